Context: an optimization exercise on an open-source flow, tuned for small area, a short achievable clock period and few clock cycles per item. The choices shown serve that exercise and are no tape-out recipe. RTL that was checked went through simulation tests only; none was proved equivalent to the original. Order is by start time. A run may have started before the one above it ended, and the first run may already hold edits. The series may have gaps, and a smaller design here may also do less where the tests do not look. Only the layout flow was run in run 1; the RTL was not checked for function there. Power figures rest on the tool's default switching activity, not on a simulated workload.

## run.sh

```bash
#!/bin/bash
# synth_recipe.tcl (not shown) runs the flow's synth.tcl, then flattens the netlist and writes it again
# the make line also repeats each setting of config.mk as NAME=value (left out here)
make -C /OpenROAD-flow-scripts/flow DESIGN_CONFIG=/design/flow/config.mk WORK_HOME=/design/flow/orfs CLKGATE_MAP_FILE= SYNTH_SCRIPT=/design/flow/synth_recipe.tcl finish
```

## config.mk

```make
export PLATFORM = sky130hd
export DESIGN_NAME = dsdec
export DESIGN_NICKNAME = dsdec
export VERILOG_FILES = /design/flow/design.v
export SDC_FILE = /design/flow/constraint.sdc
export NUM_CORES = 4
export LEC_CHECK = 0
export ABC_CLOCK_PERIOD_IN_PS = 35000
export CAP_MARGIN = 20
export CORE_MARGIN = 2
export CORE_UTILIZATION = 40
export SLEW_MARGIN = 20
```

## constraint.sdc

```tcl
create_clock -name core_clock -period 40.0 [get_ports {clk}]
set_input_delay 8.0000 -clock core_clock [delete_from_list [all_inputs] [get_ports {clk}]]
set_output_delay 8.0000 -clock core_clock [all_outputs]
set_load 0.01 [all_outputs]
```

## design.v

```verilog
module dsdec_il_enc (
    input  wire [23:0] n,
    input  wire [3:0]  groups,
    output reg  [7:0]  x,
    output reg  [7:0]  y,
    output reg  [7:0]  z
);
    integer g;
    always @* begin
        x = 8'd0;
        y = 8'd0;
        z = 8'd0;
        for (g = 0; g < 8; g = g + 1) begin
            if (g < groups) begin
                x[g] = n[3*g+2];
                y[g] = n[3*g+1];
                z[g] = n[3*g];
            end
        end
    end
endmodule
module dsdec_il_dec (
    input  wire [7:0]  x,
    input  wire [7:0]  y,
    input  wire [7:0]  z,
    input  wire [3:0]  groups,
    output reg  [23:0] v
);
    integer g;
    always @* begin
        v = 24'd0;
        for (g = 0; g < 8; g = g + 1) begin
            if (g < groups) begin
                v[3*g+2] = x[g];
                v[3*g+1] = y[g];
                v[3*g]   = z[g];
            end
        end
    end
endmodule
module dsdec_hto (
    input  wire [7:0] xi,
    input  wire [7:0] yi,
    input  wire [7:0] zi,
    input  wire [3:0] a,
    output reg  [7:0] xo,
    output reg  [7:0] yo,
    output reg  [7:0] zo
);
    reg [7:0] x0, x1, x2, mask, p, t;
    integer k;
    always @* begin
        p    = 8'd0;
        t    = 8'd0;
        mask = (8'd1 << a) - 8'd1;
        x0 = xi & mask;
        x1 = yi & mask;
        x2 = zi & mask;
        for (k = 7; k >= 1; k = k - 1) begin
            if (k < a) begin
                p = (8'd1 << k) - 8'd1;
                if (x0[k]) x0 = x0 ^ p;
                if (x1[k]) x0 = x0 ^ p;
                else begin
                    t  = (x0 ^ x1) & p;
                    x0 = x0 ^ t;
                    x1 = x1 ^ t;
                end
                if (x2[k]) x0 = x0 ^ p;
                else begin
                    t  = (x0 ^ x2) & p;
                    x0 = x0 ^ t;
                    x2 = x2 ^ t;
                end
            end
        end
        x1 = x1 ^ x0;
        x2 = x2 ^ x1;
        t = 8'd0;
        for (k = 7; k >= 1; k = k - 1) begin
            if (k < a && x2[k]) t = t ^ ((8'd1 << k) - 8'd1);
        end
        xo = x0 ^ t;
        yo = x1 ^ t;
        zo = x2 ^ t;
    end
endmodule
module dsdec_hfrom (
    input  wire [7:0] xi,
    input  wire [7:0] yi,
    input  wire [7:0] zi,
    input  wire [3:0] a,
    output reg  [7:0] xo,
    output reg  [7:0] yo,
    output reg  [7:0] zo
);
    reg [7:0] x0, x1, x2, mask, p, t;
    integer k;
    always @* begin
        p    = 8'd0;
        t    = 8'd0;
        mask = (8'd1 << a) - 8'd1;
        x0 = xi & mask;
        x1 = yi & mask;
        x2 = zi & mask;
        t  = x2 >> 1;
        x2 = x2 ^ x1;
        x1 = x1 ^ x0;
        x0 = x0 ^ t;
        for (k = 1; k <= 7; k = k + 1) begin
            if (k < a) begin
                p = (8'd1 << k) - 8'd1;
                if (x2[k]) x0 = x0 ^ p;
                else begin
                    t  = (x0 ^ x2) & p;
                    x0 = x0 ^ t;
                    x2 = x2 ^ t;
                end
                if (x1[k]) x0 = x0 ^ p;
                else begin
                    t  = (x0 ^ x1) & p;
                    x0 = x0 ^ t;
                    x1 = x1 ^ t;
                end
                if (x0[k]) x0 = x0 ^ p;
            end
        end
        xo = x0;
        yo = x1;
        zo = x2;
    end
endmodule
module dsdec_hsplit (
    input  wire [7:0]       c,
    input  wire [3:0]       a,
    output wire signed [8:0] f,
    output wire [7:0]       coarse
);
    wire [3:0] s4    = 4'd8 - a;
    wire [2:0] s     = s4[2:0];
    wire [7:0] side  = 8'd1 << s;
    wire [7:0] half  = side >> 1;
    wire [8:0] amask = (9'd1 << a) - 9'd1;
    wire [7:0] frac  = c & (side - 8'd1);
    wire       recentre = frac > half;
    wire [8:0] cn    = {1'b0, c} + (recentre ? {1'b0, half} : 9'd0);
    wire [8:0] cs    = cn >> s;
    assign f      = recentre ? $signed({1'b0, frac}) - $signed({1'b0, side})
                             : $signed({1'b0, frac});
    assign coarse = cs[7:0] & amask[7:0];
endmodule
module dsdec_dec_hilbert (
    input  wire [7:0]  r,
    input  wire [7:0]  g,
    input  wire [7:0]  b,
    input  wire [4:0]  q,
    input  wire [3:0]  a,
    output wire [15:0] depth
);
    wire [3:0] s4 = 4'd8 - a;
    wire [2:0] s  = s4[2:0];
    wire signed [8:0] f_r, f_g, f_b;
    wire [7:0] co_r, co_g, co_b;
    dsdec_hsplit u_split_r (.c(r), .a(a), .f(f_r), .coarse(co_r));
    dsdec_hsplit u_split_g (.c(g), .a(a), .f(f_g), .coarse(co_g));
    dsdec_hsplit u_split_b (.c(b), .a(a), .f(f_b), .coarse(co_b));
    wire [7:0]  h0, h1, h2;
    wire [23:0] d;
    dsdec_hto    u_hto (.xi(co_b), .yi(co_g), .zi(co_r), .a(a), .xo(h0), .yo(h1), .zo(h2));
    dsdec_il_dec u_dec (.x(h0), .y(h1), .z(h2), .groups(a), .v(d));
    wire [23:0] top   = (24'd1 << q) - 24'd1;
    wire [24:0] d_inc = {1'b0, d} + 25'd1;
    wire [23:0] d_dec = d - 24'd1;
    wire [23:0] dn    = (d_inc > {1'b0, top}) ? top : d_inc[23:0];
    wire [23:0] dp    = (d == 24'd0) ? 24'd0 : (d_dec > top) ? top : d_dec;
    wire [7:0] en0, en1, en2, ep0, ep1, ep2;
    wire [7:0] n0, n1, n2, p0, p1, p2;
    dsdec_il_enc u_enc_n  (.n(dn), .groups(a), .x(en0), .y(en1), .z(en2));
    dsdec_il_enc u_enc_p  (.n(dp), .groups(a), .x(ep0), .y(ep1), .z(ep2));
    dsdec_hfrom  u_from_n (.xi(en0), .yi(en1), .zi(en2), .a(a), .xo(n0), .yo(n1), .zo(n2));
    dsdec_hfrom  u_from_p (.xi(ep0), .yi(ep1), .zi(ep2), .a(a), .xo(p0), .yo(p1), .zo(p2));
    wire signed [9:0] t_r = (n2 > p2) ? f_r : (n2 < p2) ? -f_r : 10'sd0;
    wire signed [9:0] t_g = (n1 > p1) ? f_g : (n1 < p1) ? -f_g : 10'sd0;
    wire signed [9:0] t_b = (n0 > p0) ? f_b : (n0 < p0) ? -f_b : 10'sd0;
    wire [31:0]        d_sh = {8'd0, d} << s;
    wire signed [31:0] acc  = $signed(d_sh) + t_r + t_g + t_b;
    wire [31:0] scaled = acc << (5'd16 - q);
    assign depth = scaled[15:0];
endmodule
module dsdec_phase_rom (
    input  wire [7:0]  c,
    output reg  [13:0] p
);
    always @* begin
        case (c)
            8'd0: p = 14'd8192;
            8'd1: p = 14'd7865;
            8'd2: p = 14'd7730;
            8'd3: p = 14'd7625;
            8'd4: p = 14'd7537;
            8'd5: p = 14'd7459;
            8'd6: p = 14'd7389;
            8'd7: p = 14'd7324;
            8'd8: p = 14'd7263;
            8'd9: p = 14'd7206;
            8'd10: p = 14'd7152;
            8'd11: p = 14'd7101;
            8'd12: p = 14'd7052;
            8'd13: p = 14'd7004;
            8'd14: p = 14'd6959;
            8'd15: p = 14'd6914;
            8'd16: p = 14'd6872;
            8'd17: p = 14'd6830;
            8'd18: p = 14'd6790;
            8'd19: p = 14'd6750;
            8'd20: p = 14'd6712;
            8'd21: p = 14'd6674;
            8'd22: p = 14'd6637;
            8'd23: p = 14'd6601;
            8'd24: p = 14'd6566;
            8'd25: p = 14'd6531;
            8'd26: p = 14'd6497;
            8'd27: p = 14'd6464;
            8'd28: p = 14'd6431;
            8'd29: p = 14'd6398;
            8'd30: p = 14'd6366;
            8'd31: p = 14'd6335;
            8'd32: p = 14'd6304;
            8'd33: p = 14'd6273;
            8'd34: p = 14'd6243;
            8'd35: p = 14'd6213;
            8'd36: p = 14'd6183;
            8'd37: p = 14'd6154;
            8'd38: p = 14'd6125;
            8'd39: p = 14'd6097;
            8'd40: p = 14'd6068;
            8'd41: p = 14'd6040;
            8'd42: p = 14'd6013;
            8'd43: p = 14'd5985;
            8'd44: p = 14'd5958;
            8'd45: p = 14'd5931;
            8'd46: p = 14'd5904;
            8'd47: p = 14'd5878;
            8'd48: p = 14'd5852;
            8'd49: p = 14'd5826;
            8'd50: p = 14'd5800;
            8'd51: p = 14'd5774;
            8'd52: p = 14'd5749;
            8'd53: p = 14'd5723;
            8'd54: p = 14'd5698;
            8'd55: p = 14'd5673;
            8'd56: p = 14'd5648;
            8'd57: p = 14'd5624;
            8'd58: p = 14'd5599;
            8'd59: p = 14'd5575;
            8'd60: p = 14'd5551;
            8'd61: p = 14'd5527;
            8'd62: p = 14'd5503;
            8'd63: p = 14'd5479;
            8'd64: p = 14'd5455;
            8'd65: p = 14'd5432;
            8'd66: p = 14'd5409;
            8'd67: p = 14'd5385;
            8'd68: p = 14'd5362;
            8'd69: p = 14'd5339;
            8'd70: p = 14'd5316;
            8'd71: p = 14'd5293;
            8'd72: p = 14'd5270;
            8'd73: p = 14'd5248;
            8'd74: p = 14'd5225;
            8'd75: p = 14'd5203;
            8'd76: p = 14'd5180;
            8'd77: p = 14'd5158;
            8'd78: p = 14'd5136;
            8'd79: p = 14'd5114;
            8'd80: p = 14'd5091;
            8'd81: p = 14'd5069;
            8'd82: p = 14'd5048;
            8'd83: p = 14'd5026;
            8'd84: p = 14'd5004;
            8'd85: p = 14'd4982;
            8'd86: p = 14'd4960;
            8'd87: p = 14'd4939;
            8'd88: p = 14'd4917;
            8'd89: p = 14'd4896;
            8'd90: p = 14'd4874;
            8'd91: p = 14'd4853;
            8'd92: p = 14'd4832;
            8'd93: p = 14'd4810;
            8'd94: p = 14'd4789;
            8'd95: p = 14'd4768;
            8'd96: p = 14'd4747;
            8'd97: p = 14'd4726;
            8'd98: p = 14'd4705;
            8'd99: p = 14'd4684;
            8'd100: p = 14'd4663;
            8'd101: p = 14'd4642;
            8'd102: p = 14'd4621;
            8'd103: p = 14'd4600;
            8'd104: p = 14'd4579;
            8'd105: p = 14'd4559;
            8'd106: p = 14'd4538;
            8'd107: p = 14'd4517;
            8'd108: p = 14'd4496;
            8'd109: p = 14'd4476;
            8'd110: p = 14'd4455;
            8'd111: p = 14'd4434;
            8'd112: p = 14'd4414;
            8'd113: p = 14'd4393;
            8'd114: p = 14'd4373;
            8'd115: p = 14'd4352;
            8'd116: p = 14'd4332;
            8'd117: p = 14'd4311;
            8'd118: p = 14'd4290;
            8'd119: p = 14'd4270;
            8'd120: p = 14'd4249;
            8'd121: p = 14'd4229;
            8'd122: p = 14'd4209;
            8'd123: p = 14'd4188;
            8'd124: p = 14'd4168;
            8'd125: p = 14'd4147;
            8'd126: p = 14'd4127;
            8'd127: p = 14'd4106;
            8'd128: p = 14'd4086;
            8'd129: p = 14'd4065;
            8'd130: p = 14'd4045;
            8'd131: p = 14'd4024;
            8'd132: p = 14'd4004;
            8'd133: p = 14'd3983;
            8'd134: p = 14'd3963;
            8'd135: p = 14'd3943;
            8'd136: p = 14'd3922;
            8'd137: p = 14'd3902;
            8'd138: p = 14'd3881;
            8'd139: p = 14'd3860;
            8'd140: p = 14'd3840;
            8'd141: p = 14'd3819;
            8'd142: p = 14'd3799;
            8'd143: p = 14'd3778;
            8'd144: p = 14'd3758;
            8'd145: p = 14'd3737;
            8'd146: p = 14'd3716;
            8'd147: p = 14'd3696;
            8'd148: p = 14'd3675;
            8'd149: p = 14'd3654;
            8'd150: p = 14'd3633;
            8'd151: p = 14'd3613;
            8'd152: p = 14'd3592;
            8'd153: p = 14'd3571;
            8'd154: p = 14'd3550;
            8'd155: p = 14'd3529;
            8'd156: p = 14'd3508;
            8'd157: p = 14'd3487;
            8'd158: p = 14'd3466;
            8'd159: p = 14'd3445;
            8'd160: p = 14'd3424;
            8'd161: p = 14'd3403;
            8'd162: p = 14'd3382;
            8'd163: p = 14'd3360;
            8'd164: p = 14'd3339;
            8'd165: p = 14'd3318;
            8'd166: p = 14'd3296;
            8'd167: p = 14'd3275;
            8'd168: p = 14'd3253;
            8'd169: p = 14'd3232;
            8'd170: p = 14'd3210;
            8'd171: p = 14'd3188;
            8'd172: p = 14'd3166;
            8'd173: p = 14'd3144;
            8'd174: p = 14'd3123;
            8'd175: p = 14'd3101;
            8'd176: p = 14'd3078;
            8'd177: p = 14'd3056;
            8'd178: p = 14'd3034;
            8'd179: p = 14'd3012;
            8'd180: p = 14'd2989;
            8'd181: p = 14'd2967;
            8'd182: p = 14'd2944;
            8'd183: p = 14'd2922;
            8'd184: p = 14'd2899;
            8'd185: p = 14'd2876;
            8'd186: p = 14'd2853;
            8'd187: p = 14'd2830;
            8'd188: p = 14'd2807;
            8'd189: p = 14'd2783;
            8'd190: p = 14'd2760;
            8'd191: p = 14'd2737;
            8'd192: p = 14'd2713;
            8'd193: p = 14'd2689;
            8'd194: p = 14'd2665;
            8'd195: p = 14'd2641;
            8'd196: p = 14'd2617;
            8'd197: p = 14'd2593;
            8'd198: p = 14'd2568;
            8'd199: p = 14'd2544;
            8'd200: p = 14'd2519;
            8'd201: p = 14'd2494;
            8'd202: p = 14'd2469;
            8'd203: p = 14'd2443;
            8'd204: p = 14'd2418;
            8'd205: p = 14'd2392;
            8'd206: p = 14'd2366;
            8'd207: p = 14'd2340;
            8'd208: p = 14'd2314;
            8'd209: p = 14'd2288;
            8'd210: p = 14'd2261;
            8'd211: p = 14'd2234;
            8'd212: p = 14'd2207;
            8'd213: p = 14'd2179;
            8'd214: p = 14'd2152;
            8'd215: p = 14'd2124;
            8'd216: p = 14'd2095;
            8'd217: p = 14'd2067;
            8'd218: p = 14'd2038;
            8'd219: p = 14'd2009;
            8'd220: p = 14'd1979;
            8'd221: p = 14'd1949;
            8'd222: p = 14'd1919;
            8'd223: p = 14'd1888;
            8'd224: p = 14'd1857;
            8'd225: p = 14'd1826;
            8'd226: p = 14'd1794;
            8'd227: p = 14'd1761;
            8'd228: p = 14'd1728;
            8'd229: p = 14'd1695;
            8'd230: p = 14'd1661;
            8'd231: p = 14'd1626;
            8'd232: p = 14'd1591;
            8'd233: p = 14'd1555;
            8'd234: p = 14'd1518;
            8'd235: p = 14'd1480;
            8'd236: p = 14'd1442;
            8'd237: p = 14'd1402;
            8'd238: p = 14'd1362;
            8'd239: p = 14'd1320;
            8'd240: p = 14'd1278;
            8'd241: p = 14'd1233;
            8'd242: p = 14'd1188;
            8'd243: p = 14'd1140;
            8'd244: p = 14'd1091;
            8'd245: p = 14'd1040;
            8'd246: p = 14'd986;
            8'd247: p = 14'd929;
            8'd248: p = 14'd868;
            8'd249: p = 14'd803;
            8'd250: p = 14'd733;
            8'd251: p = 14'd655;
            8'd252: p = 14'd567;
            8'd253: p = 14'd462;
            8'd254: p = 14'd327;
            8'd255: p = 14'd0;
            default: p = 14'd0;
        endcase
    end
endmodule
module dsdec_dec_triangle (
    input  wire [7:0]  r,
    input  wire [7:0]  g,
    input  wire [7:0]  b,
    output wire [15:0] depth
);
    wire [17:0] num  = {r, 10'd0} - 18'd255;           
    wire [17:0] quot = num / 18'd510;
    wire [1:0]  m    = (r == 8'd0) ? 2'd0 : quot[1:0];
    wire [7:0]  t    = (m == 2'd0) ? g :
                       (m == 2'd1) ? b :
                       (m == 2'd2) ? 8'd255 - g :
                                     8'd255 - b;
    wire [15:0] frac = {t, 8'd0} / 16'd255;             
    assign depth = {7'd0, m, 7'd0} + frac;
endmodule
module dsdec_dec_packed (
    input  wire [7:0]  r,
    input  wire [7:0]  g,
    input  wire [4:0]  q,
    input  wire [3:0]  a,
    input  wire        split,
    output wire [15:0] depth
);
    wire [4:0]  lw   = q - {1'b0, a};                   
    wire [7:0]  high = r >> (4'd8 - a);
    wire [7:0]  low0 = g >> (5'd8 - lw);
    wire [8:0]  lmax = (9'd1 << lw) - 9'd1;
    wire [7:0]  low  = (split && high[0]) ? (lmax[7:0] - low0) : low0;
    wire [16:0] comb = ({9'd0, high} << lw) + {9'd0, low};
    wire [31:0] sh   = {15'd0, comb} << (5'd16 - q);
    assign depth = sh[15:0];
endmodule
module dsdec_dec_phase (
    input  wire [7:0]  r,
    input  wire [7:0]  g,
    output wire [15:0] depth
);
    wire [13:0] p;
    dsdec_phase_rom u_rom (.c(r), .p(p));
    wire [23:0] g65535 = g * 24'd65535;
    wire [23:0] gamma  = g65535 / 24'd8192;
    wire [23:0] k      = (g65535 + 24'd8192) / 24'd16384;
    wire signed [31:0] base = $signed({k, 14'd0});
    wire signed [31:0] z    = gamma[0] ? base - $signed({18'd0, p})
                                       : base + $signed({18'd0, p});
    assign depth = (z < 0) ? 16'd0 : (z > 32'sd65535) ? 16'hFFFF : z[15:0];
endmodule
module dsdec_dec_hue (
    input  wire [7:0]  r,
    input  wire [7:0]  g,
    input  wire [7:0]  b,
    input  wire [4:0]  q,
    output wire [15:0] depth
);
    wire [9:0] sum = r + g + b;
    reg  signed [11:0] raw;
    always @* begin
        if (r >= g && r >= b) begin
            if (g >= b) raw = $signed({4'd0, g}) - $signed({4'd0, b});
            else        raw = $signed({4'd0, g}) - $signed({4'd0, b}) + 12'sd1529;
        end else if (g >= r && g >= b) begin
            raw = $signed({4'd0, b}) - $signed({4'd0, r}) + 12'sd510;
        end else begin
            raw = $signed({4'd0, r}) - $signed({4'd0, g}) + 12'sd1020;
        end
    end
    wire [16:0] qmax  = (17'd1 << q) - 17'd1;
    wire [27:0] prod  = raw[10:0] * qmax;
    wire [27:0] hq    = prod / 28'd1529;
    wire [31:0] sh    = {4'd0, hq} << (5'd16 - q);
    assign depth = (sum < 10'd255) ? 16'd0 : sh[15:0];
endmodule
module dsdec (
    input  wire        clk,
    input  wire        rst,
    input  wire        in_valid,
    output wire        in_ready,
    input  wire [15:0] in_cmd,
    input  wire [23:0] in_opnd,
    output reg         out_valid,
    input  wire        out_ready,
    output reg  [23:0] out_result,
    output reg  [1:0]  out_err
);
    wire [3:0] op  = in_cmd[15:12];
    wire [2:0] sel = in_cmd[11:9];
    wire [4:0] q   = in_cmd[8:4];
    wire [3:0] a   = in_cmd[3:0];
    wire [7:0] x = in_opnd[23:16];
    wire [7:0] y = in_opnd[15:8];
    wire [7:0] z = in_opnd[7:0];
    wire is_decode = (op == 4'h7);
    wire cfg_ok    = (q >= 5'd1) && (q <= 5'd16) && (a >= 4'd1) && (a <= 4'd8) &&
                     ({1'b0, a} <= q) &&
                     !(is_decode && (sel == 3'd3 || sel == 3'd4) && (q - {1'b0, a} > 5'd8));
    wire [1:0] err = (op == 4'h0 || op >= 4'h8) ? 2'd3 :
                     (is_decode && sel == 3'd7)  ? 2'd2 :
                     !cfg_ok                     ? 2'd1 : 2'd0;
    wire [30:0] menc_sh = {15'd0, in_opnd[15:0]} << (5'd16 - q);
    wire [7:0]  menc_x, menc_y, menc_z;
    dsdec_il_enc u_menc (.n({6'd0, menc_sh[17:0]}), .groups(4'd6),
                         .x(menc_x), .y(menc_y), .z(menc_z));
    wire [7:0] mench_x, mench_y, mench_z;
    dsdec_il_enc u_mench (.n(in_opnd), .groups(a), .x(mench_x), .y(mench_y), .z(mench_z));
    wire [23:0] mdec_v, mdech_v;
    dsdec_il_dec u_mdec  (.x(x), .y(y), .z(z), .groups(4'd6), .v(mdec_v));
    dsdec_il_dec u_mdech (.x(x), .y(y), .z(z), .groups(a), .v(mdech_v));
    wire [7:0] hto_x, hto_y, hto_z, hfrom_x, hfrom_y, hfrom_z;
    dsdec_hto   u_hto   (.xi(x), .yi(y), .zi(z), .a(a), .xo(hto_x), .yo(hto_y), .zo(hto_z));
    dsdec_hfrom u_hfrom (.xi(x), .yi(y), .zi(z), .a(a), .xo(hfrom_x), .yo(hfrom_y), .zo(hfrom_z));
    wire [15:0] dep_hilbert, dep_triangle, dep_morton, dep_packed, dep_split, dep_phase, dep_hue;
    wire [23:0] morton_v;
    dsdec_dec_hilbert  u_hil (.r(x), .g(y), .b(z), .q(q), .a(a), .depth(dep_hilbert));
    dsdec_dec_triangle u_tri (.r(x), .g(y), .b(z), .depth(dep_triangle));
    dsdec_il_dec       u_mor (.x(x), .y(y), .z(z), .groups(4'd6), .v(morton_v));
    assign dep_morton = morton_v[15:0];
    dsdec_dec_packed   u_pck (.r(x), .g(y), .q(q), .a(a), .split(1'b0), .depth(dep_packed));
    dsdec_dec_packed   u_spl (.r(x), .g(y), .q(q), .a(a), .split(1'b1), .depth(dep_split));
    dsdec_dec_phase    u_pha (.r(x), .g(y), .depth(dep_phase));
    dsdec_dec_hue      u_hue (.r(x), .g(y), .b(z), .q(q), .depth(dep_hue));
    reg [15:0] depth;
    always @* begin
        case (sel)
            3'd0:    depth = dep_hilbert;
            3'd1:    depth = dep_triangle;
            3'd2:    depth = dep_morton;
            3'd3:    depth = dep_packed;
            3'd4:    depth = dep_split;
            3'd5:    depth = dep_phase;
            default: depth = dep_hue;
        endcase
    end
    reg [23:0] result;
    always @* begin
        case (op)
            4'h1:    result = {menc_x, menc_y, menc_z};
            4'h2:    result = {mench_x, mench_y, mench_z};
            4'h3:    result = mdec_v;
            4'h4:    result = mdech_v;
            4'h5:    result = {hto_x, hto_y, hto_z};
            4'h6:    result = {hfrom_x, hfrom_y, hfrom_z};
            default: result = {8'd0, depth};
        endcase
        if (err != 2'd0) result = 24'd0;
    end
    assign in_ready = !out_valid || out_ready;
    always @(posedge clk) begin
        if (rst) begin
            out_valid <= 1'b0;
        end else if (in_valid && in_ready) begin
            out_valid <= 1'b1;
        end else if (out_ready) begin
            out_valid <= 1'b0;
        end
    end
    always @(posedge clk) begin
        if (!rst && in_valid && in_ready) begin
            out_result <= result;
            out_err    <= err;
        end
    end
endmodule
```

==> impl_metrics.env, run 1 <==
export IMPL_portBuffers=71
export IMPL_cp_required_ps=39950
export IMPL_dp_hpwl_um=173700
export IMPL_routedWlPerCell_um=23.68
export IMPL_grt_max_degree=78
export IMPL_fin_ws_ps=1882
export IMPL_fp_row_count=132
export IMPL_crit_path_frequent_cell="inv_1"
export IMPL_vias_per_cell=6.322
export IMPL_vias=58741
export IMPL_die_height_um=366.2
export IMPL_ant_nets=0
export IMPL_min_period_ps=38120
export IMPL_relSlewSlack=0.1673
export IMPL_synth_distinct_cells=182
export IMPL_wl_met2_um=93650
export IMPL_max_freq_mhz=26.23
export IMPL_areaGrowthSynthToFinish_pct=4.688
export IMPL_die_w_um=366.2
export IMPL_maxCapViolCount=0
export IMPL_io_pins=72
export IMPL_cts_buffers=3
export IMPL_arrival_ps=38060
export IMPL_final_cell_mix="949 x nor2_1, 881 x nand2_1, 667 x a21oi_1, 534 x o21ai_0, 429 x inv_1"
export IMPL_syn_area_mm2=0.05247
export IMPL_routed_wirelength_um=220000
export IMPL_synthesis_nets=8340
export IMPL_core_mm2=0.1298
export IMPL_gp_congestion=1.053
export IMPL_layout_commonest_cell="nor2_1"
export IMPL_worst_pin_slew_ps=1236
export IMPL_synth_main_ff_cell="edfxtp_1"
export IMPL_yosysSeqAreaShare=0.01526
export IMPL_synthCells=7726
export IMPL_async_reset_ff_frac=0
export IMPL_drt_iter0_drc=7105
export IMPL_clockRootBuffer="clkbuf_16"
export IMPL_synth_edff_count=26
export IMPL_hold_class="flip-flop to flip-flop"
export IMPL_avgSynthCellArea_um2=6.792
export IMPL_ys_warn_count=7
export IMPL_grt_pass1_wl_um=331800
export IMPL_cts_tree="done"
export IMPL_dr_pass1_iters=10
export IMPL_worstPathMaxFanout=17
export IMPL_antenna_found_initial=16
export IMPL_critPathCaptureType="flip-flop"
export IMPL_clock_skew_ps=21.86
export IMPL_finalHoldViolations=0
export IMPL_cp_slowest_cell="a221oi_1"
export IMPL_finalSetupViolCount=0
export IMPL_clk_latency_ps=290
export IMPL_drc=0
export IMPL_clockBufferDepth=2
export IMPL_drive_above_1_share=0.08509
export IMPL_fin_area_mm2=0.05493
export IMPL_cts_sinks=27
export IMPL_wl_met3_um=21740
export IMPL_path_clk_slew_ps=90
export IMPL_wl_met1_um=94970
export IMPL_startpoint_type="input pin"
export IMPL_grt_pass1_vias=54725
export IMPL_place_area_mm2=0.05462
export IMPL_ys_ff_latch=27
export IMPL_drv_slew=0
export IMPL_finalCritPeriodShare=0.9530
export IMPL_htree_num_levels=1
export IMPL_highest_layer="met5"
export IMPL_critPathKind="input pin to flip-flop"
export IMPL_hold_slack_ps=634.5
export IMPL_grt_usage=0.3100
export IMPL_grt_overflow_total=0
export IMPL_critPathMaxStageDelay_ps=840
export IMPL_finalNetCount=8160
export IMPL_place_ws_ps=523.7
export IMPL_status="finished clean"
export IMPL_start_util=0.4042
export IMPL_die_area_mm2=0.1341
[worst paths after layout]
check	startpoint	slack [ps]	cells after the start	end
max	in_opnd[1]	1880	87	out_result[1]
min reg2reg	out_valid	630	3	out_valid
max reg2reg	out_valid	38600	3	out_err[0]
min	out_valid	630	3	out_valid
[sequential cells by signal (all words and copies together) (netlist names)]
name        flops
out_err         2
out_result     24
out_valid       1
[cells by family after synthesis]
kind of cell,count (synthesis),share of synthesized area
flip-flops,27,0.01526
buffers and inverters,872,0.07125
XOR/XNOR,608,0.1041
AO/OA/AOI/OAI,2372,0.3001
multiplexers,441,0.08971
AND/OR/NAND/NOR,2820,0.2514
adder cells (fa/ha/maj),586,0.1682
[timing repair]
| item | 4_1_cts | 5_1_grt |
|---|---|---|
| endpoints found under the setup margin | 0 | 16 |
| hold buffers | 0 | 0 |
| setup buffers | 0 | 5 |
| resized for setup | 0 | 35 |
[cells in the mapped netlist, types with 104 or more instances]
master	instances	area share
a211oi_1	118	0.017
a21oi_1	675	0.064
clkbuf_1	296	0.021
fa_1	204	0.078
ha_1	366	0.087
inv_1	429	0.031
mux2i_1	350	0.067
nand2_1	881	0.063
nand3_1	127	0.012
nor2_1	955	0.068
nor3_1	170	0.016
o211ai_1	104	0.015
o21ai_0	540	0.052
xnor2_1	420	0.070
xor2_1	173	0.029
[cell type report]
class,count,area [um^2]
Fill cell,13859,74880
Clock buffer,4,78.83
Timing Repair Buffer,233,1884
Tap cell,1742,2180
Antenna cell,5,12.51
Multi-Input combinational cell,6827,48270
Inverter,454,1708
Sequential cell,27,800.8
[layer usage]
layer  up-vias  global-route usage
met1     27885              0.4279
met4        16              0.1149
met3       549             0.05978
met2      2861              0.4752
met5         -                   0
li1      27430                   -
[worst max-delay path, delay by kind of cell]
family                   cells  cell delay [ps]
buffers and inverters       10             2370
AND/OR/NAND/NOR             21             7550
adder cells (fa/ha/maj)      9             4210
AO/OA/AOI/OAI               42            13890
XOR/XNOR                     5             1960
[through the flow]
| step | setup TNS, ps | utilization | instances |
|---|---|---|---|
| floorplan | 0 | - | 7726 |
| global placement | 0 | 0.4207 | 9277 |
| detailed placement | 0 | 0.4208 | 9278 |
| CTS | 0 | 0.4214 | 9282 |
| global route | -51.57 | 0.4231 | 9287 |
| finish | 0 | 0.4232 | 9292 |
Power of run 1 is left out: the tool's default activity adds up to more than one toggle a clock period on the data nets, which glitch-free logic cannot reach.
==> run 2, diff against run 1 <==
==> design.v (replaced) <==
module dsdec_il_enc (
    input  wire [23:0] n,
    input  wire [3:0]  groups,
    output reg  [7:0]  x,
    output reg  [7:0]  y,
    output reg  [7:0]  z
);
    integer g;
    always @* begin
        x = 8'd0;
        y = 8'd0;
        z = 8'd0;
        for (g = 0; g < 8; g = g + 1) begin
            if (g < groups) begin
                x[g] = n[3*g+2];
                y[g] = n[3*g+1];
                z[g] = n[3*g];
            end
        end
    end
endmodule
module dsdec_il_dec (
    input  wire [7:0]  x,
    input  wire [7:0]  y,
    input  wire [7:0]  z,
    input  wire [3:0]  groups,
    output reg  [23:0] v
);
    integer g;
    always @* begin
        v = 24'd0;
        for (g = 0; g < 8; g = g + 1) begin
            if (g < groups) begin
                v[3*g+2] = x[g];
                v[3*g+1] = y[g];
                v[3*g]   = z[g];
            end
        end
    end
endmodule
module dsdec_hto_hi #(parameter KSPLIT = 5) (
    input  wire [7:0] xi,
    input  wire [7:0] yi,
    input  wire [7:0] zi,
    input  wire [3:0] a,
    output reg  [7:0] xo,
    output reg  [7:0] yo,
    output reg  [7:0] zo
);
    reg [7:0] x0, x1, x2, mask, p, t;
    integer k;
    always @* begin
        p    = 8'd0;
        t    = 8'd0;
        mask = (8'd1 << a) - 8'd1;
        x0 = xi & mask;
        x1 = yi & mask;
        x2 = zi & mask;
        for (k = 7; k >= KSPLIT; k = k - 1) begin
            if (k < a) begin
                p = (8'd1 << k) - 8'd1;
                if (x0[k]) x0 = x0 ^ p;
                if (x1[k]) x0 = x0 ^ p;
                else begin
                    t  = (x0 ^ x1) & p;
                    x0 = x0 ^ t;
                    x1 = x1 ^ t;
                end
                if (x2[k]) x0 = x0 ^ p;
                else begin
                    t  = (x0 ^ x2) & p;
                    x0 = x0 ^ t;
                    x2 = x2 ^ t;
                end
            end
        end
        xo = x0;
        yo = x1;
        zo = x2;
    end
endmodule
module dsdec_hto_lo #(parameter KSPLIT = 5) (
    input  wire [7:0] xi,
    input  wire [7:0] yi,
    input  wire [7:0] zi,
    input  wire [3:0] a,
    output reg  [7:0] xo,
    output reg  [7:0] yo,
    output reg  [7:0] zo
);
    reg [7:0] x0, x1, x2, p, t;
    integer k;
    always @* begin
        p  = 8'd0;
        t  = 8'd0;
        x0 = xi;
        x1 = yi;
        x2 = zi;
        for (k = KSPLIT - 1; k >= 1; k = k - 1) begin
            if (k < a) begin
                p = (8'd1 << k) - 8'd1;
                if (x0[k]) x0 = x0 ^ p;
                if (x1[k]) x0 = x0 ^ p;
                else begin
                    t  = (x0 ^ x1) & p;
                    x0 = x0 ^ t;
                    x1 = x1 ^ t;
                end
                if (x2[k]) x0 = x0 ^ p;
                else begin
                    t  = (x0 ^ x2) & p;
                    x0 = x0 ^ t;
                    x2 = x2 ^ t;
                end
            end
        end
        x1 = x1 ^ x0;
        x2 = x2 ^ x1;
        t = 8'd0;
        for (k = 7; k >= 1; k = k - 1) begin
            if (k < a && x2[k]) t = t ^ ((8'd1 << k) - 8'd1);
        end
        xo = x0 ^ t;
        yo = x1 ^ t;
        zo = x2 ^ t;
    end
endmodule
module dsdec_hfrom (
    input  wire [7:0] xi,
    input  wire [7:0] yi,
    input  wire [7:0] zi,
    input  wire [3:0] a,
    output reg  [7:0] xo,
    output reg  [7:0] yo,
    output reg  [7:0] zo
);
    reg [7:0] x0, x1, x2, mask, p, t;
    integer k;
    always @* begin
        p    = 8'd0;
        t    = 8'd0;
        mask = (8'd1 << a) - 8'd1;
        x0 = xi & mask;
        x1 = yi & mask;
        x2 = zi & mask;
        t  = x2 >> 1;
        x2 = x2 ^ x1;
        x1 = x1 ^ x0;
        x0 = x0 ^ t;
        for (k = 1; k <= 7; k = k + 1) begin
            if (k < a) begin
                p = (8'd1 << k) - 8'd1;
                if (x2[k]) x0 = x0 ^ p;
                else begin
                    t  = (x0 ^ x2) & p;
                    x0 = x0 ^ t;
                    x2 = x2 ^ t;
                end
                if (x1[k]) x0 = x0 ^ p;
                else begin
                    t  = (x0 ^ x1) & p;
                    x0 = x0 ^ t;
                    x1 = x1 ^ t;
                end
                if (x0[k]) x0 = x0 ^ p;
            end
        end
        xo = x0;
        yo = x1;
        zo = x2;
    end
endmodule
module dsdec_hsplit (
    input  wire [7:0]       c,
    input  wire [3:0]       a,
    output wire signed [7:0] f,      
    output wire [7:0]       coarse
);
    wire [3:0] s4    = 4'd8 - a;
    wire [2:0] s     = s4[2:0];
    wire [7:0] lmask = ~(8'hFF << s);                   
    wire [7:0] below = c & (lmask >> 1);                
    wire [7:0] top1  = c & ~(lmask >> 1) & lmask;       
    wire       recentre = (top1 != 8'd0) && (below != 8'd0);
    wire [7:0] amask = ~(8'hFF << a);
    assign f      = (c & lmask) | (recentre ? ~lmask : 8'd0);
    assign coarse = ((c >> s) + {7'd0, recentre}) & amask;
endmodule
module dsdec_hil_clamp (
    input  wire [23:0] d,
    input  wire [4:0]  q,
    output wire [2:0]  cl        
);
    wire [23:0] lo   = ~(24'hFFFFFF << q);                  
    wire        hi_nz = (d & ~lo) != 24'd0;
    wire        ones  = (d | ~lo) == 24'hFFFFFF;
    wire        pow   = d == (24'd1 << q);
    assign cl = {hi_nz | ones, hi_nz & !pow, d == 24'd0};
endmodule
module dsdec_hil_nb (
    input  wire [23:0] d,
    input  wire [23:0] h,
    input  wire [3:0]  a,
    input  wire [4:0]  q,
    input  wire [2:0]  cl,
    input  wire        from_cmd,
    output wire [23:0] nout,
    output wire [5:0]  dir,      
    output wire [15:0] dsh       
);
    wire [3:0] s4 = 4'd8 - a;
    wire [2:0] s  = s4[2:0];
    wire [23:0] top   = (24'd1 << q) - 24'd1;
    wire [23:0] d_inc = d + 24'd1;
    wire [23:0] d_dec = d - 24'd1;
    wire [23:0] dn    = cl[2] ? top : d_inc;
    wire [23:0] dp    = cl[0] ? 24'd0 : cl[1] ? top : d_dec;
    wire [7:0] en0, en1, en2, ep0, ep1, ep2;
    wire [7:0] n0, n1, n2, p0, p1, p2;
    dsdec_il_enc u_enc_n  (.n(dn), .groups(a), .x(en0), .y(en1), .z(en2));
    dsdec_il_enc u_enc_p  (.n(dp), .groups(a), .x(ep0), .y(ep1), .z(ep2));
    dsdec_hfrom  u_from_n (.xi(from_cmd ? h[23:16] : en0),
                           .yi(from_cmd ? h[15:8]  : en1),
                           .zi(from_cmd ? h[7:0]   : en2),
                           .a(a), .xo(n0), .yo(n1), .zo(n2));
    dsdec_hfrom  u_from_p (.xi(ep0), .yi(ep1), .zi(ep2), .a(a), .xo(p0), .yo(p1), .zo(p2));
    assign nout = {n0, n1, n2};
    assign dir  = {n2 > p2, n2 < p2, n1 > p1, n1 < p1, n0 > p0, n0 < p0};
    wire [31:0] d_sh = {8'd0, d} << s;
    assign dsh = d_sh[15:0];
endmodule
module dsdec_hil_fin (
    input  wire [15:0]       dsh,
    input  wire [5:0]        dir,
    input  wire signed [7:0] f_r,
    input  wire signed [7:0] f_g,
    input  wire signed [7:0] f_b,
    output wire [15:0]       acc
);
    wire use_r = dir[5] | dir[4], neg_r = !dir[5] & dir[4];
    wire use_g = dir[3] | dir[2], neg_g = !dir[3] & dir[2];
    wire use_b = dir[1] | dir[0], neg_b = !dir[1] & dir[0];
    wire [9:0]  t_r = use_r ? {{2{f_r[7]}}, f_r} ^ {10{neg_r}} : 10'd0;
    wire [9:0]  t_g = use_g ? {{2{f_g[7]}}, f_g} ^ {10{neg_g}} : 10'd0;
    wire [9:0]  t_b = use_b ? {{2{f_b[7]}}, f_b} ^ {10{neg_b}} : 10'd0;
    wire [9:0]  sum = t_r + t_g + t_b + {8'd0, neg_r} + {8'd0, neg_g} + {8'd0, neg_b};
    assign acc = dsh + {{6{sum[9]}}, sum};
endmodule
module dsdec_phase_rom (
    input  wire [7:0]  c,
    output wire [13:0] p
);
    wire [6:0] i = c[7] ? ~c[6:0] : c[6:0];
    reg  [11:0] w;
    always @* begin
        case (i)
            7'd0: w = 12'd0;
            7'd1: w = 12'd327;
            7'd2: w = 12'd462;
            7'd3: w = 12'd567;
            7'd4: w = 12'd655;
            7'd5: w = 12'd733;
            7'd6: w = 12'd803;
            7'd7: w = 12'd868;
            7'd8: w = 12'd929;
            7'd9: w = 12'd986;
            7'd10: w = 12'd1040;
            7'd11: w = 12'd1091;
            7'd12: w = 12'd1140;
            7'd13: w = 12'd1188;
            7'd14: w = 12'd1233;
            7'd15: w = 12'd1278;
            7'd16: w = 12'd1320;
            7'd17: w = 12'd1362;
            7'd18: w = 12'd1402;
            7'd19: w = 12'd1442;
            7'd20: w = 12'd1480;
            7'd21: w = 12'd1518;
            7'd22: w = 12'd1555;
            7'd23: w = 12'd1591;
            7'd24: w = 12'd1626;
            7'd25: w = 12'd1661;
            7'd26: w = 12'd1695;
            7'd27: w = 12'd1728;
            7'd28: w = 12'd1761;
            7'd29: w = 12'd1794;
            7'd30: w = 12'd1826;
            7'd31: w = 12'd1857;
            7'd32: w = 12'd1888;
            7'd33: w = 12'd1919;
            7'd34: w = 12'd1949;
            7'd35: w = 12'd1979;
            7'd36: w = 12'd2009;
            7'd37: w = 12'd2038;
            7'd38: w = 12'd2067;
            7'd39: w = 12'd2095;
            7'd40: w = 12'd2124;
            7'd41: w = 12'd2152;
            7'd42: w = 12'd2179;
            7'd43: w = 12'd2207;
            7'd44: w = 12'd2234;
            7'd45: w = 12'd2261;
            7'd46: w = 12'd2288;
            7'd47: w = 12'd2314;
            7'd48: w = 12'd2340;
            7'd49: w = 12'd2366;
            7'd50: w = 12'd2392;
            7'd51: w = 12'd2418;
            7'd52: w = 12'd2443;
            7'd53: w = 12'd2469;
            7'd54: w = 12'd2494;
            7'd55: w = 12'd2519;
            7'd56: w = 12'd2544;
            7'd57: w = 12'd2568;
            7'd58: w = 12'd2593;
            7'd59: w = 12'd2617;
            7'd60: w = 12'd2641;
            7'd61: w = 12'd2665;
            7'd62: w = 12'd2689;
            7'd63: w = 12'd2713;
            7'd64: w = 12'd2737;
            7'd65: w = 12'd2760;
            7'd66: w = 12'd2783;
            7'd67: w = 12'd2807;
            7'd68: w = 12'd2830;
            7'd69: w = 12'd2853;
            7'd70: w = 12'd2876;
            7'd71: w = 12'd2899;
            7'd72: w = 12'd2922;
            7'd73: w = 12'd2944;
            7'd74: w = 12'd2967;
            7'd75: w = 12'd2989;
            7'd76: w = 12'd3012;
            7'd77: w = 12'd3034;
            7'd78: w = 12'd3056;
            7'd79: w = 12'd3078;
            7'd80: w = 12'd3101;
            7'd81: w = 12'd3123;
            7'd82: w = 12'd3144;
            7'd83: w = 12'd3166;
            7'd84: w = 12'd3188;
            7'd85: w = 12'd3210;
            7'd86: w = 12'd3232;
            7'd87: w = 12'd3253;
            7'd88: w = 12'd3275;
            7'd89: w = 12'd3296;
            7'd90: w = 12'd3318;
            7'd91: w = 12'd3339;
            7'd92: w = 12'd3360;
            7'd93: w = 12'd3382;
            7'd94: w = 12'd3403;
            7'd95: w = 12'd3424;
            7'd96: w = 12'd3445;
            7'd97: w = 12'd3466;
            7'd98: w = 12'd3487;
            7'd99: w = 12'd3508;
            7'd100: w = 12'd3529;
            7'd101: w = 12'd3550;
            7'd102: w = 12'd3571;
            7'd103: w = 12'd3592;
            7'd104: w = 12'd3613;
            7'd105: w = 12'd3633;
            7'd106: w = 12'd3654;
            7'd107: w = 12'd3675;
            7'd108: w = 12'd3696;
            7'd109: w = 12'd3716;
            7'd110: w = 12'd3737;
            7'd111: w = 12'd3758;
            7'd112: w = 12'd3778;
            7'd113: w = 12'd3799;
            7'd114: w = 12'd3819;
            7'd115: w = 12'd3840;
            7'd116: w = 12'd3860;
            7'd117: w = 12'd3881;
            7'd118: w = 12'd3902;
            7'd119: w = 12'd3922;
            7'd120: w = 12'd3943;
            7'd121: w = 12'd3963;
            7'd122: w = 12'd3983;
            7'd123: w = 12'd4004;
            7'd124: w = 12'd4024;
            7'd125: w = 12'd4045;
            7'd126: w = 12'd4065;
            7'd127: w = 12'd4086;
            default: w = 12'd0;
        endcase
    end
    assign p = c[7] ? {2'd0, w} : 14'd8192 - {2'd0, w};
endmodule
module dsdec_dec_triangle (
    input  wire [7:0]  r,
    input  wire [7:0]  g,
    input  wire [7:0]  b,
    output wire [15:0] depth
);
    wire [17:0] num  = {r, 10'd0} - 18'd255;           
    wire [17:0] quot = num / 18'd510;
    wire [1:0]  m    = (r == 8'd0) ? 2'd0 : quot[1:0];
    wire [7:0]  t    = (m == 2'd0) ? g :
                       (m == 2'd1) ? b :
                       (m == 2'd2) ? 8'd255 - g :
                                     8'd255 - b;
    wire [15:0] frac = {8'd0, t} + {15'd0, &t};
    assign depth = {7'd0, m, 7'd0} + frac;
endmodule
module dsdec_dec_packed (
    input  wire [7:0]  r,
    input  wire [7:0]  g,
    input  wire [4:0]  q,
    input  wire [3:0]  a,
    input  wire        split,
    output wire [15:0] depth
);
    wire [4:0]  lw    = q - {1'b0, a};                  
    wire [7:0]  hmask = 8'hFF << (4'd8 - a);
    wire [7:0]  gmask = 8'hFF << (5'd8 - lw);
    wire [7:0]  hi    = r >> (4'd8 - a);
    wire        inv   = split && hi[0];
    wire [7:0]  lowf  = (g ^ {8{inv}}) & gmask;
    wire [15:0] lows  = {lowf, 8'd0} >> a;
    assign depth = {r & hmask, 8'd0} | lows;
endmodule
module dsdec_dec_phase (
    input  wire [7:0]  r,
    input  wire [7:0]  g,
    output wire [15:0] depth
);
    wire [13:0] p;
    dsdec_phase_rom u_rom (.c(r), .p(p));
    wire g0 = (g == 8'd0);
    wire g1 = (g == 8'd1);
    assign depth = g0 ? {2'd0, p} :
                   (g1 && p != 14'd0) ? (16'd0 - {2'd0, p}) : 16'hFFFF;
endmodule
module dsdec_hue_raw (
    input  wire [7:0]  r,
    input  wire [7:0]  g,
    input  wire [7:0]  b,
    output wire [10:0] raw_o
);
    wire [9:0] sum = r + g + b;
    reg  signed [11:0] raw;
    always @* begin
        if (r >= g && r >= b) begin
            if (g >= b) raw = $signed({4'd0, g}) - $signed({4'd0, b});
            else        raw = $signed({4'd0, g}) - $signed({4'd0, b}) + 12'sd1529;
        end else if (g >= r && g >= b) begin
            raw = $signed({4'd0, b}) - $signed({4'd0, r}) + 12'sd510;
        end else begin
            raw = $signed({4'd0, r}) - $signed({4'd0, g}) + 12'sd1020;
        end
    end
    wire zero = (sum < 10'd255);
    assign raw_o = zero ? 11'd0 : raw[10:0];
endmodule
module dsdec_hue_b (
    input  wire [10:0] raw,
    input  wire [4:0]  q,
    output wire [15:0] at
);
    wire [16:0] r43 = {raw, 6'd0} - {2'd0, raw, 4'd0} - {4'd0, raw, 2'd0} - {6'd0, raw};
    wire [14:0] r9  = {1'b0, raw, 3'd0} + {4'd0, raw};
    wire [15:0] cor = ({1'b0, r9} + 16'd63) >> 6;
    wire [15:0] ft  = r43[15:0] - cor;
    assign at = ft >> (5'd16 - q);
endmodule
module dsdec_hue_c (
    input  wire [10:0] raw,
    input  wire [15:0] at,
    input  wire [4:0]  q,
    output wire [15:0] hq
);
    wire [13:0] rq  = {3'd0, raw} << q;
    wire [13:0] a14 = at[13:0];
    wire signed [13:0] v = rq + (a14 << 9) + (a14 << 3) - {3'd0, raw} - (a14 << 11) - a14;
    wire ge0 = !v[13];
    wire ge1 = v >= 14'sd1529;
    wire ge2 = v >= 14'sd3058;
    wire ge3 = v >= 14'sd4587;
    wire [2:0] e1 = ge3 ? 3'd4 : ge2 ? 3'd3 : ge1 ? 3'd2 : ge0 ? 3'd1 : 3'd0;
    assign hq = at + {13'd0, e1} - 16'd1;
endmodule
module dsdec (
    input  wire        clk,
    input  wire        rst,
    input  wire        in_valid,
    output wire        in_ready,
    input  wire [15:0] in_cmd,
    input  wire [23:0] in_opnd,
    output wire        out_valid,
    input  wire        out_ready,
    output wire [23:0] out_result,
    output wire [1:0]  out_err
);
    reg go;
    assign in_ready = go;
    wire en;
    reg        v0;
    reg [15:0] cmd0;
    reg [23:0] opnd0;
    always @(posedge clk) begin
        if (rst)     v0 <= 1'b0;
        else if (en) v0 <= in_valid && go;
        if (en) begin
            cmd0  <= in_cmd;
            opnd0 <= in_opnd;
        end
    end
    wire [3:0] op  = cmd0[15:12];
    wire [2:0] sel = cmd0[11:9];
    wire [4:0] q   = cmd0[8:4];
    wire [3:0] a   = cmd0[3:0];
    wire [7:0] x   = opnd0[23:16];
    wire [7:0] y   = opnd0[15:8];
    wire [7:0] z   = opnd0[7:0];
    wire is_decode = (op == 4'h7);
    wire cfg_ok    = (q >= 5'd1) && (q <= 5'd16) && (a >= 4'd1) && (a <= 4'd8) &&
                     ({1'b0, a} <= q) &&
                     !(is_decode && (sel == 3'd3 || sel == 3'd4) && (q - {1'b0, a} > 5'd8));
    wire [1:0] err = (op == 4'h0 || op >= 4'h8) ? 2'd3 :
                     (is_decode && sel == 3'd7)  ? 2'd2 :
                     !cfg_ok                     ? 2'd1 : 2'd0;
    wire k_hil   = is_decode && sel == 3'd0;
    wire k_hue   = is_decode && sel == 3'd6;
    wire k_hto   = op == 4'h5;
    wire k_hfrom = op == 4'h6;
    wire [30:0] menc_sh = {15'd0, opnd0[15:0]} << (5'd16 - q);
    wire [3:0]  enc_g   = (op == 4'h1) ? 4'd6 : a;
    wire [23:0] enc_n   = (op == 4'h1) ? {6'd0, menc_sh[17:0]} : opnd0;
    wire [7:0]  enc_x, enc_y, enc_z;
    dsdec_il_enc u_enc (.n(enc_n), .groups(enc_g), .x(enc_x), .y(enc_y), .z(enc_z));
    wire [3:0]  dec_g   = (op == 4'h4) ? a : 4'd6;
    wire [23:0] dec_v;
    dsdec_il_dec u_dec (.x(x), .y(y), .z(z), .groups(dec_g), .v(dec_v));
    wire [15:0] dep_triangle, dep_packed, dep_phase;
    dsdec_dec_triangle u_tri (.r(x), .g(y), .b(z), .depth(dep_triangle));
    dsdec_dec_packed   u_pck (.r(x), .g(y), .q(q), .a(a), .split(sel == 3'd4), .depth(dep_packed));
    dsdec_dec_phase    u_pha (.r(x), .g(y), .depth(dep_phase));
    reg [23:0] res1;
    always @* begin
        case (op)
            4'h1, 4'h2: res1 = {enc_x, enc_y, enc_z};
            4'h3, 4'h4: res1 = dec_v;
            default: begin
                case (sel)
                    3'd1:       res1 = {8'd0, dep_triangle};
                    3'd2:       res1 = {8'd0, dec_v[15:0]};
                    3'd3, 3'd4: res1 = {8'd0, dep_packed};
                    default:    res1 = {8'd0, dep_phase};
                endcase
            end
        endcase
    end
    wire signed [7:0] f_r, f_g, f_b;
    wire [7:0] co_r, co_g, co_b;
    dsdec_hsplit u_split_r (.c(x), .a(a), .f(f_r), .coarse(co_r));
    dsdec_hsplit u_split_g (.c(y), .a(a), .f(f_g), .coarse(co_g));
    dsdec_hsplit u_split_b (.c(z), .a(a), .f(f_b), .coarse(co_b));
    wire [7:0] m0, m1, m2;
    dsdec_hto_hi u_hto_hi (.xi(k_hto ? x : co_b), .yi(k_hto ? y : co_g), .zi(k_hto ? z : co_r),
                           .a(a), .xo(m0), .yo(m1), .zo(m2));
    wire [10:0] hue_raw;
    dsdec_hue_raw u_hue_raw (.r(x), .g(y), .b(z), .raw_o(hue_raw));
    reg        v1;
    reg [1:0]  err1;
    reg        hil1, hue1, hto1, hfrom1;
    reg [3:0]  a1;
    reg [4:0]  q1;
    reg [23:0] h1r;        
    reg [23:0] aux1;       
    always @(posedge clk) begin
        if (rst)     v1 <= 1'b0;
        else if (en) v1 <= v0;
        if (en) begin
            err1   <= err;
            hil1   <= k_hil;
            hue1   <= k_hue;
            hto1   <= k_hto;
            hfrom1 <= k_hfrom;
            a1     <= a;
            q1     <= q;
            h1r    <= k_hfrom ? opnd0 : {m0, m1, m2};
            aux1   <= k_hil ? {f_r, f_g, f_b} :
                      k_hue ? {13'd0, hue_raw} : res1;
        end
    end
    wire [7:0] h0, h1, h2;
    dsdec_hto_lo u_hto_lo (.xi(h1r[23:16]), .yi(h1r[15:8]), .zi(h1r[7:0]), .a(a1),
                           .xo(h0), .yo(h1), .zo(h2));
    wire [23:0] hdist;
    dsdec_il_dec u_dist (.x(h0), .y(h1), .z(h2), .groups(a1), .v(hdist));
    wire [2:0] clamp;
    dsdec_hil_clamp u_clamp (.d(hdist), .q(q1), .cl(clamp));
    wire [15:0] hue_at;
    dsdec_hue_b u_hue_b (.raw(aux1[10:0]), .q(q1), .at(hue_at));
    wire [23:0] r2a = hil1   ? hdist :
                      hto1   ? {h0, h1, h2} :
                      hfrom1 ? h1r :
                      hue1   ? {8'd0, hue_at} : aux1[23:0];
    reg        v2;
    reg [1:0]  err2;
    reg        hil2, hue2, hfrom2;
    reg [3:0]  a2;
    reg [4:0]  q2;
    reg [23:0] r2ar;       
    reg [23:0] f2;
    reg [2:0]  cl2;
    always @(posedge clk) begin
        if (rst)     v2 <= 1'b0;
        else if (en) v2 <= v1;
        if (en) begin
            err2   <= err1;
            hil2   <= hil1;
            hue2   <= hue1;
            hfrom2 <= hfrom1;
            a2     <= a1;
            q2     <= q1;
            r2ar   <= r2a;
            f2     <= aux1;
            cl2    <= clamp;
        end
    end
    wire [23:0] nout;
    wire [5:0]  dir;
    wire [15:0] dsh;
    dsdec_hil_nb u_nb (.d(r2ar), .h(r2ar), .a(a2), .q(q2), .cl(cl2), .from_cmd(hfrom2),
                       .nout(nout), .dir(dir), .dsh(dsh));
    wire [15:0] hue_hq;
    dsdec_hue_c u_hue_c (.raw(f2[10:0]), .at(r2ar[15:0]), .q(q2), .hq(hue_hq));
    wire [45:0] r3a = hil2   ? {dir, f2, dsh} :
                      hue2   ? {30'd0, hue_hq} :
                      hfrom2 ? {22'd0, nout} : {22'd0, r2ar};
    reg        v3;
    reg [1:0]  err3;
    reg        hil3, hue3;
    reg [4:0]  q3;
    reg [45:0] r3ar;
    always @(posedge clk) begin
        if (rst)     v3 <= 1'b0;
        else if (en) v3 <= v2;
        if (en) begin
            err3  <= err2;
            hil3  <= hil2;
            hue3  <= hue2;
            q3    <= q2;
            r3ar  <= r3a;
        end
    end
    wire [15:0] hil_acc;
    dsdec_hil_fin u_fin (.dsh(r3ar[15:0]), .dir(r3ar[45:40]),
                         .f_r(r3ar[39:32]), .f_g(r3ar[31:24]), .f_b(r3ar[23:16]),
                         .acc(hil_acc));
    wire [15:0] scaled = (hil3 ? hil_acc : r3ar[15:0]) << (5'd16 - q3);
    wire [23:0] val4 = (hil3 || hue3) ? {8'd0, scaled} : r3ar[23:0];
    wire [25:0] res4 = {err3, (err3 == 2'd0) ? val4 : 24'd0};
    reg        hv, sv;
    reg [25:0] head, skid;
    assign en      = go || !v3;
    wire push      = go && v3;
    wire head_free = !hv || out_ready;
    wire hv_n      = head_free ? (sv || push) : 1'b1;
    wire sv_n      = head_free ? (sv && push) : (sv || push);
    always @(posedge clk) begin
        if (rst) begin
            hv <= 1'b0;
            sv <= 1'b0;
            go <= 1'b1;
        end else begin
            hv <= hv_n;
            sv <= sv_n;
            go <= !(hv_n && sv_n);
        end
        if (head_free) head <= sv ? skid : res4;
        if (push)      skid <= res4;
    end
    assign out_valid  = hv;
    assign out_result = head[23:0];
    assign out_err    = head[25:24];
endmodule
--- a/config.mk
+++ b/config.mk
@@ -6,7 +6,8 @@
 export NUM_CORES = 4
 export LEC_CHECK = 0
-export ABC_CLOCK_PERIOD_IN_PS = 35000
+export ABC_AREA = 1
+export ABC_CLOCK_PERIOD_IN_PS = 9000
 export CAP_MARGIN = 20
 export CORE_MARGIN = 2
-export CORE_UTILIZATION = 40
+export CORE_UTILIZATION = 50
 export SLEW_MARGIN = 20
==> run 2 against run 1 <==
Still clean on timing, DRC and antenna. First-iteration DRC count is 36% lower. Synthesized area is 22% lower. Clock skew is 7.4 ps higher. Die area is 37% lower. Cell area is 20% lower. Non-clock buffer count is 82 lower. Routed wire length is 28% lower. Worst hold slack worse by 220 ps. Global-route usage is 5.4 points higher. Synthesized cell count is 18% lower. Worst setup slack better by 29000 ps. Critical endpoint is now in_ready.
==> impl_metrics.env, run 2 <==
export IMPL_status="finished clean"
export IMPL_maxCapViolCount=0
export IMPL_cts_sinks=282
export IMPL_pwr_share_comb=0.763
export IMPL_worst_path_buf_inv=1
export IMPL_synthCells=6344
export IMPL_synth_main_ff_cell="edfxtp_1"
export IMPL_dr_pass1_iters=9
export IMPL_portBuffers=71
export IMPL_intPower_w=0.001417
export IMPL_swShare=0.5572
export IMPL_die_height_um=290.5
export IMPL_fp_row_count=105
export IMPL_htree_num_levels=2
export IMPL_synth_edff_count=275
export IMPL_critPathMaxStageDelay_ps=550
export IMPL_vias=44083
export IMPL_vias_per_cell=5.949
export IMPL_ff2ff_path_depth=60
export IMPL_ant_nets=0
export IMPL_async_reset_ff_frac=0
export IMPL_dp_hpwl_um=124400
export IMPL_seq_area_mm2=0.008398
export IMPL_arrival_ps=1500
export IMPL_grt_overflow_total=0
export IMPL_switchingPower_w=0.001784
export IMPL_rsz0062_at_grt="no"
export IMPL_drc=0
export IMPL_dp_cells=7343
export IMPL_die_w_um=290.5
export IMPL_yosysSeqAreaShare=0.2046
export IMPL_grt_pass1_wl_um=240600
export IMPL_grt_usage=0.3640
export IMPL_max_freq_mhz=105.3
export IMPL_final_cell_count_no_fill=7410
export IMPL_drv_slew=0
export IMPL_clockRootBuffer="clkbuf_16"
export IMPL_synth_largest_area_cell="edfxtp_1"
export IMPL_critPathCaptureType="output pin"
export IMPL_multi_input_area_mm2=0.02848
export IMPL_die_area_mm2=0.08440
export IMPL_synth_distinct_cells=81
export IMPL_synthesis_nets=6752
export IMPL_final_cell_mix="1571 x nand2_1, 831 x inv_1, 722 x o21ai_0, 471 x nand3_1, 470 x nor2_1"
export IMPL_finalNetCount=6720
export IMPL_min_period_ps=9496
export IMPL_gp_congestion=1.054
export IMPL_routedWlPerCell_um=21.30
export IMPL_core_mm2=0.08172
export IMPL_cp_top_family="buffers and inverters"
export IMPL_post_cts_setup_buffers=0
export IMPL_top_regs="r3ar (46), head (26), skid (26)"
export IMPL_worstPathMaxFanout=4
export IMPL_critPathKind="flip-flop to output pin"
export IMPL_hold_class="flip-flop to flip-flop"
export IMPL_tns_ps=0
export IMPL_layout_commonest_cell="nand2_1"
export IMPL_cts_buffers=36
export IMPL_io_pins=72
export IMPL_ys_ff_latch=282
export IMPL_path_clk_slew_ps=60
export IMPL_antenna_found_initial=1
export IMPL_place_area_mm2=0.04282
export IMPL_finalSetupViolCount=0
export IMPL_hold_path_depth=0
export IMPL_start_util=0.5023
export IMPL_areaGrowthSynthToFinish_pct=7.386
export IMPL_startpoint_type="flip-flop"
export IMPL_finalCritPeriodShare=0.2374
export IMPL_synth_area_top_cells="edfxtp_1 20%, nand2_1 14%, ha_1 9.0%, o21ai_0 8.8%, inv_1 7.6%"
export IMPL_worst_pin_slew_ps=1181
export IMPL_clock_skew_ps=29.30
export IMPL_final_util=0.5394
export IMPL_routed_wirelength_um=157800
export IMPL_finalHoldViolations=0
export IMPL_relSlewSlack=0.2097
export IMPL_diodes=0
export IMPL_grt_pass1_vias=41054
export IMPL_synth_top_area_share=0.2012
export IMPL_power_density_mw_per_mm2=72.63
export IMPL_p_leak_nw=20.78
export IMPL_largest_register="r3ar"
export IMPL_drive_above_1_share=0.04811
export IMPL_drt_iter0_drc=4558
export IMPL_fin_area_mm2=0.04408
export IMPL_pwr_share_seq=0.130
export IMPL_cts_tree="done"
export IMPL_yosysMostFrequentCell="nand2_1"
export IMPL_avgSynthCellArea_um2=6.470
export IMPL_clk_latency_ps=580
export IMPL_ys_top_cells_by_count="1572 x nand2_1, 833 x inv_1, 723 x o21ai_0"
export IMPL_ys_warn_count=8
export IMPL_clkPwrFrac=0.107
export IMPL_fill_cells=8409
export IMPL_syn_area_mm2=0.04105
export IMPL_cp_cell_sequence="clkdlybuf4s50_1"
export IMPL_cts_resized=0
export IMPL_cp_required_ps=32000
export IMPL_cp_slowest_cell="clkdlybuf4s50_1"
export IMPL_cp_depth=1
export IMPL_vdd_drop_max_v=0.0001150
export IMPL_grt_max_degree=85
export IMPL_clockBufferDepth=3
export IMPL_largest_reg_flops=46
export IMPL_cts_hold_buf=0
[run 2: cell count changes after synthesis, moves of 94 or more]
| cell | delta |
|---|---|
| o21ai_0 | +183 |
| fa_1 | -135 |
| a21oi_1 | -375 |
| nand3_1 | +344 |
| clkbuf_1 | -108 |
| a211oi_1 | -94 |
| nand2b_1 | -102 |
| inv_1 | +404 |
| edfxtp_1 | +249 |
| nor2_1 | -485 |
| nand2_1 | +691 |
| xnor2_1 | -341 |
| mux2i_1 | -307 |
[run 2: kinds of logic (layout without fill, tap and decap cells)]
| kind of cell | count (synthesis) | after routing | share of synthesized area |
|---|---|---|---|
| buffers and inverters | 1096 | 1092 | 0.1017 |
| adder cells (fa/ha/maj) | 364 | 364 | 0.1236 |
| flip-flops | 282 | 282 | 0.2046 |
| XOR/XNOR | 278 | 278 | 0.05968 |
| AND/OR/NAND/NOR | 2792 | 2792 | 0.2881 |
| multiplexers | 46 | 46 | 0.01131 |
| AO/OA/AOI/OAI | 1486 | 1486 | 0.2111 |
[run 2: layer usage]
metal / wire length (um) / share of wire / track usage
met1: 62510 / 0.40 / 0.4505
met2: 71810 / 0.46 / 0.6025
met3: 11740 / 0.074 / 0.04711
met4: 11730 / 0.074 / 0.2270
met5: 8 / 0.000051 / 0
[run 2: cell type report]
cell class	count	area share
multi-input combinational	4966	0.6462
timing repair buffer	151	0.02975
sequential	282	0.1905
inverter	875	0.07485
clock inverter	21	0.006160
clock buffer	45	0.02211
tap	1070	0.03037
[run 2: worst paths after layout]
check / from / to / slack (ps)
max: go / in_ready / 30500
min: err2[0] / err3[0] / 410
max reg2reg: opnd0[17] / aux1[9] / 30610
min reg2reg: err2[0] / err3[0] / 410
[run 2: power groups by stage]
stage | registers (W) | clock network (W) | logic (W)
after CTS | 0.000415 | 0.000350 | 0.00241
after detailed placement | 0.000421 | 0 | 0.00239
after global placement | 0.000421 | 0 | 0.00237
final | 0.000418 | 0.000343 | 0.00244
after floorplan | 0.000392 | 0 | 0.00181
after global routing | 0.000419 | 0.000360 | 0.00276
[run 2: metrics by stage]
step	setup slack [ps]	hold slack [ps]	total power, W
after floorplan	30940	400.3	0.002200
after global placement	30160	401.4	0.002787
final	30500	411.6	0.003201
after global routing	29520	417.3	0.003542
after detailed placement	30170	404.5	0.002809
after CTS	30470	415.9	0.003171
Testbench counts for the RTL of run 2, summed over its fixed seeds: cycles 16,040, items 16,000.
==> run 3, diff against run 2 <==
--- a/design.v
+++ b/design.v
@@ -493,7 +493,7 @@
     output wire [1:0]  out_err
 );
-    reg go;
-    assign in_ready = go;
+    reg  go;
     wire en;
+    assign in_ready = go;
     reg        v0;
     reg [15:0] cmd0;
@@ -521,14 +521,12 @@
                      (is_decode && sel == 3'd7)  ? 2'd2 :
                      !cfg_ok                     ? 2'd1 : 2'd0;
-    wire k_hil   = is_decode && sel == 3'd0;
-    wire k_hue   = is_decode && sel == 3'd6;
-    wire k_hto   = op == 4'h5;
+    wire k_hil  = is_decode && sel == 3'd0;
+    wire k_hue  = is_decode && sel == 3'd6;
+    wire k_hto  = op == 4'h5;
     wire k_hfrom = op == 4'h6;
-    wire [30:0] menc_sh = {15'd0, opnd0[15:0]} << (5'd16 - q);
-    wire [3:0]  enc_g   = (op == 4'h1) ? 4'd6 : a;
-    wire [23:0] enc_n   = (op == 4'h1) ? {6'd0, menc_sh[17:0]} : opnd0;
+    wire k_menc = op == 4'h1;
     wire [7:0]  enc_x, enc_y, enc_z;
-    dsdec_il_enc u_enc (.n(enc_n), .groups(enc_g), .x(enc_x), .y(enc_y), .z(enc_z));
-    wire [3:0]  dec_g   = (op == 4'h4) ? a : 4'd6;
+    dsdec_il_enc u_enc (.n(opnd0), .groups(a), .x(enc_x), .y(enc_y), .z(enc_z));
+    wire [3:0]  dec_g = (op == 4'h4) ? a : 4'd6;
     wire [23:0] dec_v;
     dsdec_il_dec u_dec (.x(x), .y(y), .z(z), .groups(dec_g), .v(dec_v));
@@ -537,19 +535,4 @@
     dsdec_dec_packed   u_pck (.r(x), .g(y), .q(q), .a(a), .split(sel == 3'd4), .depth(dep_packed));
     dsdec_dec_phase    u_pha (.r(x), .g(y), .depth(dep_phase));
-    reg [23:0] res1;
-    always @* begin
-        case (op)
-            4'h1, 4'h2: res1 = {enc_x, enc_y, enc_z};
-            4'h3, 4'h4: res1 = dec_v;
-            default: begin
-                case (sel)
-                    3'd1:       res1 = {8'd0, dep_triangle};
-                    3'd2:       res1 = {8'd0, dec_v[15:0]};
-                    3'd3, 3'd4: res1 = {8'd0, dep_packed};
-                    default:    res1 = {8'd0, dep_phase};
-                endcase
-            end
-        endcase
-    end
     wire signed [7:0] f_r, f_g, f_b;
     wire [7:0] co_r, co_g, co_b;
@@ -562,25 +545,44 @@
     wire [10:0] hue_raw;
     dsdec_hue_raw u_hue_raw (.r(x), .g(y), .b(z), .raw_o(hue_raw));
+    reg [23:0] aux;
+    always @* begin
+        case (op)
+            4'h1:       aux = {8'd0, opnd0[15:0]};
+            4'h2:       aux = {enc_x, enc_y, enc_z};
+            4'h3, 4'h4: aux = dec_v;
+            4'h6:       aux = opnd0;
+            default: begin
+                case (sel)
+                    3'd0:       aux = {f_r, f_g, f_b};
+                    3'd1:       aux = {8'd0, dep_triangle};
+                    3'd2:       aux = {8'd0, dec_v[15:0]};
+                    3'd3, 3'd4: aux = {8'd0, dep_packed};
+                    3'd6:       aux = {13'd0, hue_raw};
+                    default:    aux = {8'd0, dep_phase};
+                endcase
+            end
+        endcase
+    end
     reg        v1;
     reg [1:0]  err1;
-    reg        hil1, hue1, hto1, hfrom1;
+    reg        hil1, hue1, hto1, hfrom1, menc1;
     reg [3:0]  a1;
     reg [4:0]  q1;
     reg [23:0] h1r;        
-    reg [23:0] aux1;       
+    reg [23:0] aux1;
     always @(posedge clk) begin
         if (rst)     v1 <= 1'b0;
         else if (en) v1 <= v0;
         if (en) begin
-            err1   <= err;
-            hil1   <= k_hil;
-            hue1   <= k_hue;
-            hto1   <= k_hto;
+            err1  <= err;
+            hil1  <= k_hil;
+            hue1  <= k_hue;
+            hto1  <= k_hto;
             hfrom1 <= k_hfrom;
-            a1     <= a;
-            q1     <= q;
-            h1r    <= k_hfrom ? opnd0 : {m0, m1, m2};
-            aux1   <= k_hil ? {f_r, f_g, f_b} :
-                      k_hue ? {13'd0, hue_raw} : res1;
+            menc1 <= k_menc;
+            a1    <= a;
+            q1    <= q;
+            h1r   <= {m0, m1, m2};
+            aux1  <= aux;
         end
     end
@@ -594,15 +596,14 @@
     wire [15:0] hue_at;
     dsdec_hue_b u_hue_b (.raw(aux1[10:0]), .q(q1), .at(hue_at));
-    wire [23:0] r2a = hil1   ? hdist :
-                      hto1   ? {h0, h1, h2} :
-                      hfrom1 ? h1r :
-                      hue1   ? {8'd0, hue_at} : aux1[23:0];
+    wire [23:0] r2a = hil1 ? hdist :
+                      hto1 ? {h0, h1, h2} :
+                      hue1 ? {8'd0, hue_at} : aux1;
     reg        v2;
     reg [1:0]  err2;
-    reg        hil2, hue2, hfrom2;
+    reg        hil2, hue2, hfrom2, menc2;
     reg [3:0]  a2;
     reg [4:0]  q2;
     reg [23:0] r2ar;       
-    reg [23:0] f2;
+    reg [23:0] f2;         
     reg [2:0]  cl2;
     always @(posedge clk) begin
@@ -614,4 +615,5 @@
             hue2   <= hue1;
             hfrom2 <= hfrom1;
+            menc2  <= menc1;
             a2     <= a1;
             q2     <= q1;
@@ -633,5 +635,5 @@
     reg        v3;
     reg [1:0]  err3;
-    reg        hil3, hue3;
+    reg        hil3, shl3, menc3;
     reg [4:0]  q3;
     reg [45:0] r3ar;
@@ -642,5 +644,6 @@
             err3  <= err2;
             hil3  <= hil2;
-            hue3  <= hue2;
+            shl3  <= hil2 || hue2 || menc2;
+            menc3 <= menc2;
             q3    <= q2;
             r3ar  <= r3a;
@@ -651,6 +654,9 @@
                          .f_r(r3ar[39:32]), .f_g(r3ar[31:24]), .f_b(r3ar[23:16]),
                          .acc(hil_acc));
-    wire [15:0] scaled = (hil3 ? hil_acc : r3ar[15:0]) << (5'd16 - q3);
-    wire [23:0] val4 = (hil3 || hue3) ? {8'd0, scaled} : r3ar[23:0];
+    wire [17:0] scaled = {2'd0, hil3 ? hil_acc : r3ar[15:0]} << (5'd16 - q3);
+    wire [7:0]  menc_x, menc_y, menc_z;
+    dsdec_il_enc u_menc (.n({6'd0, scaled}), .groups(4'd6), .x(menc_x), .y(menc_y), .z(menc_z));
+    wire [23:0] val4 = menc3 ? {menc_x, menc_y, menc_z} :
+                       shl3  ? {8'd0, scaled[15:0]} : r3ar[23:0];
     wire [25:0] res4 = {err3, (err3 == 2'd0) ? val4 : 24'd0};
     reg        hv, sv;
==> run 3 against run 2 <==
Flip-flop and latch count increased by 3. Clock skew increased by 7.9 ps. Clock power decreased by 7.3%. Largest power group unchanged. Register-to-register slack got worse by 40 ps. Highest routed layer unchanged. Worst setup slack got worse by 20 ps. Cell count decreased by 3.9%. Still clean on timing, DRC and antenna.
==> impl_metrics.env, run 3 <==
export IMPL_ys_ff_latch=285
export IMPL_synth_main_ff_cell="edfxtp_1"
export IMPL_critPathCaptureType="output pin"
export IMPL_async_reset_ff_frac=0
export IMPL_cts_buffers=36
export IMPL_drive_above_1_share=0.04728
export IMPL_largest_reg_flops=46
export IMPL_htree_num_levels=2
export IMPL_grt_pass1_wl_um=228900
export IMPL_vias_per_cell=5.933
export IMPL_vdd_drop_max_v=0.0001078
export IMPL_ys_warn_count=8
export IMPL_portBuffers=71
export IMPL_dr_pass1_iters=6
export IMPL_path_clk_slew_ps=60
export IMPL_die_area_mm2=0.08217
export IMPL_finalHoldViolations=0
export IMPL_max_freq_mhz=105.1
export IMPL_status="finished clean"
export IMPL_synth_largest_area_cell="edfxtp_1"
export IMPL_worst_pin_slew_ps=1233
export IMPL_tns_ps=0
export IMPL_drc=0
export IMPL_ys_top_cells_by_count="1522 x nand2_1, 770 x inv_1, 650 x o21ai_0"
export IMPL_cp_required_ps=32000
export IMPL_final_cell_mix="1521 x nand2_1, 768 x inv_1, 648 x o21ai_0, 460 x nor2_1, 460 x nand3_1"
export IMPL_cts_tree="done"
export IMPL_swShare=0.5716
export IMPL_clock_skew_ps=37.19
export IMPL_gp_congestion=1.024
export IMPL_cts_sinks=285
export IMPL_synth_area_top_cells="edfxtp_1 21%, nand2_1 14%, ha_1 9.1%, o21ai_0 8.1%, inv_1 7.2%"
export IMPL_antenna_found_initial=2
export IMPL_vias=42248
export IMPL_io_pins=72
export IMPL_switchingPower_w=0.001922
export IMPL_final_util=0.5429
export IMPL_grt_usage=0.3574
export IMPL_worst_path_buf_inv=1
export IMPL_areaGrowthSynthToFinish_pct=7.374
export IMPL_grt_pass1_vias=39484
export IMPL_die_height_um=286.6
export IMPL_startpoint_type="flip-flop"
export IMPL_power_density_mw_per_mm2=78.40
export IMPL_p_leak_nw=20.03
export IMPL_clockRootBuffer="clkbuf_16"
export IMPL_cts_hold_buf=0
export IMPL_largest_register="r3ar"
export IMPL_relSlewSlack=0.1676
export IMPL_pwr_share_seq=0.128
export IMPL_min_period_ps=9516
export IMPL_die_w_um=286.6
export IMPL_grt_overflow_total=0
export IMPL_final_cell_count_no_fill=7121
export IMPL_worstPathMaxFanout=4
export IMPL_drv_slew=0
export IMPL_synthesis_nets=6471
export IMPL_routedWlPerCell_um=21.11
export IMPL_yosysSeqAreaShare=0.2125
export IMPL_finalNetCount=6447
export IMPL_rsz0062_at_grt="no"
export IMPL_fin_ws_ps=30480
export IMPL_fp_row_count=103
export IMPL_dp_cells=7055
export IMPL_syn_area_mm2=0.03994
export IMPL_arrival_ps=1520
export IMPL_dp_hpwl_um=118100
export IMPL_layout_commonest_cell="nand2_1"
export IMPL_cp_top_family="buffers and inverters"
export IMPL_cp_cell_sequence="clkdlybuf4s50_1"
export IMPL_synthCells=6067
export IMPL_finalSetupViolCount=0
export IMPL_synth_top_area_share=0.2090
export IMPL_post_cts_setup_buffers=0
export IMPL_core_mm2=0.07900
export IMPL_synth_edff_count=278
export IMPL_critPathMaxStageDelay_ps=570
export IMPL_critPathKind="flip-flop to output pin"
export IMPL_clk_latency_ps=580
export IMPL_pwr_share_comb=0.777
export IMPL_cp_slowest_cell="clkdlybuf4s50_1"
export IMPL_drt_iter0_drc=4147
export IMPL_avgSynthCellArea_um2=6.584
export IMPL_grt_max_degree=98
export IMPL_intPower_w=0.001441
export IMPL_finalCritPeriodShare=0.2379
export IMPL_place_ws_ps=30110
export IMPL_hold_class="flip-flop to flip-flop"
export IMPL_routed_wirelength_um=150300
export IMPL_top_regs="r3ar (46), head (26), skid (26)"
export IMPL_ant_nets=0
export IMPL_fill_cells=8043
export IMPL_maxCapViolCount=0
export IMPL_yosysMostFrequentCell="nand2_1"
export IMPL_clockBufferDepth=3
export IMPL_cts_resized=0
export IMPL_start_util=0.5056
export IMPL_synth_distinct_cells=87
export IMPL_clkPwrFrac=0.094
-- run 3: final timing paths --
| path | from | endpoint | slack (ps) | depth (start not counted) |
|---|---|---|---|---|
| hold / removal | err2[1] | err3[1] | 420 | 0 |
| hold reg to reg | err2[1] | err3[1] | 420 | 0 |
| setup reg to reg | cmd0[2] | h1r[10] | 30570 | 30 |
| setup / recovery | go | in_ready | 30480 | 1 |
-- run 3: stage by stage --
stage | hold slack [ps] | area (um^2) | total power (W)
3_5_place_dp | 406.3 | 41740 | 0.002977
3_3_place_gp | 401.3 | 41740 | 0.002944
4_1_cts | 418.8 | 42880 | 0.003313
5_1_grt | 419.9 | 42890 | 0.003703
6_report | 419.1 | 42890 | 0.003363
2_1_floorplan | 400.3 | 39940 | 0.002306
-- run 3: power by group through the flow --
| stage | registers (W) | clock network (W) | logic (W) |
|---|---|---|---|
| after floorplan | 0.000400 | 0 | 0.00191 |
| after global placement | 0.000434 | 0 | 0.00251 |
| after detailed placement | 0.000435 | 0 | 0.00254 |
| after CTS | 0.000429 | 0.000324 | 0.00256 |
| after global routing | 0.000433 | 0.000333 | 0.00294 |
| final | 0.000431 | 0.000318 | 0.00261 |
-- run 3: logic make-up (layout without fill, tap and decap cells) --
family / Yosys count / after routing / synth area share
xor gates and xnor gates: 282 / 282 / 0.06475
muxes: 55 / 55 / 0.01431
DFF: 285 / 285 / 0.2125
buffers and inverters: 1025 / 1028 / 0.09704
other: 0 / 1 / 0
and+or+nand+nor: 2693 / 2693 / 0.2862
adders and majority gates: 360 / 360 / 0.1257
AOI/OAI and AO/OA: 1367 / 1367 / 0.1995
-- run 3: per-layer routing --
metal	up-vias	share of wire	GRT usage
met5	-	0.000067	0
met4	2	0.069	0.2134
met3	524	0.065	0.04070
met2	1870	0.47	0.6088
met1	19445	0.40	0.4342
li1	20407	-	-
-- run 3: final cells by class --
cell class                      instances  area [um^2]  share of cell area
Timing Repair Buffer                  142         1244             0.02900
Clock inverter                         25        230.2            0.005368
Clock buffer                           40        915.9             0.02135
Multi-Input combinational cell       4757        27600              0.6435
Antenna cell                            1        2.502          0.00005834
Sequential cell                       285         8488              0.1979
Tap cell                             1050         1314             0.03063
Inverter                              821         3094             0.07214
Testbench counts for the RTL of run 3, summed over its fixed seeds: cycles 16,040, items 16,000.
==> run 4, diff against run 3 <==
--- a/design.v
+++ b/design.v
@@ -39,5 +39,5 @@
     end
 endmodule
-module dsdec_hto_hi #(parameter KSPLIT = 5) (
+module dsdec_hto_hi #(parameter KSPLIT = 6) (
     input  wire [7:0] xi,
     input  wire [7:0] yi,
@@ -80,5 +80,5 @@
     end
 endmodule
-module dsdec_hto_lo #(parameter KSPLIT = 5) (
+module dsdec_hto_lo #(parameter KSPLIT = 6) (
     input  wire [7:0] xi,
     input  wire [7:0] yi,
@@ -190,43 +190,84 @@
     input  wire [23:0] d,
     input  wire [4:0]  q,
-    output wire [2:0]  cl        
+    input  wire [3:0]  a,
+    output wire [3:0]  fl        
 );
-    wire [23:0] lo   = ~(24'hFFFFFF << q);                  
+    wire [23:0] lo    = ~(24'hFFFFFF << q);                 
     wire        hi_nz = (d & ~lo) != 24'd0;
     wire        ones  = (d | ~lo) == 24'hFFFFFF;
-    wire        pow   = d == (24'd1 << q);
-    assign cl = {hi_nz | ones, hi_nz & !pow, d == 24'd0};
+    wire [4:0]  a3    = {a, 1'b0} + {1'b0, a};
+    wire [23:0] full  = ~(24'hFFFFFF << a3);
+    assign fl = {hi_nz, !hi_nz && ones, (d | ~full) == 24'hFFFFFF, d == 24'd0};
 endmodule
-module dsdec_hil_nb (
+module dsdec_hil_dir (
     input  wire [23:0] d,
-    input  wire [23:0] h,
     input  wire [3:0]  a,
-    input  wire [4:0]  q,
-    input  wire [2:0]  cl,
-    input  wire        from_cmd,
-    output wire [23:0] nout,
-    output wire [5:0]  dir,      
-    output wire [15:0] dsh       
-);
-    wire [3:0] s4 = 4'd8 - a;
-    wire [2:0] s  = s4[2:0];
-    wire [23:0] top   = (24'd1 << q) - 24'd1;
-    wire [23:0] d_inc = d + 24'd1;
-    wire [23:0] d_dec = d - 24'd1;
-    wire [23:0] dn    = cl[2] ? top : d_inc;
-    wire [23:0] dp    = cl[0] ? 24'd0 : cl[1] ? top : d_dec;
-    wire [7:0] en0, en1, en2, ep0, ep1, ep2;
-    wire [7:0] n0, n1, n2, p0, p1, p2;
-    dsdec_il_enc u_enc_n  (.n(dn), .groups(a), .x(en0), .y(en1), .z(en2));
-    dsdec_il_enc u_enc_p  (.n(dp), .groups(a), .x(ep0), .y(ep1), .z(ep2));
-    dsdec_hfrom  u_from_n (.xi(from_cmd ? h[23:16] : en0),
-                           .yi(from_cmd ? h[15:8]  : en1),
-                           .zi(from_cmd ? h[7:0]   : en2),
-                           .a(a), .xo(n0), .yo(n1), .zo(n2));
-    dsdec_hfrom  u_from_p (.xi(ep0), .yi(ep1), .zi(ep2), .a(a), .xo(p0), .yo(p1), .zo(p2));
-    assign nout = {n0, n1, n2};
-    assign dir  = {n2 > p2, n2 < p2, n1 > p1, n1 < p1, n0 > p0, n0 < p0};
-    wire [31:0] d_sh = {8'd0, d} << s;
-    assign dsh = d_sh[15:0];
+    input  wire [3:0]  fl,
+    output wire [5:0]  dir       
+);
+    wire [7:0] x0, x1, x2;
+    dsdec_il_enc u_enc (.n(d), .groups(4'd8), .x(x0), .y(x1), .z(x2));
+    wire [7:0] g0 = x0 ^ (x2 >> 1);
+    wire [7:0] g1 = x1 ^ x0;
+    wire [7:0] g2 = x2 ^ x1;
+    wire [7:0] all7 = x0 & x1 & x2;
+    wire [7:0] any  = x0 | x1 | x2;
+    wire [7:0] mn   = ~all7 & (all7 + 8'd1);     
+    wire [7:0] mp   = any & (~any + 8'd1);       
+    reg [2:0] en, ep;
+    reg       bn, bp, dx0, dx1;
+    reg [2:0] de;
+    integer k;
+    always @* begin
+        en = 3'd0; ep = 3'd0; bn = 1'b0; bp = 1'b0; dx0 = 1'b0; dx1 = 1'b0; de = 3'd0;
+        for (k = 0; k < 8; k = k + 1) begin
+            if (k >= 1) begin
+                if (g2[k]) begin
+                    bn = bn ^ en[0]; bp = bp ^ ep[0];
+                end else begin
+                    {en[0], en[2]} = {en[2], en[0]}; {ep[0], ep[2]} = {ep[2], ep[0]};
+                end
+                if (g1[k]) begin
+                    bn = bn ^ en[0]; bp = bp ^ ep[0];
+                end else begin
+                    {en[0], en[1]} = {en[1], en[0]}; {ep[0], ep[1]} = {ep[1], ep[0]};
+                end
+                if (g0[k]) begin
+                    bn = bn ^ en[0]; bp = bp ^ ep[0];
+                end
+            end
+            if (mn[k]) begin
+                dx1 = x2[k];
+                dx0 = x2[k] & x1[k];
+                de  = {1'b1 ^ dx1, dx1 ^ dx0, dx0};
+                en  = de;
+                bn  = |(de & {g2[k], g1[k], g0[k]});
+            end
+            if (mp[k]) begin
+                dx1 = ~x2[k];
+                dx0 = ~x2[k] & ~x1[k];
+                de  = {1'b1 ^ dx1, dx1 ^ dx0, dx0};
+                ep  = de;
+                bp  = |(de & {g2[k], g1[k], g0[k]});
+            end
+        end
+    end
+    wire use_n = !fl[2];                         
+    wire use_p = !fl[0];                         
+    wire [2:0] n_pos = (use_n && !bn) ? en : 3'd0;
+    wire [2:0] n_neg = (use_n &&  bn) ? en : 3'd0;
+    wire [2:0] p_pos = (use_p &&  bp) ? ep : 3'd0;
+    wire [2:0] p_neg = (use_p && !bp) ? ep : 3'd0;
+    wire [2:0] gt8 = (n_pos | p_pos) & ~(n_neg | p_neg);
+    wire [2:0] lt8 = (n_neg | p_neg) & ~(n_pos | p_pos);
+    wire [3:0] am3 = a % 4'd3;                   
+    wire [2:0] gt = (am3 == 4'd0) ? {gt8[0], gt8[2], gt8[1]} :
+                    (am3 == 4'd1) ? {gt8[1], gt8[0], gt8[2]} : gt8;
+    wire [2:0] lt = (am3 == 4'd0) ? {lt8[0], lt8[2], lt8[1]} :
+                    (am3 == 4'd1) ? {lt8[1], lt8[0], lt8[2]} : lt8;
+    wire [5:0] dir_w = {1'b0, am3 == 4'd1, 1'b0, am3 == 4'd2, 1'b0, 1'b1};
+    assign dir = fl[3]            ? 6'd0 :
+                 (fl[1] && !fl[2]) ? dir_w :
+                 {gt[2], lt[2], gt[1], lt[1], gt[0], lt[0]};
 endmodule
 module dsdec_hil_fin (
@@ -394,7 +435,6 @@
     output wire [15:0] depth
 );
-    wire [17:0] num  = {r, 10'd0} - 18'd255;           
-    wire [17:0] quot = num / 18'd510;
-    wire [1:0]  m    = (r == 8'd0) ? 2'd0 : quot[1:0];
+    wire [1:0]  k    = (r <= 8'd63) ? 2'b11 : (r <= 8'd191) ? 2'b00 : 2'b01;
+    wire [1:0]  m    = (r == 8'd0) ? 2'd0 : {r[0], 1'b0} + k;
     wire [7:0]  t    = (m == 2'd0) ? g :
                        (m == 2'd1) ? b :
@@ -469,5 +509,5 @@
     input  wire [15:0] at,
     input  wire [4:0]  q,
-    output wire [15:0] hq
+    output wire [2:0]  e1
 );
     wire [13:0] rq  = {3'd0, raw} << q;
@@ -478,6 +518,5 @@
     wire ge2 = v >= 14'sd3058;
     wire ge3 = v >= 14'sd4587;
-    wire [2:0] e1 = ge3 ? 3'd4 : ge2 ? 3'd3 : ge1 ? 3'd2 : ge0 ? 3'd1 : 3'd0;
-    assign hq = at + {13'd0, e1} - 16'd1;
+    assign e1 = ge3 ? 3'd4 : ge2 ? 3'd3 : ge1 ? 3'd2 : ge0 ? 3'd1 : 3'd0;
 endmodule
 module dsdec (
@@ -526,4 +565,5 @@
     wire k_hfrom = op == 4'h6;
     wire k_menc = op == 4'h1;
+    wire k_pha  = is_decode && sel == 3'd5;
     wire [7:0]  enc_x, enc_y, enc_z;
     dsdec_il_enc u_enc (.n(opnd0), .groups(a), .x(enc_x), .y(enc_y), .z(enc_z));
@@ -531,8 +571,7 @@
     wire [23:0] dec_v;
     dsdec_il_dec u_dec (.x(x), .y(y), .z(z), .groups(dec_g), .v(dec_v));
-    wire [15:0] dep_triangle, dep_packed, dep_phase;
+    wire [15:0] dep_triangle, dep_packed;
     dsdec_dec_triangle u_tri (.r(x), .g(y), .b(z), .depth(dep_triangle));
     dsdec_dec_packed   u_pck (.r(x), .g(y), .q(q), .a(a), .split(sel == 3'd4), .depth(dep_packed));
-    dsdec_dec_phase    u_pha (.r(x), .g(y), .depth(dep_phase));
     wire signed [7:0] f_r, f_g, f_b;
     wire [7:0] co_r, co_g, co_b;
@@ -559,5 +598,5 @@
                     3'd3, 3'd4: aux = {8'd0, dep_packed};
                     3'd6:       aux = {13'd0, hue_raw};
-                    default:    aux = {8'd0, dep_phase};
+                    default:    aux = {8'd0, y, x};            
                 endcase
             end
@@ -566,5 +605,5 @@
     reg        v1;
     reg [1:0]  err1;
-    reg        hil1, hue1, hto1, hfrom1, menc1;
+    reg        hil1, hue1, hto1, hfrom1, menc1, pha1;
     reg [3:0]  a1;
     reg [4:0]  q1;
@@ -581,4 +620,5 @@
             hfrom1 <= k_hfrom;
             menc1 <= k_menc;
+            pha1  <= k_pha;
             a1    <= a;
             q1    <= q;
@@ -592,11 +632,14 @@
     wire [23:0] hdist;
     dsdec_il_dec u_dist (.x(h0), .y(h1), .z(h2), .groups(a1), .v(hdist));
-    wire [2:0] clamp;
-    dsdec_hil_clamp u_clamp (.d(hdist), .q(q1), .cl(clamp));
+    wire [3:0] clamp;
+    dsdec_hil_clamp u_clamp (.d(hdist), .q(q1), .a(a1), .fl(clamp));
     wire [15:0] hue_at;
     dsdec_hue_b u_hue_b (.raw(aux1[10:0]), .q(q1), .at(hue_at));
+    wire [15:0] dep_phase;
+    dsdec_dec_phase u_pha (.r(aux1[7:0]), .g(aux1[15:8]), .depth(dep_phase));
     wire [23:0] r2a = hil1 ? hdist :
                       hto1 ? {h0, h1, h2} :
-                      hue1 ? {8'd0, hue_at} : aux1;
+                      hue1 ? {8'd0, hue_at} :
+                      pha1 ? {8'd0, dep_phase} : aux1;
     reg        v2;
     reg [1:0]  err2;
@@ -606,5 +649,5 @@
     reg [23:0] r2ar;       
     reg [23:0] f2;         
-    reg [2:0]  cl2;
+    reg [3:0]  cl2;
     always @(posedge clk) begin
         if (rst)     v2 <= 1'b0;
@@ -623,17 +666,20 @@
         end
     end
-    wire [23:0] nout;
     wire [5:0]  dir;
-    wire [15:0] dsh;
-    dsdec_hil_nb u_nb (.d(r2ar), .h(r2ar), .a(a2), .q(q2), .cl(cl2), .from_cmd(hfrom2),
-                       .nout(nout), .dir(dir), .dsh(dsh));
-    wire [15:0] hue_hq;
-    dsdec_hue_c u_hue_c (.raw(f2[10:0]), .at(r2ar[15:0]), .q(q2), .hq(hue_hq));
+    dsdec_hil_dir u_dir (.d(r2ar), .a(a2), .fl(cl2), .dir(dir));
+    wire [31:0] dsh32 = {8'd0, r2ar} << (4'd8 - a2);        
+    wire [15:0] dsh   = dsh32[15:0];
+    wire [7:0]  n0, n1, n2;
+    dsdec_hfrom u_from (.xi(r2ar[23:16]), .yi(r2ar[15:8]), .zi(r2ar[7:0]), .a(a2),
+                        .xo(n0), .yo(n1), .zo(n2));
+    wire [23:0] nout = {n0, n1, n2};
+    wire [2:0] hue_e1;
+    dsdec_hue_c u_hue_c (.raw(f2[10:0]), .at(r2ar[15:0]), .q(q2), .e1(hue_e1));
     wire [45:0] r3a = hil2   ? {dir, f2, dsh} :
-                      hue2   ? {30'd0, hue_hq} :
+                      hue2   ? {27'd0, hue_e1, r2ar[15:0]} :
                       hfrom2 ? {22'd0, nout} : {22'd0, r2ar};
     reg        v3;
     reg [1:0]  err3;
-    reg        hil3, shl3, menc3;
+    reg        hil3, hue3, shl3, menc3;
     reg [4:0]  q3;
     reg [45:0] r3ar;
@@ -644,4 +690,5 @@
             err3  <= err2;
             hil3  <= hil2;
+            hue3  <= hue2;
             shl3  <= hil2 || hue2 || menc2;
             menc3 <= menc2;
@@ -654,5 +701,6 @@
                          .f_r(r3ar[39:32]), .f_g(r3ar[31:24]), .f_b(r3ar[23:16]),
                          .acc(hil_acc));
-    wire [17:0] scaled = {2'd0, hil3 ? hil_acc : r3ar[15:0]} << (5'd16 - q3);
+    wire [15:0] hue_hq = r3ar[15:0] + {13'd0, r3ar[18:16]} - 16'd1;
+    wire [17:0] scaled = {2'd0, hil3 ? hil_acc : hue3 ? hue_hq : r3ar[15:0]} << (5'd16 - q3);
     wire [7:0]  menc_x, menc_y, menc_z;
     dsdec_il_enc u_menc (.n({6'd0, scaled}), .groups(4'd6), .x(menc_x), .y(menc_y), .z(menc_z));
==> flow/run.sh (new file) <==
#!/bin/bash
# The standard layout (standard.sh, unchanged synthesis and steps),
# with one change: the buffers that placement puts on the input and output
# ports are sky130_fd_sc_hd__buf_2 instead of the buffer_ports default.
# The make output of the whole run goes to flow_make.log in this folder;
# each ORFS step also writes its own log under orfs/logs/.
set -euo pipefail
bash standard.sh "BUFFER_PORTS_ARGS=-buffer_cell sky130_fd_sc_hd__buf_2" finish > flow_make.log 2>&1
==> standard.sh (new file) <==
#!/bin/bash
# synth_recipe.tcl (not shown) runs the flow's synth.tcl, then flattens the netlist and writes it again
# the make line also repeats each setting of config.mk as NAME=value (left out here)
make -C /OpenROAD-flow-scripts/flow DESIGN_CONFIG=/design/flow/config.mk WORK_HOME=/design/flow/orfs CLKGATE_MAP_FILE= SYNTH_SCRIPT=/design/flow/synth_recipe.tcl "${@:-finish}"
removed: run.sh
==> run 4 against run 3 <==
Core utilization is 0.68 points lower. Maximum frequency increased by 4.9%. Worst hold slack better by 1.9 ps. Register-to-register slack better by 820 ps. Worst setup slack gained 440 ps. Critical endpoint is now out_result[4]. Largest cell class unchanged. Highest routed layer is now met4.
==> impl_metrics.env, run 4 <==
export IMPL_status="finished clean"
export IMPL_drv_slew=0
export IMPL_async_reset_ff_frac=0
export IMPL_vias_per_cell=5.781
export IMPL_synth_top_area_share=0.2250
export IMPL_clockRootBuffer="clkbuf_16"
export IMPL_cts_sinks=288
export IMPL_yosysMostFrequentCell="nand2_1"
export IMPL_drive_above_1_share=0.05087
export IMPL_clk_latency_ps=560
export IMPL_synth_main_ff_cell="edfxtp_1"
export IMPL_cts_buffers=34
export IMPL_routedWlPerCell_um=19.46
export IMPL_routed_wirelength_um=127900
export IMPL_gp_congestion=1.031
export IMPL_drc=0
export IMPL_post_cts_setup_buffers=0
export IMPL_synthesis_nets=6018
export IMPL_synth_distinct_cells=75
export IMPL_cp_slowest_cell="edfxtp_1"
export IMPL_rsz0062_at_grt="no"
export IMPL_final_cell_mix="1351 x nand2_1, 793 x inv_1, 564 x o21ai_0, 490 x nor2_1, 374 x nand3_1"
export IMPL_vias=37996
export IMPL_grt_max_degree=107
export IMPL_dr_pass1_iters=8
export IMPL_grt_pass1_vias=35811
export IMPL_grt_pass1_wl_um=200700
export IMPL_worstPathMaxFanout=1
export IMPL_finalCritPeriodShare=0.2268
export IMPL_layout_commonest_cell="nand2_1"
export IMPL_critPathMaxStageDelay_ps=380
export IMPL_portBuffers=71
export IMPL_ant_nets=0
export IMPL_worst_pin_slew_ps=1030
export IMPL_grt_overflow_total=0
export IMPL_clock_skew_ps=22.90
export IMPL_syn_area_mm2=0.03751
export IMPL_critPathKind="flip-flop to output pin"
export IMPL_yosysSeqAreaShare=0.2287
export IMPL_synthCells=5611
export IMPL_cp_required_ps=32000
export IMPL_fill_cells=7637
export IMPL_ys_ff_latch=288
export IMPL_antenna_found_initial=0
export IMPL_avgSynthCellArea_um2=6.684
export IMPL_min_period_ps=9072
export IMPL_finalHoldViolations=0
export IMPL_cp_cell_sequence="buf_2"
export IMPL_grt_usage=0.3270
export IMPL_maxCapViolCount=0
export IMPL_top_regs="r3ar (46), head (26), skid (26)"
export IMPL_drt_iter0_drc=3972
export IMPL_ys_warn_count=9
export IMPL_synth_area_top_cells="edfxtp_1 22%, nand2_1 14%, ha_1 9.8%, inv_1 8.0%, o21ai_0 7.5%"
export IMPL_fp_row_count=100
export IMPL_clockBufferDepth=3
export IMPL_largest_register="r3ar"
export IMPL_areaGrowthSynthToFinish_pct=6.242
export IMPL_finalNetCount=5985
export IMPL_arrival_ps=1070
export IMPL_max_freq_mhz=110.2
export IMPL_synth_largest_area_cell="edfxtp_1"
export IMPL_cp_top_family="flip-flops"
export IMPL_cts_hold_buf=0
export IMPL_htree_num_levels=2
export IMPL_dp_hpwl_um=100900
export IMPL_die_area_mm2=0.07722
export IMPL_startpoint_type="flip-flop"
export IMPL_relSlewSlack=0.3122
export IMPL_cts_resized=0
export IMPL_worst_path_buf_inv=1
export IMPL_synth_edff_count=281
export IMPL_die_w_um=277.9
export IMPL_path_clk_slew_ps=60
export IMPL_tns_ps=0
export IMPL_io_pins=72
export IMPL_multi_input_area_mm2=0.02512
export IMPL_largest_reg_flops=46
export IMPL_hold_class="flip-flop to flip-flop"
export IMPL_critPathCaptureType="output pin"
export IMPL_cts_tree="done"
export IMPL_finalSetupViolCount=0
export IMPL_start_util=0.5046
export IMPL_core_mm2=0.07432
export IMPL_ys_top_cells_by_count="1352 x nand2_1, 796 x inv_1, 565 x o21ai_0"
export IMPL_seq_area_mm2=0.008578
export IMPL_die_height_um=277.9
run 4: changes by cell type after synthesis, moves of 20 or more:
cell,change
nand2_1,-170
xor2_1,-50
inv_1,+26
nand3_1,-86
o21ai_0,-85
mux2i_1,-20
clkbuf_1,-25
o2111ai_1,+21
nor2_1,+30
o22ai_1,+20
a21oi_1,-42
run 4: layout make-up:
cell class                      instances  share of cell area
Multi-Input combinational cell       4310              0.6305
Sequential cell                       288              0.2153
Inverter                              840             0.07932
Tap cell                              969             0.03043
Clock buffer                           39             0.02261
Timing Repair Buffer                  104             0.01513
Clock inverter                         21            0.006720
Antenna cell                            1          0.00006280
run 4: cells by family after synthesis:
logic type	synth area share
xor gates and xnor gates	0.05201
buffers and inverters	0.1021
muxes	0.007206
and+or+nand+nor	0.2694
adders and majority gates	0.1351
AOI/OAI and AO/OA	0.2055
DFF	0.2287
run 4: through the flow:
stage                       util  worst slack, ps  instances  area (um^2)  hold WS [ps]
after floorplan                -            30940       5611        37510         400.3
after CTS                 0.5360            30890       6571        39830         424.7
after detailed placement  0.5202            30520       6511        38660         406.3
after global placement    0.5202            30570       6511        38660         400.9
final                     0.5361            30930       6572        39850         421.0
after global routing      0.5361            30580       6571        39840         433.0
run 4: path summary, 6_finish.rpt:
| kind | start | endpoint | slack (ps) | cells after the start |
|---|---|---|---|---|
| setup / recovery | head[4] | out_result[4] | 30930 | 1 |
| hold / removal | err1[1] | err2[1] | 420 | 0 |
| setup reg to reg | cmd0[1] | h1r[11] | 31390 | 33 |
| hold reg to reg | err1[1] | err2[1] | 420 | 0 |
run 4: layer usage:
metal / up-vias / global-route usage / part of all wire
met5: - / 0 / 0
met4: 0 / 0.1328 / 0.044
met3: 315 / 0.04582 / 0.075
met2: 1459 / 0.5332 / 0.45
met1: 17397 / 0.4357 / 0.43
li1: 18825 / - / -
Testbench counts for the RTL of run 4, summed over its fixed seeds: cycles 16,040, items 16,000.
Power of run 4 is not shown: the default activity estimate is doubtful for this run.
==> run 5, diff against run 4 <==
--- a/config.mk
+++ b/config.mk
@@ -8,6 +8,6 @@
 export ABC_AREA = 1
 export ABC_CLOCK_PERIOD_IN_PS = 9000
-export CAP_MARGIN = 20
+export CAP_MARGIN = 40
 export CORE_MARGIN = 2
 export CORE_UTILIZATION = 50
-export SLEW_MARGIN = 20
+export SLEW_MARGIN = 60
==> run 5 against run 4 <==
Still clean on timing, DRC and antenna. Flip-flop and latch count stayed put. Clock-buffer cell count up 4. Cell area up 1.5%. Global-route usage increased by 0.11 points. Critical path type unchanged.
==> impl_metrics.env, run 5 <==
export IMPL_yosysSeqAreaShare=0.2287
export IMPL_die_height_um=277.9
export IMPL_synthSimpleGateAreaFrac=0.2694
export IMPL_clockRootBuffer="clkbuf_16"
export IMPL_finalNetCount=6033
export IMPL_synthesis_nets=6018
export IMPL_cp_cell_sequence="buf_2"
export IMPL_cp_top_family="flip-flops"
export IMPL_ys_top_cells_by_count="1352 x nand2_1, 796 x inv_1, 565 x o21ai_0"
export IMPL_max_freq_mhz=109.9
export IMPL_io_pins=72
export IMPL_die_area_mm2=0.07722
export IMPL_synth_largest_area_cell="edfxtp_1"
export IMPL_cts_resized=0
export IMPL_ys_warn_count=9
export IMPL_grt_usage=0.3281
export IMPL_clk_latency_ps=570
export IMPL_dr_pass1_iters=7
export IMPL_grt_pass1_vias=35838
export IMPL_vias=38249
export IMPL_dp_hpwl_um=102400
export IMPL_synthAdderAreaFrac=0.1351
export IMPL_core_mm2=0.07432
export IMPL_synth_comb_area_leader="simple AND/OR/NAND/NOR gates"
export IMPL_multi_input_area_mm2=0.02531
export IMPL_gp_congestion=1.031
export IMPL_clockBufferDepth=3
export IMPL_rsz0062_at_grt="no"
export IMPL_yosysMostFrequentCell="nand2_1"
export IMPL_ant_nets=0
export IMPL_synthCells=5611
export IMPL_worstPathMaxFanout=4
export IMPL_synth_area_top_cells="edfxtp_1 22%, nand2_1 14%, ha_1 9.8%, inv_1 8.0%, o21ai_0 7.5%"
export IMPL_tns_ps=0
export IMPL_diodes=0
export IMPL_worst_pin_slew_ps=638.7
export IMPL_relSlewSlack=0.5737
export IMPL_hold_class="flip-flop to flip-flop"
export IMPL_cp_required_ps=32000
export IMPL_muxShareOfSynthArea=0.007206
export IMPL_top_regs="r3ar (46), head (26), skid (26)"
export IMPL_finalCritPeriodShare=0.2275
export IMPL_start_util=0.5046
export IMPL_min_period_ps=9099
export IMPL_largest_reg_flops=46
export IMPL_portBuffers=71
export IMPL_largest_register="r3ar"
export IMPL_antenna_found_initial=2
export IMPL_path_clk_slew_ps=60
export IMPL_post_cts_setup_buffers=0
export IMPL_grt_max_degree=107
export IMPL_drc=0
export IMPL_vdd_drop_max_v=0.00006251
export IMPL_fp_row_count=100
export IMPL_p_leak_nw=19.29
export IMPL_cts_buffers=35
export IMPL_die_w_um=277.9
export IMPL_place_area_mm2=0.03914
export IMPL_routedWlPerCell_um=19.44
export IMPL_routed_wirelength_um=128700
export IMPL_drv_slew=0
export IMPL_syn_area_mm2=0.03751
export IMPL_grt_pass1_wl_um=201500
export IMPL_finalHoldViolations=0
export IMPL_drt_iter0_drc=4120
export IMPL_drive_above_1_share=0.06704
export IMPL_cts_sinks=288
export IMPL_synth_main_ff_cell="edfxtp_1"
export IMPL_htree_num_levels=2
export IMPL_cp_slowest_cell="dfxtp_1"
export IMPL_ys_ff_latch=288
export IMPL_fill_cells=7608
export IMPL_seq_area_mm2=0.008582
export IMPL_synth_edff_count=281
export IMPL_async_reset_ff_frac=0
export IMPL_critPathCaptureType="output pin"
export IMPL_clock_skew_ps=24.94
export IMPL_cts_tree="done"
export IMPL_arrival_ps=1100
export IMPL_avgSynthCellArea_um2=6.684
export IMPL_final_cell_mix="1348 x nand2_1, 789 x inv_1, 558 x o21ai_0, 477 x nor2_1, 373 x nand3_1"
export IMPL_synth_top_area_share=0.2250
export IMPL_startpoint_type="flip-flop"
export IMPL_cts_hold_buf=0
export IMPL_synth_xor_area_frac=0.05201
export IMPL_grt_overflow_total=0
export IMPL_synth_compound_area_share=0.2055
export IMPL_vias_per_cell=5.776
export IMPL_status="finished clean"
export IMPL_power_density_mw_per_mm2=80.18
export IMPL_critPathKind="flip-flop to output pin"
export IMPL_maxCapViolCount=0
export IMPL_areaGrowthSynthToFinish_pct=7.836
export IMPL_critPathMaxStageDelay_ps=390
export IMPL_synth_distinct_cells=75
export IMPL_finalSetupViolCount=0
export IMPL_worst_path_buf_inv=1
export IMPL_fin_area_mm2=0.04045
export IMPL_layout_commonest_cell="nand2_1"
run 5: cell counts after synthesis:
Identical to the previous run, type by type.
run 5: final timing paths:
check | from | to | slack [ps] | depth (start not counted)
worst min-delay path | err2[0] | err3[0] | 420 | 0
worst min register to register | err2[0] | err3[0] | 420 | 0
worst max-delay path | go | in_ready | 30900 | 1
worst max register to register | cmd0[0] | h1r[19] | 32390 | 34
run 5: cells by family after synthesis:
| kind of cell | count (synthesis) |
|---|---|
| AOI/OAI and AO/OA | 1286 |
| xor gates and xnor gates | 215 |
| adders and majority gates | 363 |
| buffers and inverters | 1013 |
| DFF | 288 |
| muxes | 27 |
| and+or+nand+nor | 2419 |
run 5: per-layer routing:
metal	part of all wire	GRT usage
met5	0	0
met1	0.43	0.4410
met4	0.045	0.1279
met3	0.072	0.04110
met2	0.45	0.5367
run 5: final cells by class:
class	instances	share of cell area
multi-input combinational	4310	0.6258
sequential	288	0.2122
inverter	840	0.07852
tap	969	0.02998
timing repair buffer	151	0.02555
clock buffer	43	0.02265
clock inverter	21	0.005321
run 5: per-stage QoR:
stage	power [W]	hold slack, ps	worst slack [ps]	cells	utilization
floorplan	0.002243	400.3	30940	5611	-
global placement	0.002852	400.9	30570	6511	0.5202
finish	0.003243	417.6	30900	6622	0.5442
global route	0.003581	424.0	30840	6622	0.5442
detailed placement	0.002879	404.5	31160	6547	0.5266
CTS	0.003213	417.4	30870	6611	0.5418
run 5: power by group:
part	leakage, nW	total [W]	switching, W	internal, W
Sequential	3.20	0.000426	0.0000571	0.000369
Clock	0.535	0.000319	0.000139	0.000180
Combinational	15.6	0.00250	0.00166	0.000834
Total	19.3	0.00324	0.00186	0.00138
==> run 6, diff against run 5 <==
--- a/design.v
+++ b/design.v
@@ -587,8 +587,7 @@
     always @* begin
         case (op)
-            4'h1:       aux = {8'd0, opnd0[15:0]};
+            4'h1, 4'h6: aux = opnd0;                   
             4'h2:       aux = {enc_x, enc_y, enc_z};
             4'h3, 4'h4: aux = dec_v;
-            4'h6:       aux = opnd0;
             default: begin
                 case (sel)
@@ -676,12 +675,15 @@
     wire [2:0] hue_e1;
     dsdec_hue_c u_hue_c (.raw(f2[10:0]), .at(r2ar[15:0]), .q(q2), .e1(hue_e1));
-    wire [45:0] r3a = hil2   ? {dir, f2, dsh} :
-                      hue2   ? {27'd0, hue_e1, r2ar[15:0]} :
-                      hfrom2 ? {22'd0, nout} : {22'd0, r2ar};
+    wire [15:0] hil_acc;
+    dsdec_hil_fin u_fin (.dsh(dsh), .dir(dir), .f_r(f2[23:16]), .f_g(f2[15:8]), .f_b(f2[7:0]),
+                         .acc(hil_acc));
+    wire [23:0] r3a = hil2   ? {8'd0, hil_acc} :
+                      hue2   ? {5'd0, hue_e1, r2ar[15:0]} :
+                      hfrom2 ? nout : r2ar;
     reg        v3;
     reg [1:0]  err3;
-    reg        hil3, hue3, shl3, menc3;
+    reg        hue3, shl3, menc3;
     reg [4:0]  q3;
-    reg [45:0] r3ar;
+    reg [23:0] r3ar;
     always @(posedge clk) begin
         if (rst)     v3 <= 1'b0;
@@ -689,5 +691,4 @@
         if (en) begin
             err3  <= err2;
-            hil3  <= hil2;
             hue3  <= hue2;
             shl3  <= hil2 || hue2 || menc2;
@@ -697,10 +698,6 @@
         end
     end
-    wire [15:0] hil_acc;
-    dsdec_hil_fin u_fin (.dsh(r3ar[15:0]), .dir(r3ar[45:40]),
-                         .f_r(r3ar[39:32]), .f_g(r3ar[31:24]), .f_b(r3ar[23:16]),
-                         .acc(hil_acc));
     wire [15:0] hue_hq = r3ar[15:0] + {13'd0, r3ar[18:16]} - 16'd1;
-    wire [17:0] scaled = {2'd0, hil3 ? hil_acc : hue3 ? hue_hq : r3ar[15:0]} << (5'd16 - q3);
+    wire [17:0] scaled = {2'd0, hue3 ? hue_hq : r3ar[15:0]} << (5'd16 - q3);
     wire [7:0]  menc_x, menc_y, menc_z;
     dsdec_il_enc u_menc (.n({6'd0, scaled}), .groups(4'd6), .x(menc_x), .y(menc_y), .z(menc_z));
==> run 6 against run 5 <==
Worst setup slack got worse by 1000 ps. Clock skew increased by 8.6 ps. Maximum frequency decreased by 10%. Non-clock buffer count increased by 4. Via count about the same. Flip-flop and latch count decreased by 23. Synthesized area decreased by 1.9%. Worst hold slack improved by 1.6 ps. Critical path depth increased by 65. Die area decreased by 1.9%. Core utilization about the same. Largest cell class unchanged. Highest routed layer is now met5.
==> impl_metrics.env, run 6 <==
export IMPL_status="finished clean"
export IMPL_grt_pass1_vias=35148
export IMPL_routed_wirelength_um=129100
export IMPL_clockBufferDepth=3
export IMPL_syn_area_mm2=0.03679
export IMPL_clk_latency_ps=610
export IMPL_clockRootBuffer="clkbuf_16"
export IMPL_ys_top_cells_by_count="1360 x nand2_1, 724 x inv_1, 516 x o21ai_0"
export IMPL_finalNetCount=5982
export IMPL_cp_slowest_cell="edfxtp_1"
export IMPL_ys_warn_count=9
export IMPL_async_reset_ff_frac=0
export IMPL_arrival_ps=10500
export IMPL_fill_cells=7489
export IMPL_vias_per_cell=5.832
export IMPL_die_area_mm2=0.07576
export IMPL_top_regs="head (26), skid (26)"
export IMPL_post_cts_setup_buffers=0
export IMPL_htree_num_levels=1
export IMPL_synth_largest_area_cell="edfxtp_1"
export IMPL_final_util=0.5439
export IMPL_critPathMaxStageDelay_ps=620
export IMPL_synth_main_ff_cell="edfxtp_1"
export IMPL_grt_usage=0.3307
export IMPL_finalSetupViolCount=0
export IMPL_drive_above_1_share=0.06719
export IMPL_drv_slew=0
export IMPL_fp_row_count=99
export IMPL_crit_path_frequent_cell="nand2_1"
export IMPL_dp_hpwl_um=103300
export IMPL_synth_edff_count=258
export IMPL_hold_slack_ps=419.2
export IMPL_max_freq_mhz=98.58
export IMPL_yosysSeqAreaShare=0.2144
export IMPL_cts_resized=0
export IMPL_maxCapViolCount=0
export IMPL_die_w_um=275.2
export IMPL_cts_hold_buf=0
export IMPL_avgSynthCellArea_um2=6.629
export IMPL_yosysMostFrequentCell="nand2_1"
export IMPL_start_util=0.5042
export IMPL_areaGrowthSynthToFinish_pct=7.884
export IMPL_grt_max_degree=73
export IMPL_final_cell_mix="1359 x nand2_1, 715 x inv_1, 511 x o21ai_0, 460 x nor2_1, 407 x nand3_1"
export IMPL_synthesis_nets=5959
export IMPL_drc=0
export IMPL_grt_pass1_wl_um=198300
export IMPL_antenna_found_initial=3
export IMPL_routedWlPerCell_um=19.69
export IMPL_clock_skew_ps=33.53
export IMPL_cts_tree="done"
export IMPL_synthCells=5549
export IMPL_hold_class="flip-flop to flip-flop"
export IMPL_cts_buffers=30
export IMPL_drt_iter0_drc=3928
export IMPL_cts_sinks=265
export IMPL_grt_overflow_total=0
export IMPL_portBuffers=71
export IMPL_path_clk_slew_ps=60
export IMPL_dr_pass1_iters=6
export IMPL_synth_distinct_cells=75
export IMPL_critPathCaptureType="flip-flop"
export IMPL_relSlewSlack=0.5674
export IMPL_startpoint_type="flip-flop"
export IMPL_ant_nets=0
export IMPL_min_period_ps=10140
export IMPL_gp_congestion=1.028
export IMPL_synth_area_top_cells="edfxtp_1 21%, nand2_1 14%, ha_1 10%, inv_1 7.4%, o21ai_0 7.0%"
export IMPL_diodes=0
export IMPL_worst_pin_slew_ps=642.1
export IMPL_cp_required_ps=40350
export IMPL_die_height_um=275.2
export IMPL_core_mm2=0.07296
export IMPL_critPathKind="flip-flop to flip-flop"
export IMPL_ys_ff_latch=265
export IMPL_finalCritPeriodShare=0.2536
export IMPL_synth_top_area_share=0.2106
export IMPL_io_pins=72
export IMPL_layout_commonest_cell="nand2_1"
export IMPL_vias=38229
export IMPL_tns_ps=0
export IMPL_rsz0062_at_grt="no"
export IMPL_worstPathMaxFanout=8
export IMPL_finalHoldViolations=0
==> run 6: worst max-delay path, delay by kind of cell (launching register included) <==
kind,cells,cell delay (ps)
buffers and inverters,6,670
xor gates and xnor gates,1,170
adders and majority gates,6,2260
DFF,1,620
AOI/OAI and AO/OA,15,2760
and+or+nand+nor,38,3380
==> run 6: logic make-up after synthesis <==
kind of cell    synth area share
buf+inv                  0.09609
flops                     0.2144
xor+xnor                 0.05629
mux                     0.008911
fa+ha+maj                 0.1388
compound gates            0.2078
simple gates              0.2778
==> run 6: path summary, 6_finish.rpt <==
check / start / end / slack (ps) / depth (start not counted)
worst max-delay path: r2ar[5] / r3ar[15] / 29860 / 66
worst min-delay path: hfrom1 / hfrom2 / 420 / 0
worst min register to register: hfrom1 / hfrom2 / 420 / 0
worst max register to register: r2ar[5] / r3ar[15] / 29860 / 66
==> run 6: cell type report <==
cell class,count,area [um^2],area share
multi-input combinational,4352,25630,0.6457
timing repair buffer,155,1051,0.02648
clock buffer,38,830.8,0.02093
clock inverter,18,186.4,0.004698
tap,959,1200,0.03024
inverter,768,2904,0.07318
sequential,265,7888,0.1988
==> run 6: layer usage <==
layer | global-route usage | up-vias | wire, um
met5 | 0 | - | 37
met4 | 0.1329 | 6 | 6032
met3 | 0.03523 | 365 | 8957
met2 | 0.5346 | 1569 | 57020
met1 | 0.4526 | 17494 | 57030
li1 | - | 18795 | -
==> run 6: stage by stage <==
step,setup slack [ps],cell area (um^2),instances
floorplan,30940,36790,5549
global placement,29570,38030,6459
detailed placement,29930,38530,6496
CTS,29890,39540,6552
global route,28620,39690,6555
finish,29860,39690,6555
Testbench counts for the RTL of run 6, summed over its fixed seeds: cycles 16,040, items 16,000.
Power of run 6 is not shown: the default activity estimate is doubtful for this run.
==> run 7, diff against run 6 <==
--- a/design.v
+++ b/design.v
@@ -587,7 +587,8 @@
     always @* begin
         case (op)
-            4'h1, 4'h6: aux = opnd0;                   
+            4'h1:       aux = {8'd0, opnd0[15:0]};
             4'h2:       aux = {enc_x, enc_y, enc_z};
             4'h3, 4'h4: aux = dec_v;
+            4'h6:       aux = opnd0;
             default: begin
                 case (sel)
@@ -675,15 +676,12 @@
     wire [2:0] hue_e1;
     dsdec_hue_c u_hue_c (.raw(f2[10:0]), .at(r2ar[15:0]), .q(q2), .e1(hue_e1));
-    wire [15:0] hil_acc;
-    dsdec_hil_fin u_fin (.dsh(dsh), .dir(dir), .f_r(f2[23:16]), .f_g(f2[15:8]), .f_b(f2[7:0]),
-                         .acc(hil_acc));
-    wire [23:0] r3a = hil2   ? {8'd0, hil_acc} :
-                      hue2   ? {5'd0, hue_e1, r2ar[15:0]} :
-                      hfrom2 ? nout : r2ar;
+    wire [45:0] r3a = hil2   ? {dir, f2, dsh} :
+                      hue2   ? {27'd0, hue_e1, r2ar[15:0]} :
+                      hfrom2 ? {22'd0, nout} : {22'd0, r2ar};
     reg        v3;
     reg [1:0]  err3;
-    reg        hue3, shl3, menc3;
+    reg        hil3, hue3, shl3, menc3;
     reg [4:0]  q3;
-    reg [23:0] r3ar;
+    reg [45:0] r3ar;
     always @(posedge clk) begin
         if (rst)     v3 <= 1'b0;
@@ -691,4 +689,5 @@
         if (en) begin
             err3  <= err2;
+            hil3  <= hil2;
             hue3  <= hue2;
             shl3  <= hil2 || hue2 || menc2;
@@ -698,6 +697,10 @@
         end
     end
+    wire [15:0] hil_acc;
+    dsdec_hil_fin u_fin (.dsh(r3ar[15:0]), .dir(r3ar[45:40]),
+                         .f_r(r3ar[39:32]), .f_g(r3ar[31:24]), .f_b(r3ar[23:16]),
+                         .acc(hil_acc));
     wire [15:0] hue_hq = r3ar[15:0] + {13'd0, r3ar[18:16]} - 16'd1;
-    wire [17:0] scaled = {2'd0, hue3 ? hue_hq : r3ar[15:0]} << (5'd16 - q3);
+    wire [17:0] scaled = {2'd0, hil3 ? hil_acc : hue3 ? hue_hq : r3ar[15:0]} << (5'd16 - q3);
     wire [7:0]  menc_x, menc_y, menc_z;
     dsdec_il_enc u_menc (.n({6'd0, scaled}), .groups(4'd6), .x(menc_x), .y(menc_y), .z(menc_z));
--- a/config.mk
+++ b/config.mk
@@ -8,6 +8,6 @@
 export ABC_AREA = 1
 export ABC_CLOCK_PERIOD_IN_PS = 9000
-export CAP_MARGIN = 40
+export CAP_MARGIN = 20
 export CORE_MARGIN = 2
-export CORE_UTILIZATION = 50
-export SLEW_MARGIN = 60
+export CORE_UTILIZATION = 70
+export SLEW_MARGIN = 20
==> run 7 against run 6 <==
Cell area shrank 0.98%. Non-clock buffer count fell by 55. Via count up 6.2%. Clock-buffer cell count is 3 lower.
==> impl_metrics.env, run 7 <==
export IMPL_drt_iter0_drc=5899
export IMPL_syn_area_mm2=0.03751
export IMPL_cp_required_ps=32000
export IMPL_antenna_found_initial=5
export IMPL_finalNetCount=5977
export IMPL_grt_pass1_vias=37671
export IMPL_status="finished clean"
export IMPL_grt_pass1_wl_um=199800
export IMPL_ys_warn_count=9
export IMPL_synth_top_area_share=0.2250
export IMPL_worst_path_buf_inv=1
export IMPL_ys_ff_latch=288
export IMPL_relSlewSlack=0.2845
export IMPL_cp_cell_sequence="buf_2"
export IMPL_avgSynthCellArea_um2=6.684
export IMPL_drv_slew=0
export IMPL_top_regs="r3ar (46), head (26), skid (26)"
export IMPL_gp_congestion=1.072
export IMPL_ant_nets=0
export IMPL_synth_area_top_cells="edfxtp_1 22%, nand2_1 14%, ha_1 9.8%, inv_1 8.0%, o21ai_0 7.5%"
export IMPL_critPathKind="flip-flop to output pin"
export IMPL_finalHoldViolations=0
export IMPL_cts_buffers=30
export IMPL_r2r_slack_ps=31550
export IMPL_vias=40618
export IMPL_htree_num_levels=1
export IMPL_synth_largest_area_cell="edfxtp_1"
export IMPL_vias_per_cell=6.465
export IMPL_cts_tree="done"
export IMPL_fill_cells=4156
export IMPL_synth_edff_count=281
export IMPL_dp_hpwl_um=97460
export IMPL_synth_distinct_cells=75
export IMPL_arrival_ps=1180
export IMPL_cp_slowest_cell="edfxtp_1"
export IMPL_r2r_start="cmd0[1]"
export IMPL_portBuffers=71
export IMPL_cts_hold_buf=0
export IMPL_async_reset_ff_frac=0
export IMPL_multi_input_area_mm2=0.02512
export IMPL_die_height_um=235.5
export IMPL_cp_top_family="flip-flops"
export IMPL_clockRootBuffer="clkbuf_16"
export IMPL_final_cell_mix="1351 x nand2_1, 795 x inv_1, 564 x o21ai_0, 489 x nor2_1, 374 x nand3_1"
export IMPL_hold_class="flip-flop to flip-flop"
export IMPL_layout_commonest_cell="nand2_1"
export IMPL_io_pins=72
export IMPL_fin_ws_ps=30820
export IMPL_synthesis_nets=6018
export IMPL_seq_area_mm2=0.008578
export IMPL_r2r_end="h1r[10]"
export IMPL_critPathCaptureType="output pin"
export IMPL_clk_latency_ps=630
export IMPL_finalCritPeriodShare=0.2296
export IMPL_dr_pass1_iters=9
export IMPL_clockBufferDepth=3
export IMPL_path_clk_slew_ps=70
export IMPL_hold_path_depth=0
export IMPL_ff2ff_path_depth=33
export IMPL_routedWlPerCell_um=20.47
export IMPL_finalSetupViolCount=0
export IMPL_grt_usage=0.4489
export IMPL_tns_ps=0
export IMPL_max_freq_mhz=108.9
export IMPL_grt_overflow_total=0
export IMPL_post_cts_setup_buffers=0
export IMPL_cts_resized=0
export IMPL_rsz0062_at_grt="no"
export IMPL_worstPathMaxFanout=1
export IMPL_startpoint_type="flip-flop"
export IMPL_die_area_mm2=0.05545
export IMPL_yosysMostFrequentCell="nand2_1"
export IMPL_maxCapViolCount=0
export IMPL_place_ws_ps=30400
export IMPL_drc=0
export IMPL_largest_reg_flops=46
export IMPL_yosysSeqAreaShare=0.2287
export IMPL_die_w_um=235.5
export IMPL_routed_wirelength_um=128600
export IMPL_start_util=0.7109
export IMPL_grt_max_degree=151
export IMPL_min_period_ps=9185
export IMPL_hold_end="menc2"
export IMPL_hp_start="menc1"
export IMPL_critPathMaxStageDelay_ps=410
export IMPL_ys_top_cells_by_count="1352 x nand2_1, 796 x inv_1, 565 x o21ai_0"
export IMPL_core_mm2=0.05276
export IMPL_crit_start="head[18]"
export IMPL_drive_above_1_share=0.04862
export IMPL_synthCells=5611
export IMPL_largest_register="r3ar"
export IMPL_areaGrowthSynthToFinish_pct=4.774
export IMPL_cts_sinks=288
export IMPL_synth_main_ff_cell="edfxtp_1"
export IMPL_fp_row_count=84
export IMPL_clock_skew_ps=34.98
export IMPL_worst_pin_slew_ps=1065
==> run 7: cell types whose count changed after synthesis, sizes merged, moves of 8 or more <==
cell | before | now
a21oi | 306 | 255
clkbuf | 145 | 153
edfxtp | 258 | 281
inv | 743 | 814
nand3 | 408 | 380
nand3b | 27 | 10
nor2 | 486 | 502
o21ai | 560 | 607
o221ai | 36 | 50
o22ai | 44 | 64
o31ai | 19 | 10
==> run 7: kinds of logic (layout without fill, tap and decap cells) <==
kind of cell	Yosys count	count (layout)	synth area share
xor gates and xnor gates	215	215	0.05201
muxes	27	27	0.007206
DFF	288	288	0.2287
and+or+nand+nor	2419	2419	0.2694
adders and majority gates	363	363	0.1351
AOI/OAI and AO/OA	1286	1286	0.2055
buffers and inverters	1013	996	0.1021
other	0	1	0
==> run 7: per-layer routing <==
| metal | GRT usage | part of all wire | up-vias | wire length (um) |
|---|---|---|---|---|
| met2 | 0.7069 | 0.43 | 2884 | 55540 |
| met5 | 0 | 0.00027 | - | 35 |
| met1 | 0.5593 | 0.37 | 18222 | 46980 |
| li1 | - | - | 18782 | - |
| met3 | 0.1008 | 0.13 | 724 | 16170 |
| met4 | 0.2845 | 0.077 | 6 | 9861 |
==> run 7: final cells by class <==
cell class                      instances  area share
Multi-Input combinational cell       4310      0.6393
Timing Repair Buffer                  100     0.01452
Inverter                              840     0.08043
Antenna cell                            1  0.00006368
Clock buffer                           35     0.01984
Tap cell                              688     0.02191
Sequential cell                       288      0.2183
Clock inverter                         21    0.005604
==> run 7: metrics by stage <==
stage	hold WS, ps	std cells	cell area (um^2)	utilization
6_report	430.9	6283	39300	0.7448
5_1_grt	449.7	6282	39290	0.7448
4_1_cts	436.0	6281	39280	0.7446
3_5_place_dp	418.0	6225	38280	0.7256
3_3_place_gp	402.6	6225	38280	0.7256
2_1_floorplan	400.3	5611	37510	-
==> run 7: worst max-delay path by stage <==
stage               cells after the start              to
floorplan                               5              sv
global placement                        6              sv
detailed placement                      6              sv
CTS                                     1  out_result[18]
global route                            1  out_result[18]
finish                                  1  out_result[18]
Testbench counts for the RTL of run 7, summed over its fixed seeds: cycles 16,040, items 16,000.
Power of run 7 is not shown: the default activity estimate is doubtful for this run.
==> run 8, diff against run 7 <==
--- a/config.mk
+++ b/config.mk
@@ -10,4 +10,4 @@
 export CAP_MARGIN = 20
 export CORE_MARGIN = 2
-export CORE_UTILIZATION = 70
+export CORE_UTILIZATION = 60
 export SLEW_MARGIN = 20
==> run 8 against run 7 <==
Clock-buffer cell count is 9 higher. Sequential share of layout area is 0.11 points lower. Cell area is 0.51% higher. Clock skew is 2.1 ps lower. Worst hold slack worse by 6.1 ps. Via count is 4.4% lower. Global-route usage is 7.4 points lower. Synthesized cell count stayed put.
==> impl_metrics.env, run 8 <==
export IMPL_drc=0
export IMPL_startpoint_type="flip-flop"
export IMPL_finalCritPeriodShare=0.2280
export IMPL_critPathCaptureType="output pin"
export IMPL_r2r_start="cmd0[1]"
export IMPL_finalSetupViolCount=0
export IMPL_die_height_um=254.0
export IMPL_max_freq_mhz=109.6
export IMPL_drv_slew=0
export IMPL_grt_pass1_vias=35206
export IMPL_drive_above_1_share=0.04913
export IMPL_hold_path_depth=0
export IMPL_tns_ps=0
export IMPL_dr_pass1_iters=6
export IMPL_yosysSeqAreaShare=0.2287
export IMPL_async_reset_ff_frac=0
export IMPL_ant_nets=0
export IMPL_fin_area_mm2=0.03950
export IMPL_drt_iter0_drc=4661
export IMPL_hold_end="err2[1]"
export IMPL_critPathKind="flip-flop to output pin"
export IMPL_largest_reg_flops=46
export IMPL_dp_cells=6377
export IMPL_antenna_found_initial=5
export IMPL_post_cts_setup_buffers=0
export IMPL_grt_usage=0.3750
export IMPL_synthesis_nets=6018
export IMPL_syn_area_mm2=0.03751
export IMPL_areaGrowthSynthToFinish_pct=5.311
export IMPL_cp_slowest_cell="dfxtp_1"
export IMPL_cp_cell_sequence="buf_2"
export IMPL_avgSynthCellArea_um2=6.684
export IMPL_largest_register="r3ar"
export IMPL_cp_top_family="flip-flops"
export IMPL_final_cell_mix="1351 x nand2_1, 794 x inv_1, 565 x o21ai_0, 490 x nor2_1, 374 x nand3_1"
export IMPL_cts_tree="done"
export IMPL_clockRootBuffer="clkbuf_16"
export IMPL_status="finished clean"
export IMPL_routedWlPerCell_um=19.18
export IMPL_clk_latency_ps=620
export IMPL_ff2ff_path_depth=30
export IMPL_yosysMostFrequentCell="nand2_1"
export IMPL_dp_hpwl_um=96340
export IMPL_hp_start="err1[1]"
export IMPL_synth_largest_area_cell="edfxtp_1"
export IMPL_cts_sinks=288
export IMPL_synth_main_ff_cell="edfxtp_1"
export IMPL_vias=38811
export IMPL_synth_distinct_cells=75
export IMPL_cts_buffers=31
export IMPL_top_regs="r3ar (46), head (26), skid (26)"
export IMPL_worst_pin_slew_ps=1122
export IMPL_synth_area_top_cells="edfxtp_1 22%, nand2_1 14%, ha_1 9.8%, inv_1 8.0%, o21ai_0 7.5%"
export IMPL_clock_skew_ps=32.85
export IMPL_r2r_end="h1r[12]"
export IMPL_io_pins=72
export IMPL_cts_resized=0
export IMPL_clockBufferDepth=3
export IMPL_die_w_um=254.0
export IMPL_ys_warn_count=9
export IMPL_start_util=0.6078
export IMPL_routed_wirelength_um=123500
export IMPL_ys_top_cells_by_count="1352 x nand2_1, 796 x inv_1, 565 x o21ai_0"
export IMPL_maxCapViolCount=0
export IMPL_critPathMaxStageDelay_ps=380
export IMPL_grt_pass1_wl_um=191100
export IMPL_cts_hold_buf=0
export IMPL_worst_path_buf_inv=1
export IMPL_finalNetCount=5980
export IMPL_synth_edff_count=281
export IMPL_arrival_ps=1120
export IMPL_gp_congestion=1.065
export IMPL_min_period_ps=9122
export IMPL_worstPathMaxFanout=4
export IMPL_final_util=0.6400
export IMPL_cp_required_ps=32000
export IMPL_place_area_mm2=0.03848
export IMPL_die_area_mm2=0.06453
export IMPL_final_cell_count_no_fill=6438
export IMPL_rsz0062_at_grt="no"
export IMPL_grt_overflow_total=0
export IMPL_synthCells=5611
export IMPL_relSlewSlack=0.2493
export IMPL_hold_class="flip-flop to flip-flop"
export IMPL_grt_max_degree=85
export IMPL_vias_per_cell=6.028
export IMPL_fp_row_count=91
export IMPL_htree_num_levels=1
export IMPL_synth_top_area_share=0.2250
export IMPL_layout_commonest_cell="nand2_1"
export IMPL_path_clk_slew_ps=60
export IMPL_core_mm2=0.06171
export IMPL_finalHoldViolations=0
export IMPL_portBuffers=71
export IMPL_r2r_slack_ps=31230
export IMPL_ys_ff_latch=288
==> run 8: layout make-up <==
type	instances	area, um^2
diodes	4	10.01
clock buffers	44	887.1
clock inverters	13	105.1
fillers	5821	22210
inverters	840	3161
multi-input cells	4310	25120
flip-flops and latches	288	8578
well taps	837	1047
repair buffers	102	588.1
==> run 8: cell families after synthesis <==
logic type      synth area share
simple gates              0.2694
compound gates            0.2055
buf+inv                   0.1021
fa+ha+maj                 0.1351
flops                     0.2287
xor+xnor                 0.05201
mux                     0.007206
==> run 8: how the worst max path moves through the flow <==
stage	from	endpoint	slack, ps	cells past startpoint
global placement	out_ready	sv	30610	6
finish	go	in_ready	30880	1
global route	cmd0[1]	h1r[11]	30360	30
CTS	go	in_ready	30860	1
detailed placement	out_ready	sv	30600	6
floorplan	out_ready	sv	30940	5
==> run 8: per-stage QoR <==
step	setup WS (ps)	hold slack, ps
after global routing	30360	447.1
after global placement	30610	401.1
after floorplan	30940	400.3
after detailed placement	30600	409.9
after CTS	30860	424.5
final	30880	424.9
==> run 8: per-layer routing <==
layer	GRT usage	vias to the layer above	wire, um
met2	0.6056	1932	54450
met3	0.05439	436	11910
met1	0.4950	17611	50330
met5	0	-	23
li1	-	18828	-
met4	0.1761	4	6783
Power of run 8 is not shown: the default activity estimate is doubtful for this run.

-- what the ideal ports hide --
The results above use ideal ports. As a check the final layouts listed here were re-extracted and re-timed, cells and wires unchanged. Step 1 (the two cells are an assumption about what drives the block):
set clk [get_ports {clk}]
set_driving_cell -lib_cell sky130_fd_sc_hd__clkbuf_16 $clk
set_driving_cell -lib_cell sky130_fd_sc_hd__buf_2 [delete_from_list [all_inputs] $clk]
Step 2 also shifts input and output timing later by t, the mid clock arrival at the registers, as if the neighbouring blocks saw the same clock. Three values: ideal ports, drivers, drivers and shift; two values: the first two.
| run | t, ns | setup slack, ns | latest minus earliest clock arrival (ns) | slew at the worst register clock pin (ns) |
|---|---|---|---|---|
| run 1 | 0.332 | 1.882 / 1.900 / 1.568 | 0.022 / 0.022 | 0.09 / 0.09 |
| run 2 | 0.635 | 30.504 / 30.439 / 30.573 | 0.031 / 0.031 | 0.06 / 0.06 |
| run 3 | 0.634 | 30.484 / 30.415 / 30.517 | 0.038 / 0.038 | 0.07 / 0.07 |
| run 4 | 0.605 | 30.928 / 30.867 / 30.949 | 0.024 / 0.024 | 0.07 / 0.07 |
| run 5 | 0.615 | 30.901 / 30.838 / 31.159 | 0.025 / 0.025 | 0.07 / 0.07 |
| run 6 | 0.655 | 29.855 / 29.855 / 29.855 | 0.037 / 0.037 | 0.07 / 0.07 |
| run 7 | 0.667 | 30.815 / 30.756 / 30.782 | 0.037 / 0.037 | 0.08 / 0.08 |
| run 8 | 0.659 | 30.878 / 30.818 / 30.963 | 0.034 / 0.033 | 0.07 / 0.07 |
After both steps setup and hold are still met in every run listed. The setup slack of run 1, which loses most, moves by +0.018 ns with the drivers and by -0.314 ns with both steps.
